Background: an optimization exercise with open tools, aiming at small area. Do not read the settings as production practice.
RTL that was checked went through simulation tests only; none was proved equivalent to the original.
The runs stand in the order in which they began. Some may have run side by side, so a run need not build on the results above it, and the first need not be the original design.
Not every run is shown, and edits may drop behaviour that the tests do not exercise.
The RTL of runs 2 and 3 was laid out without a check of its function.

===== run.sh =====
#!/bin/bash
# synth_recipe.tcl (not shown) runs the flow's synth.tcl, then flattens the netlist and writes it again
# the make line also repeats each setting of config.mk as NAME=value (left out here)
make -C /OpenROAD-flow-scripts/flow DESIGN_CONFIG=/design/flow/config.mk WORK_HOME=/design/flow/orfs CLKGATE_MAP_FILE= SYNTH_SCRIPT=/design/flow/synth_recipe.tcl finish

===== config.mk =====
export PLATFORM = sky130hd
export DESIGN_NAME = lpc_synth
export DESIGN_NICKNAME = lpc_synth
export VERILOG_FILES = /design/flow/design.v
export SDC_FILE = /design/flow/constraint.sdc
export NUM_CORES = 4
export LEC_CHECK = 0
export CAP_MARGIN = 20
export CORE_MARGIN = 2
export CORE_UTILIZATION = 40
export SLEW_MARGIN = 20

===== constraint.sdc =====
create_clock -name core_clock -period 50.0 [get_ports {clk}]
set_input_delay 10.0000 -clock core_clock [delete_from_list [all_inputs] [get_ports {clk}]]
set_output_delay 10.0000 -clock core_clock [all_outputs]
set_load 0.01 [all_outputs]

===== design.v =====
module lpc_rom (
    input  wire        t,
    input  wire [3:0]  fld,
    input  wire [5:0]  code,
    output reg  [15:0] val
);
    always @* begin
        val = 16'h0000;
        case ({t, fld})
            {1'b0, 4'd0}: case (code)
                6'd0: val = 16'h0000;
                6'd1: val = 16'h0002;
                6'd2: val = 16'h0003;
                6'd3: val = 16'h0004;
                6'd4: val = 16'h0005;
                6'd5: val = 16'h0007;
                6'd6: val = 16'h000a;
                6'd7: val = 16'h000f;
                6'd8: val = 16'h0014;
                6'd9: val = 16'h0020;
                6'd10: val = 16'h0029;
                6'd11: val = 16'h0039;
                6'd12: val = 16'h0051;
                6'd13: val = 16'h0072;
                6'd14: val = 16'h00a1;
                6'd15: val = 16'h00ff;
                default: val = 16'h0000;
            endcase
            {1'b0, 4'd2}: case (code)
                6'd0: val = 16'h0000;
                6'd1: val = 16'h0010;
                6'd2: val = 16'h0011;
                6'd3: val = 16'h0012;
                6'd4: val = 16'h0013;
                6'd5: val = 16'h0014;
                6'd6: val = 16'h0015;
                6'd7: val = 16'h0016;
                6'd8: val = 16'h0017;
                6'd9: val = 16'h0018;
                6'd10: val = 16'h0019;
                6'd11: val = 16'h001a;
                6'd12: val = 16'h001b;
                6'd13: val = 16'h001c;
                6'd14: val = 16'h001d;
                6'd15: val = 16'h001e;
                6'd16: val = 16'h001f;
                6'd17: val = 16'h0020;
                6'd18: val = 16'h0021;
                6'd19: val = 16'h0022;
                6'd20: val = 16'h0023;
                6'd21: val = 16'h0024;
                6'd22: val = 16'h0025;
                6'd23: val = 16'h0026;
                6'd24: val = 16'h0027;
                6'd25: val = 16'h0028;
                6'd26: val = 16'h0029;
                6'd27: val = 16'h002a;
                6'd28: val = 16'h002b;
                6'd29: val = 16'h002d;
                6'd30: val = 16'h002f;
                6'd31: val = 16'h0031;
                6'd32: val = 16'h0033;
                6'd33: val = 16'h0035;
                6'd34: val = 16'h0036;
                6'd35: val = 16'h0039;
                6'd36: val = 16'h003b;
                6'd37: val = 16'h003d;
                6'd38: val = 16'h003f;
                6'd39: val = 16'h0042;
                6'd40: val = 16'h0045;
                6'd41: val = 16'h0047;
                6'd42: val = 16'h0049;
                6'd43: val = 16'h004d;
                6'd44: val = 16'h004f;
                6'd45: val = 16'h0051;
                6'd46: val = 16'h0055;
                6'd47: val = 16'h0057;
                6'd48: val = 16'h005c;
                6'd49: val = 16'h005f;
                6'd50: val = 16'h0063;
                6'd51: val = 16'h0066;
                6'd52: val = 16'h006a;
                6'd53: val = 16'h006e;
                6'd54: val = 16'h0073;
                6'd55: val = 16'h0077;
                6'd56: val = 16'h007b;
                6'd57: val = 16'h0080;
                6'd58: val = 16'h0085;
                6'd59: val = 16'h008a;
                6'd60: val = 16'h008f;
                6'd61: val = 16'h0095;
                6'd62: val = 16'h009a;
                6'd63: val = 16'h00a0;
                default: val = 16'h0000;
            endcase
            {1'b0, 4'd3}: case (code)
                6'd0: val = 16'h82c0;
                6'd1: val = 16'h8380;
                6'd2: val = 16'h83c0;
                6'd3: val = 16'h8440;
                6'd4: val = 16'h84c0;
                6'd5: val = 16'h8540;
                6'd6: val = 16'h8600;
                6'd7: val = 16'h8780;
                6'd8: val = 16'h8880;
                6'd9: val = 16'h8980;
                6'd10: val = 16'h8ac0;
                6'd11: val = 16'h8c00;
                6'd12: val = 16'h8d40;
                6'd13: val = 16'h8f00;
                6'd14: val = 16'h90c0;
                6'd15: val = 16'h92c0;
                6'd16: val = 16'h9900;
                6'd17: val = 16'ha140;
                6'd18: val = 16'hab80;
                6'd19: val = 16'hb840;
                6'd20: val = 16'hc740;
                6'd21: val = 16'hd8c0;
                6'd22: val = 16'hebc0;
                6'd23: val = 16'h0000;
                6'd24: val = 16'h1440;
                6'd25: val = 16'h2740;
                6'd26: val = 16'h38c0;
                6'd27: val = 16'h47c0;
                6'd28: val = 16'h5480;
                6'd29: val = 16'h5ec0;
                6'd30: val = 16'h6700;
                6'd31: val = 16'h6d40;
                default: val = 16'h0000;
            endcase
            {1'b0, 4'd4}: case (code)
                6'd0: val = 16'hae00;
                6'd1: val = 16'hb480;
                6'd2: val = 16'hbb80;
                6'd3: val = 16'hc340;
                6'd4: val = 16'hcb80;
                6'd5: val = 16'hd440;
                6'd6: val = 16'hddc0;
                6'd7: val = 16'he780;
                6'd8: val = 16'hf180;
                6'd9: val = 16'hfbc0;
                6'd10: val = 16'h0600;
                6'd11: val = 16'h1040;
                6'd12: val = 16'h1a40;
                6'd13: val = 16'h2400;
                6'd14: val = 16'h2d40;
                6'd15: val = 16'h3600;
                6'd16: val = 16'h3e40;
                6'd17: val = 16'h45c0;
                6'd18: val = 16'h4cc0;
                6'd19: val = 16'h5300;
                6'd20: val = 16'h5880;
                6'd21: val = 16'h5dc0;
                6'd22: val = 16'h6240;
                6'd23: val = 16'h6640;
                6'd24: val = 16'h69c0;
                6'd25: val = 16'h6cc0;
                6'd26: val = 16'h6f80;
                6'd27: val = 16'h71c0;
                6'd28: val = 16'h73c0;
                6'd29: val = 16'h7580;
                6'd30: val = 16'h7700;
                6'd31: val = 16'h7e80;
                default: val = 16'h0000;
            endcase
            {1'b0, 4'd5}: case (code)
                6'd0: val = 16'hff92;
                6'd1: val = 16'hff9f;
                6'd2: val = 16'hffad;
                6'd3: val = 16'hffba;
                6'd4: val = 16'hffc8;
                6'd5: val = 16'hffd5;
                6'd6: val = 16'hffe3;
                6'd7: val = 16'hfff0;
                6'd8: val = 16'hfffe;
                6'd9: val = 16'h000b;
                6'd10: val = 16'h0019;
                6'd11: val = 16'h0026;
                6'd12: val = 16'h0034;
                6'd13: val = 16'h0041;
                6'd14: val = 16'h004f;
                6'd15: val = 16'h005c;
                default: val = 16'h0000;
            endcase
            {1'b0, 4'd6}: case (code)
                6'd0: val = 16'hffae;
                6'd1: val = 16'hffbc;
                6'd2: val = 16'hffca;
                6'd3: val = 16'hffd8;
                6'd4: val = 16'hffe6;
                6'd5: val = 16'hfff4;
                6'd6: val = 16'h0001;
                6'd7: val = 16'h000f;
                6'd8: val = 16'h001d;
                6'd9: val = 16'h002b;
                6'd10: val = 16'h0039;
                6'd11: val = 16'h0047;
                6'd12: val = 16'h0055;
                6'd13: val = 16'h0063;
                6'd14: val = 16'h0071;
                6'd15: val = 16'h007e;
                default: val = 16'h0000;
            endcase
            {1'b0, 4'd7}: case (code)
                6'd0: val = 16'hffae;
                6'd1: val = 16'hffba;
                6'd2: val = 16'hffc5;
                6'd3: val = 16'hffd1;
                6'd4: val = 16'hffdd;
                6'd5: val = 16'hffe8;
                6'd6: val = 16'hfff4;
                6'd7: val = 16'hffff;
                6'd8: val = 16'h000b;
                6'd9: val = 16'h0017;
                6'd10: val = 16'h0022;
                6'd11: val = 16'h002e;
                6'd12: val = 16'h0039;
                6'd13: val = 16'h0045;
                6'd14: val = 16'h0051;
                6'd15: val = 16'h005c;
                default: val = 16'h0000;
            endcase
            {1'b0, 4'd8}: case (code)
                6'd0: val = 16'hffc0;
                6'd1: val = 16'hffcb;
                6'd2: val = 16'hffd6;
                6'd3: val = 16'hffe1;
                6'd4: val = 16'hffec;
                6'd5: val = 16'hfff7;
                6'd6: val = 16'h0003;
                6'd7: val = 16'h000e;
                6'd8: val = 16'h0019;
                6'd9: val = 16'h0024;
                6'd10: val = 16'h002f;
                6'd11: val = 16'h003a;
                6'd12: val = 16'h0045;
                6'd13: val = 16'h0050;
                6'd14: val = 16'h005b;
                6'd15: val = 16'h0066;
                default: val = 16'h0000;
            endcase
            {1'b0, 4'd9}: case (code)
                6'd0: val = 16'hffb3;
                6'd1: val = 16'hffbf;
                6'd2: val = 16'hffcb;
                6'd3: val = 16'hffd7;
                6'd4: val = 16'hffe3;
                6'd5: val = 16'hffef;
                6'd6: val = 16'hfffb;
                6'd7: val = 16'h0007;
                6'd8: val = 16'h0013;
                6'd9: val = 16'h001f;
                6'd10: val = 16'h002b;
                6'd11: val = 16'h0037;
                6'd12: val = 16'h0043;
                6'd13: val = 16'h004f;
                6'd14: val = 16'h005a;
                6'd15: val = 16'h0066;
                default: val = 16'h0000;
            endcase
            {1'b0, 4'd10}: case (code)
                6'd0: val = 16'hffc0;
                6'd1: val = 16'hffd8;
                6'd2: val = 16'hfff0;
                6'd3: val = 16'h0007;
                6'd4: val = 16'h001f;
                6'd5: val = 16'h0037;
                6'd6: val = 16'h004f;
                6'd7: val = 16'h0066;
                default: val = 16'h0000;
            endcase
            {1'b0, 4'd11}: case (code)
                6'd0: val = 16'hffc0;
                6'd1: val = 16'hffd4;
                6'd2: val = 16'hffe8;
                6'd3: val = 16'hfffc;
                6'd4: val = 16'h0010;
                6'd5: val = 16'h0025;
                6'd6: val = 16'h0039;
                6'd7: val = 16'h004d;
                default: val = 16'h0000;
            endcase
            {1'b0, 4'd12}: case (code)
                6'd0: val = 16'hffcd;
                6'd1: val = 16'hffdf;
                6'd2: val = 16'hfff1;
                6'd3: val = 16'h0004;
                6'd4: val = 16'h0016;
                6'd5: val = 16'h0020;
                6'd6: val = 16'h003a;
                6'd7: val = 16'h004d;
                default: val = 16'h0000;
            endcase
            {1'b1, 4'd0}: case (code)
                6'd0: val = 16'h0000;
                6'd1: val = 16'h0001;
                6'd2: val = 16'h0002;
                6'd3: val = 16'h0003;
                6'd4: val = 16'h0004;
                6'd5: val = 16'h0006;
                6'd6: val = 16'h0008;
                6'd7: val = 16'h000b;
                6'd8: val = 16'h0010;
                6'd9: val = 16'h0017;
                6'd10: val = 16'h0021;
                6'd11: val = 16'h002f;
                6'd12: val = 16'h003f;
                6'd13: val = 16'h0055;
                6'd14: val = 16'h0072;
                6'd15: val = 16'h0000;
                default: val = 16'h0000;
            endcase
            {1'b1, 4'd2}: case (code)
                6'd0: val = 16'h0000;
                6'd1: val = 16'h0029;
                6'd2: val = 16'h002b;
                6'd3: val = 16'h002d;
                6'd4: val = 16'h002f;
                6'd5: val = 16'h0031;
                6'd6: val = 16'h0033;
                6'd7: val = 16'h0035;
                6'd8: val = 16'h0037;
                6'd9: val = 16'h003a;
                6'd10: val = 16'h003c;
                6'd11: val = 16'h003f;
                6'd12: val = 16'h0042;
                6'd13: val = 16'h0046;
                6'd14: val = 16'h0049;
                6'd15: val = 16'h004c;
                6'd16: val = 16'h004f;
                6'd17: val = 16'h0053;
                6'd18: val = 16'h0057;
                6'd19: val = 16'h005a;
                6'd20: val = 16'h005e;
                6'd21: val = 16'h0063;
                6'd22: val = 16'h0067;
                6'd23: val = 16'h0068;
                6'd24: val = 16'h0070;
                6'd25: val = 16'h0076;
                6'd26: val = 16'h007b;
                6'd27: val = 16'h0081;
                6'd28: val = 16'h0086;
                6'd29: val = 16'h008c;
                6'd30: val = 16'h0093;
                6'd31: val = 16'h0099;
                default: val = 16'h0000;
            endcase
            {1'b1, 4'd3}: case (code)
                6'd0: val = 16'h82c0;
                6'd1: val = 16'h83c0;
                6'd2: val = 16'h84c0;
                6'd3: val = 16'h8600;
                6'd4: val = 16'h8800;
                6'd5: val = 16'h8a40;
                6'd6: val = 16'h8d00;
                6'd7: val = 16'h9080;
                6'd8: val = 16'h9540;
                6'd9: val = 16'h9ac0;
                6'd10: val = 16'ha180;
                6'd11: val = 16'haa00;
                6'd12: val = 16'hb3c0;
                6'd13: val = 16'hbf40;
                6'd14: val = 16'hcc80;
                6'd15: val = 16'hdb00;
                6'd16: val = 16'hea80;
                6'd17: val = 16'hfac0;
                6'd18: val = 16'h0b40;
                6'd19: val = 16'h1b80;
                6'd20: val = 16'h2ac0;
                6'd21: val = 16'h38c0;
                6'd22: val = 16'h4540;
                6'd23: val = 16'h5000;
                6'd24: val = 16'h5940;
                6'd25: val = 16'h6100;
                6'd26: val = 16'h6740;
                6'd27: val = 16'h6c80;
                6'd28: val = 16'h70c0;
                6'd29: val = 16'h7400;
                6'd30: val = 16'h7680;
                6'd31: val = 16'h7c80;
                default: val = 16'h0000;
            endcase
            {1'b1, 4'd4}: case (code)
                6'd0: val = 16'ha8c0;
                6'd1: val = 16'hae00;
                6'd2: val = 16'hb3c0;
                6'd3: val = 16'hba00;
                6'd4: val = 16'hc100;
                6'd5: val = 16'hc840;
                6'd6: val = 16'hd000;
                6'd7: val = 16'hd880;
                6'd8: val = 16'he100;
                6'd9: val = 16'hea00;
                6'd10: val = 16'hf340;
                6'd11: val = 16'hfc80;
                6'd12: val = 16'h05c0;
                6'd13: val = 16'h0f00;
                6'd14: val = 16'h1840;
                6'd15: val = 16'h2140;
                6'd16: val = 16'h29c0;
                6'd17: val = 16'h31c0;
                6'd18: val = 16'h3980;
                6'd19: val = 16'h40c0;
                6'd20: val = 16'h4780;
                6'd21: val = 16'h4d80;
                6'd22: val = 16'h5340;
                6'd23: val = 16'h5880;
                6'd24: val = 16'h5d00;
                6'd25: val = 16'h6140;
                6'd26: val = 16'h6500;
                6'd27: val = 16'h6840;
                6'd28: val = 16'h6b40;
                6'd29: val = 16'h6dc0;
                6'd30: val = 16'h7040;
                6'd31: val = 16'h7e80;
                default: val = 16'h0000;
            endcase
            {1'b1, 4'd5}: case (code)
                6'd0: val = 16'hff92;
                6'd1: val = 16'hff9f;
                6'd2: val = 16'hffad;
                6'd3: val = 16'hffba;
                6'd4: val = 16'hffc8;
                6'd5: val = 16'hffd5;
                6'd6: val = 16'hffe3;
                6'd7: val = 16'hfff0;
                6'd8: val = 16'hfffe;
                6'd9: val = 16'h000b;
                6'd10: val = 16'h0019;
                6'd11: val = 16'h0026;
                6'd12: val = 16'h0034;
                6'd13: val = 16'h0041;
                6'd14: val = 16'h004f;
                6'd15: val = 16'h005c;
                default: val = 16'h0000;
            endcase
            {1'b1, 4'd6}: case (code)
                6'd0: val = 16'hffae;
                6'd1: val = 16'hffbc;
                6'd2: val = 16'hffca;
                6'd3: val = 16'hffd8;
                6'd4: val = 16'hffe6;
                6'd5: val = 16'hfff4;
                6'd6: val = 16'h0001;
                6'd7: val = 16'h000f;
                6'd8: val = 16'h001d;
                6'd9: val = 16'h002b;
                6'd10: val = 16'h0039;
                6'd11: val = 16'h0047;
                6'd12: val = 16'h0055;
                6'd13: val = 16'h0063;
                6'd14: val = 16'h0071;
                6'd15: val = 16'h007e;
                default: val = 16'h0000;
            endcase
            {1'b1, 4'd7}: case (code)
                6'd0: val = 16'hffae;
                6'd1: val = 16'hffba;
                6'd2: val = 16'hffc5;
                6'd3: val = 16'hffd1;
                6'd4: val = 16'hffdd;
                6'd5: val = 16'hffe8;
                6'd6: val = 16'hfff4;
                6'd7: val = 16'hffff;
                6'd8: val = 16'h000b;
                6'd9: val = 16'h0017;
                6'd10: val = 16'h0022;
                6'd11: val = 16'h002e;
                6'd12: val = 16'h0039;
                6'd13: val = 16'h0045;
                6'd14: val = 16'h0051;
                6'd15: val = 16'h005c;
                default: val = 16'h0000;
            endcase
            {1'b1, 4'd8}: case (code)
                6'd0: val = 16'hffc0;
                6'd1: val = 16'hffcb;
                6'd2: val = 16'hffd6;
                6'd3: val = 16'hffe1;
                6'd4: val = 16'hffec;
                6'd5: val = 16'hfff7;
                6'd6: val = 16'h0003;
                6'd7: val = 16'h000e;
                6'd8: val = 16'h0019;
                6'd9: val = 16'h0024;
                6'd10: val = 16'h002f;
                6'd11: val = 16'h003a;
                6'd12: val = 16'h0045;
                6'd13: val = 16'h0050;
                6'd14: val = 16'h005b;
                6'd15: val = 16'h0066;
                default: val = 16'h0000;
            endcase
            {1'b1, 4'd9}: case (code)
                6'd0: val = 16'hffb3;
                6'd1: val = 16'hffbf;
                6'd2: val = 16'hffcb;
                6'd3: val = 16'hffd7;
                6'd4: val = 16'hffe3;
                6'd5: val = 16'hffef;
                6'd6: val = 16'hfffb;
                6'd7: val = 16'h0007;
                6'd8: val = 16'h0013;
                6'd9: val = 16'h001f;
                6'd10: val = 16'h002b;
                6'd11: val = 16'h0037;
                6'd12: val = 16'h0043;
                6'd13: val = 16'h004f;
                6'd14: val = 16'h005a;
                6'd15: val = 16'h0066;
                default: val = 16'h0000;
            endcase
            {1'b1, 4'd10}: case (code)
                6'd0: val = 16'hffc0;
                6'd1: val = 16'hffd8;
                6'd2: val = 16'hfff0;
                6'd3: val = 16'h0007;
                6'd4: val = 16'h001f;
                6'd5: val = 16'h0037;
                6'd6: val = 16'h004f;
                6'd7: val = 16'h0066;
                default: val = 16'h0000;
            endcase
            {1'b1, 4'd11}: case (code)
                6'd0: val = 16'hffc0;
                6'd1: val = 16'hffd4;
                6'd2: val = 16'hffe8;
                6'd3: val = 16'hfffc;
                6'd4: val = 16'h0010;
                6'd5: val = 16'h0025;
                6'd6: val = 16'h0039;
                6'd7: val = 16'h004d;
                default: val = 16'h0000;
            endcase
            {1'b1, 4'd12}: case (code)
                6'd0: val = 16'hffcd;
                6'd1: val = 16'hffdf;
                6'd2: val = 16'hfff1;
                6'd3: val = 16'h0004;
                6'd4: val = 16'h0016;
                6'd5: val = 16'h0020;
                6'd6: val = 16'h003a;
                6'd7: val = 16'h004d;
                default: val = 16'h0000;
            endcase
            default: val = 16'h0000;
        endcase
    end
endmodule
module lpc_wave (
    input  wire [5:0] idx,
    output reg  [7:0] val
);
    always @* begin
        case (idx)
            6'd0: val = 8'h00;
            6'd1: val = 8'h2a;
            6'd2: val = 8'hd4;
            6'd3: val = 8'h32;
            6'd4: val = 8'hb2;
            6'd5: val = 8'h12;
            6'd6: val = 8'h25;
            6'd7: val = 8'h14;
            6'd8: val = 8'h02;
            6'd9: val = 8'he1;
            6'd10: val = 8'hc5;
            6'd11: val = 8'h02;
            6'd12: val = 8'h5f;
            6'd13: val = 8'h5a;
            6'd14: val = 8'h05;
            6'd15: val = 8'h0f;
            6'd16: val = 8'h26;
            6'd17: val = 8'hfc;
            6'd18: val = 8'ha5;
            6'd19: val = 8'ha5;
            6'd20: val = 8'hd6;
            6'd21: val = 8'hdd;
            6'd22: val = 8'hdc;
            6'd23: val = 8'hfc;
            6'd24: val = 8'h25;
            6'd25: val = 8'h2b;
            6'd26: val = 8'h22;
            6'd27: val = 8'h21;
            6'd28: val = 8'h0f;
            6'd29: val = 8'hff;
            6'd30: val = 8'hf8;
            6'd31: val = 8'hee;
            6'd32: val = 8'hed;
            6'd33: val = 8'hef;
            6'd34: val = 8'hf7;
            6'd35: val = 8'hf6;
            6'd36: val = 8'hfa;
            6'd37: val = 8'h00;
            6'd38: val = 8'h03;
            6'd39: val = 8'h02;
            6'd40: val = 8'h01;
            default: val = 8'h00;
        endcase
    end
endmodule
module lpc_synth (
    input  wire        clk,
    input  wire        rst,
    input  wire        start,
    input  wire        mode,
    input  wire [15:0] base,
    input  wire        next,
    output wire [15:0] rom_addr,
    input  wire [7:0]  rom_data,
    output wire        ready,
    output wire        sample_valid,
    output wire [15:0] sample,
    output wire        has_next
);
    localparam S_IDLE   = 2'd0;
    localparam S_DECODE = 2'd1;
    localparam S_CALC   = 2'd2;
    localparam F_E   = 4'd0;
    localparam F_R   = 4'd1;
    localparam F_P   = 4'd2;
    localparam F_K1  = 4'd3;
    localparam F_K4  = 4'd6;
    localparam F_K10 = 4'd12;
    reg  [1:0]  state;
    reg  [15:0] base_r;
    reg         mode_r;
    reg  [15:0] cur;
    reg  [2:0]  bitp;
    reg         byte_ok;      
    reg  [3:0]  fld;
    reg  [5:0]  acc;
    reg  [2:0]  nleft;        
    reg         rflag;
    reg  [7:0]  fpos;
    reg  [15:0] energy;
    reg  [7:0]  period;
    reg  signed [15:0] k1, k2;
    reg  signed [7:0]  k3, k4, k5, k6, k7, k8, k9, k10;
    reg  [7:0]  ppos;
    reg  [15:0] lfsr;
    reg  signed [15:0] x0, x1, x2, x3, x4, x5, x6, x7, x8, x9;
    reg         fin;
    reg  [15:0] sample_r;
    reg         valid_r;
    assign rom_addr     = base_r + cur;
    assign ready        = (state == S_IDLE);
    assign sample_valid = valid_r;
    assign sample       = sample_r;
    assign has_next     = ~fin;
    wire accept_start = ready & start;
    wire accept_next  = ready & next & ~start;
    wire        cur_bit   = rom_data[bitp];
    wire [5:0]  field_val = {acc[4:0], cur_bit};
    wire        field_end = byte_ok && (nleft == 3'd1);
    wire [15:0] tab_val;
    lpc_rom u_rom (
        .t    (mode_r),
        .fld  (fld),
        .code (field_val),
        .val  (tab_val)
    );
    reg  [2:0] next_width;
    always @* begin
        case (fld + 4'd1)
            F_R:                  next_width = 3'd1;
            F_P:                  next_width = mode_r ? 3'd5 : 3'd6;
            4'd3, 4'd4:           next_width = 3'd5;
            4'd5, 4'd6, 4'd7,
            4'd8, 4'd9:           next_width = 3'd4;
            default:              next_width = 3'd3;
        endcase
    end
    wire [5:0]  widx = (ppos < 8'd41) ? ppos[5:0] : 6'd0;
    wire [7:0]  wval;
    lpc_wave u_wave (
        .idx (widx),
        .val (wval)
    );
    wire signed [24:0] vprod = $signed(wval) * $signed({1'b0, energy});
    wire [15:0] voiced_u10 = vprod[23:8];
    wire [15:0] lfsr_sh   = {1'b0, lfsr[15:1]};
    wire [15:0] lfsr_next = lfsr[0] ? (lfsr_sh ^ 16'hB800) : lfsr_sh;
    wire [15:0] unvoiced_u10 = lfsr_next[0] ? energy : (16'd0 - energy);
    wire        voiced = (period != 8'd0);
    wire signed [15:0] u10 = voiced ? voiced_u10 : unvoiced_u10;
    wire [8:0]  ppos_inc  = {1'b0, ppos} + 9'd1;
    wire [7:0]  ppos_next = (ppos_inc >= {1'b0, period}) ? 8'd0 : ppos_inc[7:0];
    wire signed [23:0] pf10 = k10 * x9;
    wire signed [23:0] pf9  = k9  * x8;
    wire signed [23:0] pf8  = k8  * x7;
    wire signed [23:0] pf7  = k7  * x6;
    wire signed [23:0] pf6  = k6  * x5;
    wire signed [23:0] pf5  = k5  * x4;
    wire signed [23:0] pf4  = k4  * x3;
    wire signed [23:0] pf3  = k3  * x2;
    wire signed [31:0] pf2  = k2  * x1;
    wire signed [31:0] pf1  = k1  * x0;
    wire signed [15:0] tf10 = $signed(pf10[15:0]) >>> 7;
    wire signed [15:0] tf9  = $signed(pf9[15:0])  >>> 7;
    wire signed [15:0] tf8  = $signed(pf8[15:0])  >>> 7;
    wire signed [15:0] tf7  = $signed(pf7[15:0])  >>> 7;
    wire signed [15:0] tf6  = $signed(pf6[15:0])  >>> 7;
    wire signed [15:0] tf5  = $signed(pf5[15:0])  >>> 7;
    wire signed [15:0] tf4  = $signed(pf4[15:0])  >>> 7;
    wire signed [15:0] tf3  = $signed(pf3[15:0])  >>> 7;
    wire signed [15:0] tf2  = pf2[30:15];
    wire signed [15:0] tf1  = pf1[30:15];
    wire signed [15:0] u9 = u10 - tf10;
    wire signed [15:0] u8 = u9  - tf9;
    wire signed [15:0] u7 = u8  - tf8;
    wire signed [15:0] u6 = u7  - tf7;
    wire signed [15:0] u5 = u6  - tf6;
    wire signed [15:0] u4 = u5  - tf5;
    wire signed [15:0] u3 = u4  - tf4;
    wire signed [15:0] u2 = u3  - tf3;
    wire signed [15:0] u1 = u2  - tf2;
    wire signed [15:0] u0 = u1  - tf1;
    wire signed [15:0] u0c = (u0 < -16'sd512) ? -16'sd512 :
                             (u0 >  16'sd511) ?  16'sd511 : u0;
    wire signed [23:0] pr9 = k9 * u8;
    wire signed [23:0] pr8 = k8 * u7;
    wire signed [23:0] pr7 = k7 * u6;
    wire signed [23:0] pr6 = k6 * u5;
    wire signed [23:0] pr5 = k5 * u4;
    wire signed [23:0] pr4 = k4 * u3;
    wire signed [23:0] pr3 = k3 * u2;
    wire signed [31:0] pr2 = k2 * u1;
    wire signed [31:0] pr1 = k1 * u0c;
    wire signed [15:0] tr9 = $signed(pr9[15:0]) >>> 7;
    wire signed [15:0] tr8 = $signed(pr8[15:0]) >>> 7;
    wire signed [15:0] tr7 = $signed(pr7[15:0]) >>> 7;
    wire signed [15:0] tr6 = $signed(pr6[15:0]) >>> 7;
    wire signed [15:0] tr5 = $signed(pr5[15:0]) >>> 7;
    wire signed [15:0] tr4 = $signed(pr4[15:0]) >>> 7;
    wire signed [15:0] tr3 = $signed(pr3[15:0]) >>> 7;
    wire signed [15:0] tr2 = pr2[30:15];
    wire signed [15:0] tr1 = pr1[30:15];
    always @(posedge clk) begin
        valid_r <= 1'b0;
        if (rst || accept_start) begin
            state    <= S_IDLE;
            base_r   <= rst ? 16'd0 : base;
            mode_r   <= rst ? 1'b0  : mode;
            fld      <= F_E;
            acc      <= 6'd0;
            nleft    <= 3'd4;
            rflag    <= 1'b0;
            if (rst)
                sample_r <= 16'd0;
            cur      <= 16'd0;
            bitp     <= 3'd0;
            byte_ok  <= 1'b0;
            fpos     <= 8'd0;
            energy   <= 16'd0;
            period   <= 8'd0;
            k1 <= 16'sd0; k2 <= 16'sd0;
            k3 <= 8'sd0; k4 <= 8'sd0; k5 <= 8'sd0; k6 <= 8'sd0;
            k7 <= 8'sd0; k8 <= 8'sd0; k9 <= 8'sd0; k10 <= 8'sd0;
            x0 <= 16'sd0; x1 <= 16'sd0; x2 <= 16'sd0; x3 <= 16'sd0; x4 <= 16'sd0;
            x5 <= 16'sd0; x6 <= 16'sd0; x7 <= 16'sd0; x8 <= 16'sd0; x9 <= 16'sd0;
            ppos     <= 8'd0;
            lfsr     <= 16'd1;
            fin      <= 1'b0;
        end else begin
            byte_ok <= 1'b1;
            case (state)
            S_IDLE: begin
                if (accept_next) begin
                    if (fin) begin
                        sample_r <= 16'd0;
                        valid_r  <= 1'b1;
                    end else if (fpos == 8'd0) begin
                        state <= S_DECODE;
                        fld   <= F_E;
                        acc   <= 6'd0;
                        nleft <= 3'd4;
                    end else begin
                        state <= S_CALC;
                    end
                end
            end
            S_DECODE: begin
                if (byte_ok) begin
                    if (bitp == 3'd7) begin
                        bitp    <= 3'd0;
                        cur     <= cur + 16'd1;
                        byte_ok <= 1'b0;
                    end else begin
                        bitp <= bitp + 3'd1;
                    end
                    acc   <= field_val;
                    nleft <= nleft - 3'd1;
                end
                if (field_end) begin
                    acc   <= 6'd0;
                    nleft <= next_width;
                    fld   <= fld + 4'd1;
                    case (fld)
                    F_E: begin
                        if (field_val[3:0] == 4'd0) begin
                            energy <= 16'd0;
                            period <= 8'd0;
                            state  <= S_CALC;
                        end else if (field_val[3:0] == 4'd15) begin
                            energy <= 16'd0;
                            k1 <= 16'sd0; k2 <= 16'sd0;
                            k3 <= 8'sd0; k4 <= 8'sd0; k5 <= 8'sd0; k6 <= 8'sd0;
                            k7 <= 8'sd0; k8 <= 8'sd0; k9 <= 8'sd0; k10 <= 8'sd0;
                            fin      <= 1'b1;
                            sample_r <= 16'd0;
                            valid_r  <= 1'b1;
                            state    <= S_IDLE;
                        end else begin
                            energy <= tab_val;
                        end
                    end
                    F_R: rflag <= field_val[0];
                    F_P: begin
                        period <= tab_val[7:0];
                        if (rflag) begin
                            if (tab_val[7:0] == 8'd0) begin
                                k5 <= 8'sd0; k6 <= 8'sd0; k7 <= 8'sd0;
                                k8 <= 8'sd0; k9 <= 8'sd0; k10 <= 8'sd0;
                            end
                            state <= S_CALC;
                        end
                    end
                    4'd3:  k1  <= tab_val;
                    4'd4:  k2  <= tab_val;
                    4'd5:  k3  <= tab_val[7:0];
                    4'd6:  k4  <= tab_val[7:0];
                    4'd7:  k5  <= tab_val[7:0];
                    4'd8:  k6  <= tab_val[7:0];
                    4'd9:  k7  <= tab_val[7:0];
                    4'd10: k8  <= tab_val[7:0];
                    4'd11: k9  <= tab_val[7:0];
                    default: begin
                        k10   <= tab_val[7:0];
                        state <= S_CALC;
                    end
                    endcase
                    if (fld == F_K4 && period == 8'd0) begin
                        k5 <= 8'sd0; k6 <= 8'sd0; k7 <= 8'sd0;
                        k8 <= 8'sd0; k9 <= 8'sd0; k10 <= 8'sd0;
                        state <= S_CALC;
                    end
                end
            end
            S_CALC: begin
                fpos <= (fpos == 8'd199) ? 8'd0 : fpos + 8'd1;
                if (voiced)
                    ppos <= ppos_next;
                else
                    lfsr <= lfsr_next;
                x9 <= x8 + tr9;
                x8 <= x7 + tr8;
                x7 <= x6 + tr7;
                x6 <= x5 + tr6;
                x5 <= x4 + tr5;
                x4 <= x3 + tr4;
                x3 <= x2 + tr3;
                x2 <= x1 + tr2;
                x1 <= x0 + tr1;
                x0 <= u0c;
                sample_r <= {u0c[9:0], 6'd0};
                valid_r  <= 1'b1;
                state    <= S_IDLE;
            end
            default: state <= S_IDLE;
            endcase
        end
    end
endmodule

==> summary.txt, run 1 <==
Detailed routing
  • Via count: 84600
  • Starting DRT DRC Count: 5006
  • Total wire length: 301000 µm
  • Routed Antenna Nets: 0
  • Drt via density: 5.07
  • Drt wl/cell: 18.0 µm
  • 1st-pass router iterations: 12
  • DRC: 0

Clock tree
  • CTS max path bufs: 3
  • CTS Hold Buffers Added: 0
  • Setup Buffers After CTS: 0
  • TritonCTS clock tree: done
  • Worst skew pair latency: 0.73 ns
  • CTS clock-pin slew for the worst setup and hold paths: 0.06 ns
  • CTS sink cnt: 376
  • Root buffer cell: clkbuf_16
  • CTS buffer count: 53
  • Clock H-tree levels: 2
  • Post-CTS sizing: 0

Placed design
  • DP HPWL: 234000 µm
  • Routability congestion estimate from global placement: 0.948
  • IO buf count: 57

Timing
  • Hold Vio Cnt, Final: 0
  • Fin crit period: 30.79 ns
  • Clock Skews: between 0.04 and 0.05 ns
  • Setup Viol. Count Final: 0
  • F_max: 32.5 MHz
  • Worst Tran Pin Value: 1.28 ns
  • Crit share post-route: 61.6%
  • RSZ-0062 raised after global routing: false
  • Setup TNS: 0 ns
  • Slew Limit Fails: 0
  • Normalized max-slew margin: ~14%

Synth
  • YS warnings: 3
  • Distinct cells, synth: 91
  • XOR/XNOR Fraction of Synth Area: 5.50%
  • Compound-Gate Fraction of Synth Area: 8.26%
  • Ys async rst share: 0%
  • Adder-Cell Fraction of Synth Area: between 40% and 50%
  • Post-synthesis simple-gate area fraction: 18.4%
  • Largest family of logic cells by synthesized area: adder cells
  • Avg Cell Area, Syn: 8.57 µm²
  • Mux cell area share after synthesis: 1.32%
  • Ys flop type: dfxtp_1
  • Synthesized flop and latch total: 376
  • Post-synthesis sequential area ratio: 6.92%
  • EDFF count, synth: 27
  • Mapped Cells: 13100
  • Post-Syn Area: approximately 110000 µm²

Floorplan
  • Die height: 535 µm
  • Die ar.: 286000 µm²
  • Initial Util: 40.3%
  • IO Count: 64
  • Die X: 535 µm
  • Core ar.: approximately 280000 µm²
  • # rows: 194

Worst setup path
  • Max incr delay on CP: 0.87 ns
  • Worst path required time: 50.60 ns
  • CP Buf/Inv Count: 12
  • Crit path DAT: 31.39 ns
  • Slowest-stage cell, CP: xnor2_2
  • Kind of critical path: flop to flop
  • Crit end category: flop
  • Startpoint Class: flop
  • Peak fanout along the critical path: 62
  • Crit path top cell by count: ha_1
  • Crit-path leading delay family: adder cells

Global routing
  • Largest net degree at the start of global routing: ~130
  • Initial antenna violation count: 2
  • Grt total ovfl: 0
  • Overall Global Routing Usage: 21.5%
  • First-pass GRT wire length: between 400000 and 500000 µm
  • Vias in the first global route: between 80000 and 90000

Finish
  • Multi-input logic area: 93300 µm²
  • Area delta synth->final: 5.89%
  • Register area: 7820 µm²
  • Fillcell total: 28100
  • Fin nets: 16200
  • Share of layout cells above drive strength 1: between 2 and 3%

Min path
  • Hold Crit Class: flop to flop

Job
  • Max Cap Viol: 0

Status
  • Outcome: finished clean
==> routing by layer <==
layer / vias to the layer above / track usage, % / wire length [µm]
li1: 39900 / - / -
met1: 42300 / 29.9 / 137000
met2: 1943 / 36.1 / 141000
met3: 405 / 1.65 / 13700
met4: 0 / 5.48 / 8360
met5: - / 0 / 0
==> worst register-to-register path, delay by kind of cell, from the launching register on <==
| family | cells | cell delay, ns |
|---|---|---|
| adder cells (fa/ha/maj) | 25 | 10.28 |
| multiplexers | 1 | 0.14 |
| XOR/XNOR | 16 | 6.13 |
| buffers and inverters | 12 | 1.67 |
| AND/OR/NAND/NOR | 19 | 3.26 |
| AO/OA/AOI/OAI | 38 | 8.71 |
| flip-flops | 1 | 0.44 |
==> area by class of cell <==
| cell class | instances | area share (%) |
|---|---|---|
| Antenna cell | 2 | 0.00420 |
| Clock buffer | 64 | 1.21 |
| Clock inverter | 35 | 0.357 |
| Inverter | 2571 | 8.10 |
| Multi-Input combinational cell | 9664 | 78.2 |
| Sequential cell | 376 | 6.55 |
| Tap cell | 3724 | 3.91 |
| Timing Repair Buffer | 246 | 1.67 |
==> synthesized netlist by cell type, types with 14 or more instances <==
master    count  area share [%]
a211oi_1     52            0.35
a21o_1       94            0.63
a21oi_1     488             2.2
a221oi_1     14            0.11
a22oi_1      76            0.51
a31oi_1      40            0.22
and2_1     1240             6.9
and3_1       50            0.28
buf_1        33            0.11
clkbuf_1    492             1.6
dfxtp_1     349             6.2
edfxtp_1     27            0.72
fa_1       2021              36
ha_1       1194              13
inv_1      2567             8.6
mux2i_1     135             1.2
nand2_1    1271             4.2
nand2b_1    252             1.4
nand3_1     123            0.55
nand4_1      23            0.13
nor2_1      694             2.3
nor2b_1     234             1.3
nor3_1      160            0.71
nor3b_1      17            0.11
nor4_1       17           0.094
o211ai_1     25            0.17
o21a_1      142            0.95
o21ai_0     218            0.97
o21bai_1    127            0.85
o22ai_1      16           0.089
o31ai_1      17            0.11
or2_2        20            0.11
or3_1        22            0.12
xnor2_1     507             3.9
xor2_1      190             1.5
==> layout by cell type, fill, tap and decap left out, drive strengths merged, types with 23 or more instances in the layout <==
cell,instances
mux2i,135
o211ai,25
o21ai,221
fa,2021
a21oi,492
and2,1242
clkdlybuf4s50,57
xnor2,507
nand2,1271
o21a,142
nand2b,252
xor2,190
nor2,694
a31oi,40
and3,50
dfxtp,349
nor3,160
o21bai,131
a211oi,52
buf,189
nor2b,234
inv,2574
ha,1194
edfxtp,27
a21o,94
nand4,23
nand3,123
a22oi,76
clkbuf,64
==> logic make-up after synthesis <==
| kind of cell | after synthesis |
|---|---|
| compound gates | 1452 |
| xor+xnor | 701 |
| fa+ha+maj | 3215 |
| buf+inv | 3105 |
| flops | 376 |
| mux | 142 |
| other cells | 1 |
| simple gates | 4148 |
==> through the flow <==
step	utilization (%)	hold WS, ns	area (µm²)	worst slack [ns]	cells
2_1_floorplan	-	0.432	113000	24.62	13100
3_3_place_gp	42.0	0.439	117000	19.75	16600
3_5_place_dp	42.0	0.444	117000	19.40	16600
4_1_cts	42.7	0.454	119000	19.23	16700
5_1_grt	42.7	0.472	119000	16.76	16700
6_report	42.7	0.451	119000	19.21	16700
==> path summary, 6_finish.rpt <==
path                             start                   end  slack [ns]  cells past startpoint
hold / removal    lfsr[5]$_SDFFE_PN0P_  lfsr[4]$_SDFFE_PN0P_        0.45                      2
setup reg to reg  ppos[1]$_SDFFE_PN0P_   x1[15]$_SDFFE_PN0P_       19.21                    111
setup / recovery  ppos[1]$_SDFFE_PN0P_   x1[15]$_SDFFE_PN0P_       19.21                    111
hold reg to reg   lfsr[5]$_SDFFE_PN0P_  lfsr[4]$_SDFFE_PN0P_        0.45                      2
Power of run 1 is not shown: the default activity estimate is doubtful for this run.
==> inputs of run 2 (changes only) <==
==> design.v (replaced) <==
module lpc_rom (
    input  wire        t,
    input  wire [3:0]  sel,
    input  wire [4:0]  code,
    output reg  [9:0]  val
);
    always @* begin
        val = 10'd0;
        case (sel)
            4'd0: if (!t) begin
                case (code[3:0])
                    4'd0: val = 10'h000;
                    4'd1: val = 10'h002;
                    4'd2: val = 10'h003;
                    4'd3: val = 10'h004;
                    4'd4: val = 10'h005;
                    4'd5: val = 10'h007;
                    4'd6: val = 10'h00a;
                    4'd7: val = 10'h00f;
                    4'd8: val = 10'h014;
                    4'd9: val = 10'h020;
                    4'd10: val = 10'h029;
                    4'd11: val = 10'h039;
                    4'd12: val = 10'h051;
                    4'd13: val = 10'h072;
                    4'd14: val = 10'h0a1;
                    4'd15: val = 10'h000;
                    default: val = 10'd0;
                endcase
            end else begin
                case (code[3:0])
                    4'd0: val = 10'h000;
                    4'd1: val = 10'h001;
                    4'd2: val = 10'h002;
                    4'd3: val = 10'h003;
                    4'd4: val = 10'h004;
                    4'd5: val = 10'h006;
                    4'd6: val = 10'h008;
                    4'd7: val = 10'h00b;
                    4'd8: val = 10'h010;
                    4'd9: val = 10'h017;
                    4'd10: val = 10'h021;
                    4'd11: val = 10'h02f;
                    4'd12: val = 10'h03f;
                    4'd13: val = 10'h055;
                    4'd14: val = 10'h072;
                    4'd15: val = 10'h000;
                    default: val = 10'd0;
                endcase
            end
            4'd1: if (!t) begin
                case (code[4:0])
                    5'd0: val = 10'h20b;
                    5'd1: val = 10'h20e;
                    5'd2: val = 10'h20f;
                    5'd3: val = 10'h211;
                    5'd4: val = 10'h213;
                    5'd5: val = 10'h215;
                    5'd6: val = 10'h218;
                    5'd7: val = 10'h21e;
                    5'd8: val = 10'h222;
                    5'd9: val = 10'h226;
                    5'd10: val = 10'h22b;
                    5'd11: val = 10'h230;
                    5'd12: val = 10'h235;
                    5'd13: val = 10'h23c;
                    5'd14: val = 10'h243;
                    5'd15: val = 10'h24b;
                    5'd16: val = 10'h264;
                    5'd17: val = 10'h285;
                    5'd18: val = 10'h2ae;
                    5'd19: val = 10'h2e1;
                    5'd20: val = 10'h31d;
                    5'd21: val = 10'h363;
                    5'd22: val = 10'h3af;
                    5'd23: val = 10'h000;
                    5'd24: val = 10'h051;
                    5'd25: val = 10'h09d;
                    5'd26: val = 10'h0e3;
                    5'd27: val = 10'h11f;
                    5'd28: val = 10'h152;
                    5'd29: val = 10'h17b;
                    5'd30: val = 10'h19c;
                    5'd31: val = 10'h1b5;
                    default: val = 10'd0;
                endcase
            end else begin
                case (code[4:0])
                    5'd0: val = 10'h20b;
                    5'd1: val = 10'h20f;
                    5'd2: val = 10'h213;
                    5'd3: val = 10'h218;
                    5'd4: val = 10'h220;
                    5'd5: val = 10'h229;
                    5'd6: val = 10'h234;
                    5'd7: val = 10'h242;
                    5'd8: val = 10'h255;
                    5'd9: val = 10'h26b;
                    5'd10: val = 10'h286;
                    5'd11: val = 10'h2a8;
                    5'd12: val = 10'h2cf;
                    5'd13: val = 10'h2fd;
                    5'd14: val = 10'h332;
                    5'd15: val = 10'h36c;
                    5'd16: val = 10'h3aa;
                    5'd17: val = 10'h3eb;
                    5'd18: val = 10'h02d;
                    5'd19: val = 10'h06e;
                    5'd20: val = 10'h0ab;
                    5'd21: val = 10'h0e3;
                    5'd22: val = 10'h115;
                    5'd23: val = 10'h140;
                    5'd24: val = 10'h165;
                    5'd25: val = 10'h184;
                    5'd26: val = 10'h19d;
                    5'd27: val = 10'h1b2;
                    5'd28: val = 10'h1c3;
                    5'd29: val = 10'h1d0;
                    5'd30: val = 10'h1da;
                    5'd31: val = 10'h1f2;
                    default: val = 10'd0;
                endcase
            end
            4'd2: if (!t) begin
                case (code[4:0])
                    5'd0: val = 10'h2b8;
                    5'd1: val = 10'h2d2;
                    5'd2: val = 10'h2ee;
                    5'd3: val = 10'h30d;
                    5'd4: val = 10'h32e;
                    5'd5: val = 10'h351;
                    5'd6: val = 10'h377;
                    5'd7: val = 10'h39e;
                    5'd8: val = 10'h3c6;
                    5'd9: val = 10'h3ef;
                    5'd10: val = 10'h018;
                    5'd11: val = 10'h041;
                    5'd12: val = 10'h069;
                    5'd13: val = 10'h090;
                    5'd14: val = 10'h0b5;
                    5'd15: val = 10'h0d8;
                    5'd16: val = 10'h0f9;
                    5'd17: val = 10'h117;
                    5'd18: val = 10'h133;
                    5'd19: val = 10'h14c;
                    5'd20: val = 10'h162;
                    5'd21: val = 10'h177;
                    5'd22: val = 10'h189;
                    5'd23: val = 10'h199;
                    5'd24: val = 10'h1a7;
                    5'd25: val = 10'h1b3;
                    5'd26: val = 10'h1be;
                    5'd27: val = 10'h1c7;
                    5'd28: val = 10'h1cf;
                    5'd29: val = 10'h1d6;
                    5'd30: val = 10'h1dc;
                    5'd31: val = 10'h1fa;
                    default: val = 10'd0;
                endcase
            end else begin
                case (code[4:0])
                    5'd0: val = 10'h2a3;
                    5'd1: val = 10'h2b8;
                    5'd2: val = 10'h2cf;
                    5'd3: val = 10'h2e8;
                    5'd4: val = 10'h304;
                    5'd5: val = 10'h321;
                    5'd6: val = 10'h340;
                    5'd7: val = 10'h362;
                    5'd8: val = 10'h384;
                    5'd9: val = 10'h3a8;
                    5'd10: val = 10'h3cd;
                    5'd11: val = 10'h3f2;
                    5'd12: val = 10'h017;
                    5'd13: val = 10'h03c;
                    5'd14: val = 10'h061;
                    5'd15: val = 10'h085;
                    5'd16: val = 10'h0a7;
                    5'd17: val = 10'h0c7;
                    5'd18: val = 10'h0e6;
                    5'd19: val = 10'h103;
                    5'd20: val = 10'h11e;
                    5'd21: val = 10'h136;
                    5'd22: val = 10'h14d;
                    5'd23: val = 10'h162;
                    5'd24: val = 10'h174;
                    5'd25: val = 10'h185;
                    5'd26: val = 10'h194;
                    5'd27: val = 10'h1a1;
                    5'd28: val = 10'h1ad;
                    5'd29: val = 10'h1b7;
                    5'd30: val = 10'h1c1;
                    5'd31: val = 10'h1fa;
                    default: val = 10'd0;
                endcase
            end
            4'd3: case (code[3:0])
                4'd0: val = 10'h392;
                4'd1: val = 10'h39f;
                4'd2: val = 10'h3ad;
                4'd3: val = 10'h3ba;
                4'd4: val = 10'h3c8;
                4'd5: val = 10'h3d5;
                4'd6: val = 10'h3e3;
                4'd7: val = 10'h3f0;
                4'd8: val = 10'h3fe;
                4'd9: val = 10'h00b;
                4'd10: val = 10'h019;
                4'd11: val = 10'h026;
                4'd12: val = 10'h034;
                4'd13: val = 10'h041;
                4'd14: val = 10'h04f;
                4'd15: val = 10'h05c;
                default: val = 10'd0;
            endcase
            4'd4: case (code[3:0])
                4'd0: val = 10'h3ae;
                4'd1: val = 10'h3bc;
                4'd2: val = 10'h3ca;
                4'd3: val = 10'h3d8;
                4'd4: val = 10'h3e6;
                4'd5: val = 10'h3f4;
                4'd6: val = 10'h001;
                4'd7: val = 10'h00f;
                4'd8: val = 10'h01d;
                4'd9: val = 10'h02b;
                4'd10: val = 10'h039;
                4'd11: val = 10'h047;
                4'd12: val = 10'h055;
                4'd13: val = 10'h063;
                4'd14: val = 10'h071;
                4'd15: val = 10'h07e;
                default: val = 10'd0;
            endcase
            4'd5: case (code[3:0])
                4'd0: val = 10'h3ae;
                4'd1: val = 10'h3ba;
                4'd2: val = 10'h3c5;
                4'd3: val = 10'h3d1;
                4'd4: val = 10'h3dd;
                4'd5: val = 10'h3e8;
                4'd6: val = 10'h3f4;
                4'd7: val = 10'h3ff;
                4'd8: val = 10'h00b;
                4'd9: val = 10'h017;
                4'd10: val = 10'h022;
                4'd11: val = 10'h02e;
                4'd12: val = 10'h039;
                4'd13: val = 10'h045;
                4'd14: val = 10'h051;
                4'd15: val = 10'h05c;
                default: val = 10'd0;
            endcase
            4'd6: case (code[3:0])
                4'd0: val = 10'h3c0;
                4'd1: val = 10'h3cb;
                4'd2: val = 10'h3d6;
                4'd3: val = 10'h3e1;
                4'd4: val = 10'h3ec;
                4'd5: val = 10'h3f7;
                4'd6: val = 10'h003;
                4'd7: val = 10'h00e;
                4'd8: val = 10'h019;
                4'd9: val = 10'h024;
                4'd10: val = 10'h02f;
                4'd11: val = 10'h03a;
                4'd12: val = 10'h045;
                4'd13: val = 10'h050;
                4'd14: val = 10'h05b;
                4'd15: val = 10'h066;
                default: val = 10'd0;
            endcase
            4'd7: case (code[3:0])
                4'd0: val = 10'h3b3;
                4'd1: val = 10'h3bf;
                4'd2: val = 10'h3cb;
                4'd3: val = 10'h3d7;
                4'd4: val = 10'h3e3;
                4'd5: val = 10'h3ef;
                4'd6: val = 10'h3fb;
                4'd7: val = 10'h007;
                4'd8: val = 10'h013;
                4'd9: val = 10'h01f;
                4'd10: val = 10'h02b;
                4'd11: val = 10'h037;
                4'd12: val = 10'h043;
                4'd13: val = 10'h04f;
                4'd14: val = 10'h05a;
                4'd15: val = 10'h066;
                default: val = 10'd0;
            endcase
            4'd8: case (code[2:0])
                3'd0: val = 10'h3c0;
                3'd1: val = 10'h3d8;
                3'd2: val = 10'h3f0;
                3'd3: val = 10'h007;
                3'd4: val = 10'h01f;
                3'd5: val = 10'h037;
                3'd6: val = 10'h04f;
                3'd7: val = 10'h066;
                default: val = 10'd0;
            endcase
            4'd9: case (code[2:0])
                3'd0: val = 10'h3c0;
                3'd1: val = 10'h3d4;
                3'd2: val = 10'h3e8;
                3'd3: val = 10'h3fc;
                3'd4: val = 10'h010;
                3'd5: val = 10'h025;
                3'd6: val = 10'h039;
                3'd7: val = 10'h04d;
                default: val = 10'd0;
            endcase
            4'd10: case (code[2:0])
                3'd0: val = 10'h3cd;
                3'd1: val = 10'h3df;
                3'd2: val = 10'h3f1;
                3'd3: val = 10'h004;
                3'd4: val = 10'h016;
                3'd5: val = 10'h020;
                3'd6: val = 10'h03a;
                3'd7: val = 10'h04d;
                default: val = 10'd0;
            endcase
            default: val = 10'd0;
        endcase
    end
endmodule
module lpc_period (
    input  wire        t,
    input  wire [5:0]  code,
    output reg  [7:0]  val
);
    always @* begin
        val = 8'd0;
        if (!t) case (code)
            6'd0: val = 8'h00;
            6'd1: val = 8'h10;
            6'd2: val = 8'h11;
            6'd3: val = 8'h12;
            6'd4: val = 8'h13;
            6'd5: val = 8'h14;
            6'd6: val = 8'h15;
            6'd7: val = 8'h16;
            6'd8: val = 8'h17;
            6'd9: val = 8'h18;
            6'd10: val = 8'h19;
            6'd11: val = 8'h1a;
            6'd12: val = 8'h1b;
            6'd13: val = 8'h1c;
            6'd14: val = 8'h1d;
            6'd15: val = 8'h1e;
            6'd16: val = 8'h1f;
            6'd17: val = 8'h20;
            6'd18: val = 8'h21;
            6'd19: val = 8'h22;
            6'd20: val = 8'h23;
            6'd21: val = 8'h24;
            6'd22: val = 8'h25;
            6'd23: val = 8'h26;
            6'd24: val = 8'h27;
            6'd25: val = 8'h28;
            6'd26: val = 8'h29;
            6'd27: val = 8'h2a;
            6'd28: val = 8'h2b;
            6'd29: val = 8'h2d;
            6'd30: val = 8'h2f;
            6'd31: val = 8'h31;
            6'd32: val = 8'h33;
            6'd33: val = 8'h35;
            6'd34: val = 8'h36;
            6'd35: val = 8'h39;
            6'd36: val = 8'h3b;
            6'd37: val = 8'h3d;
            6'd38: val = 8'h3f;
            6'd39: val = 8'h42;
            6'd40: val = 8'h45;
            6'd41: val = 8'h47;
            6'd42: val = 8'h49;
            6'd43: val = 8'h4d;
            6'd44: val = 8'h4f;
            6'd45: val = 8'h51;
            6'd46: val = 8'h55;
            6'd47: val = 8'h57;
            6'd48: val = 8'h5c;
            6'd49: val = 8'h5f;
            6'd50: val = 8'h63;
            6'd51: val = 8'h66;
            6'd52: val = 8'h6a;
            6'd53: val = 8'h6e;
            6'd54: val = 8'h73;
            6'd55: val = 8'h77;
            6'd56: val = 8'h7b;
            6'd57: val = 8'h80;
            6'd58: val = 8'h85;
            6'd59: val = 8'h8a;
            6'd60: val = 8'h8f;
            6'd61: val = 8'h95;
            6'd62: val = 8'h9a;
            6'd63: val = 8'ha0;
            default: val = 8'd0;
        endcase else case (code[4:0])
            5'd0: val = 8'h00;
            5'd1: val = 8'h29;
            5'd2: val = 8'h2b;
            5'd3: val = 8'h2d;
            5'd4: val = 8'h2f;
            5'd5: val = 8'h31;
            5'd6: val = 8'h33;
            5'd7: val = 8'h35;
            5'd8: val = 8'h37;
            5'd9: val = 8'h3a;
            5'd10: val = 8'h3c;
            5'd11: val = 8'h3f;
            5'd12: val = 8'h42;
            5'd13: val = 8'h46;
            5'd14: val = 8'h49;
            5'd15: val = 8'h4c;
            5'd16: val = 8'h4f;
            5'd17: val = 8'h53;
            5'd18: val = 8'h57;
            5'd19: val = 8'h5a;
            5'd20: val = 8'h5e;
            5'd21: val = 8'h63;
            5'd22: val = 8'h67;
            5'd23: val = 8'h68;
            5'd24: val = 8'h70;
            5'd25: val = 8'h76;
            5'd26: val = 8'h7b;
            5'd27: val = 8'h81;
            5'd28: val = 8'h86;
            5'd29: val = 8'h8c;
            5'd30: val = 8'h93;
            5'd31: val = 8'h99;
            default: val = 8'd0;
        endcase
    end
endmodule
module lpc_wave (
    input  wire [5:0] idx,
    output reg  [7:0] val
);
    always @* begin
        case (idx)
            6'd0: val = 8'h00;
            6'd1: val = 8'h2a;
            6'd2: val = 8'hd4;
            6'd3: val = 8'h32;
            6'd4: val = 8'hb2;
            6'd5: val = 8'h12;
            6'd6: val = 8'h25;
            6'd7: val = 8'h14;
            6'd8: val = 8'h02;
            6'd9: val = 8'he1;
            6'd10: val = 8'hc5;
            6'd11: val = 8'h02;
            6'd12: val = 8'h5f;
            6'd13: val = 8'h5a;
            6'd14: val = 8'h05;
            6'd15: val = 8'h0f;
            6'd16: val = 8'h26;
            6'd17: val = 8'hfc;
            6'd18: val = 8'ha5;
            6'd19: val = 8'ha5;
            6'd20: val = 8'hd6;
            6'd21: val = 8'hdd;
            6'd22: val = 8'hdc;
            6'd23: val = 8'hfc;
            6'd24: val = 8'h25;
            6'd25: val = 8'h2b;
            6'd26: val = 8'h22;
            6'd27: val = 8'h21;
            6'd28: val = 8'h0f;
            6'd29: val = 8'hff;
            6'd30: val = 8'hf8;
            6'd31: val = 8'hee;
            6'd32: val = 8'hed;
            6'd33: val = 8'hef;
            6'd34: val = 8'hf7;
            6'd35: val = 8'hf6;
            6'd36: val = 8'hfa;
            6'd37: val = 8'h00;
            6'd38: val = 8'h03;
            6'd39: val = 8'h02;
            6'd40: val = 8'h01;
            default: val = 8'h00;
        endcase
    end
endmodule
module lpc_synth (
    input  wire        clk,
    input  wire        rst,
    input  wire        start,
    input  wire        mode,
    input  wire [15:0] base,
    input  wire        next,
    output wire [15:0] rom_addr,
    input  wire [7:0]  rom_data,
    output wire        ready,
    output wire        sample_valid,
    output wire [15:0] sample,
    output wire        has_next
);
    localparam NS     = 12;
    localparam SLOT_U = 4'd10;
    localparam SLOT_A = 4'd11;
    localparam S_IDLE  = 5'd0;
    localparam S_CLR   = 5'd1;
    localparam S_VZ    = 5'd2;    
    localparam S_DEC   = 5'd3;
    localparam S_EXC   = 5'd4;
    localparam S_MULE  = 5'd5;
    localparam S_WUE   = 5'd6;
    localparam S_FLD   = 5'd7;
    localparam S_MULF  = 5'd8;
    localparam S_WUF   = 5'd9;
    localparam S_UA    = 5'd10;
    localparam S_X0W   = 5'd11;
    localparam S_MULU1 = 5'd12;
    localparam S_UB    = 5'd13;
    localparam S_MULU2 = 5'd14;
    localparam S_UC    = 5'd15;
    localparam S_OUT   = 5'd16;
    localparam S_VX    = 5'd17;   
    localparam S_KPAD  = 5'd18;   
    function [7:0] inc8(input [7:0] x);
        integer k;
        reg c;
        begin
            c = 1'b1;
            for (k = 0; k < 8; k = k + 1) begin
                inc8[k] = x[k] ^ c;
                c = c & x[k];
            end
        end
    endfunction
    reg  [4:0]  state;
    reg  [16*NS-1:0] ring;
    reg  [3:0]  sc;
    wire [15:0] r9 = ring[16*NS-1 -: 16];
    reg  signed [15:0] V;
    reg  signed [15:0] S;
    reg  [3:0]  j;            
    reg  [3:0]  i;            
    reg  [3:0]  ptr;          
    reg         mode_r;
    reg         fin;
    reg  [2:0]  bitp;
    reg  [5:0]  fb;           
    reg         armed;        
    reg         rflag;
    reg  [3:0]  ecode;
    reg  [5:0]  pcode;
    reg  [38:0] kch;          
    reg         kzl;          
    reg         kzh;          
    reg  [7:0]  fpos;
    reg  [7:0]  ppos;
    reg  [15:0] lfsr;
    assign rom_addr = r9;
    assign ready    = (state == S_IDLE) | (state == S_VZ) | (state == S_VX);
    assign has_next = ~fin;
    wire accept_start = ready & start;
    wire accept_next  = ready & next & ~start;
    wire at_u   = (sc == SLOT_U);
    wire at_ptr = (sc == ptr);
    wire pzero = ~(pcode[4] | pcode[3] | pcode[2] | pcode[1] | pcode[0] |
                   (pcode[5] & ~mode_r));
    wire voiced = ~pzero;
    wire [7:0] period;
    lpc_period u_per (.t(mode_r), .code(pcode), .val(period));
    wire plt41 = ~ppos[7] & ~ppos[6] &
                 (~ppos[5] | (~ppos[4] & (~ppos[3] | (ppos[2:0] == 3'd0))));
    wire [5:0] widx = plt41 ? ppos[5:0] : 6'd0;
    wire [7:0] wval;
    lpc_wave u_wave (.idx(widx), .val(wval));
    wire is_e = (state == S_MULE);
    wire [3:0] sel = is_e ? 4'd0 : i;
    reg  [4:0] code;
    always @* begin
        case (sel)
            4'd1:    code = kch[38:34];
            4'd2:    code = kch[33:29];
            4'd3:    code = {1'b0, kch[28:25]};
            4'd4:    code = {1'b0, kch[24:21]};
            4'd5:    code = {1'b0, kch[20:17]};
            4'd6:    code = {1'b0, kch[16:13]};
            4'd7:    code = {1'b0, kch[12:9]};
            4'd8:    code = {2'b0, kch[8:6]};
            4'd9:    code = {2'b0, kch[5:3]};
            4'd10:   code = {2'b0, kch[2:0]};
            default: code = {1'b0, ecode};
        endcase
    end
    wire [9:0] kval;
    lpc_rom u_rom (.t(mode_r), .sel(sel), .code(code), .val(kval));
    wire i_le2 = ~i[3] & ~i[2] & ~(i[1] & i[0]);
    wire i_le4 = ~i[3] & (~i[2] | (~i[1] & ~i[0]));
    wire kzero = ~is_e & (i_le4 ? kzl : kzh);
    wire wide  = i_le2;
    wire kbit  = kval[j] & ~kzero;
    wire last  = (~is_e & wide) ? (j == 4'd9) : (j == 4'd7);
    wire mul_neg = ~is_e & last;            
    wire is_mul = (state == S_MULE) | (state == S_MULF) |
                  (state == S_MULU1) | (state == S_MULU2);
    wire signed [15:0] T = wide ? S : {{7{S[8]}}, S[8:0]};
    reg  [1:0]  asel;        
    reg  [1:0]  bsel;        
    reg         bneg;
    reg         cin;
    always @* begin
        asel = 2'd0; bsel = 2'd0; bneg = 1'b0; cin = 1'b0;
        case (state)
            S_MULE, S_MULF, S_MULU1, S_MULU2: begin
                asel = 2'd2;
                bsel = kbit ? 2'd1 : 2'd0;
                bneg = kbit & mul_neg;
            end
            S_WUE:  asel = 2'd2;
            S_WUF:  begin asel = 2'd1; bsel = 2'd2; bneg = 1'b1; end
            S_UB, S_UC: begin asel = 2'd1; bsel = 2'd2; end
            S_X0W:  bsel = 2'd1;
            S_DEC:  begin asel = 2'd1; cin = 1'b1; end
            default: ;
        endcase
    end
    wire [15:0] aop = (asel == 2'd1) ? r9 : (asel == 2'd2) ? S : 16'd0;
    wire [15:0] bop = (bsel == 2'd1) ? V : (bsel == 2'd2) ? T : 16'd0;
    wire [16:0] ax = {aop[15], aop};
    wire [16:0] bx = {bop[15], bop} ^ {17{bneg}};
    wire [17:0] cy;
    assign cy[0] = bneg | cin;
    genvar g;
    generate for (g = 0; g < 17; g = g + 1) begin : g_add
        assign cy[g+1] = (ax[g] & bx[g]) | (cy[g] & (ax[g] ^ bx[g]));
    end endgenerate
    wire [16:0] sum = ax ^ bx ^ cy[16:0];
    wire        clamp_en = (state == S_UA) & (i == 4'd1);
    wire        ovf = ~((r9[15:9] == 7'h00) | (r9[15:9] == 7'h7f));
    wire [15:0] r9c = (clamp_en & ovf) ? {{7{r9[15]}}, {9{~r9[15]}}} : r9;
    assign sample_valid = (state == S_VZ) | (state == S_VX);
    assign sample       = {r9[9:0] & {10{state != S_VZ}}, 6'd0};
    wire [15:0] lfsr_sh   = {1'b0, lfsr[15:1]};
    wire [15:0] lfsr_next = lfsr[0] ? (lfsr_sh ^ 16'hB800) : lfsr_sh;
    wire [15:0] exc_v = voiced ? {{8{wval[7]}}, wval} :
                        (lfsr_next[0] ? 16'h0100 : 16'hff00);
    wire [7:0] ppos_inc = inc8(ppos);
    reg        pwrap;
    integer    q;
    always @* begin
        pwrap = 1'b1;
        for (q = 0; q < 8; q = q + 1)
            pwrap = (ppos_inc[q] & ~period[q]) | (pwrap & ~(ppos_inc[q] ^ period[q]));
        pwrap = pwrap | (ppos == 8'hff);
    end
    wire do_start = rst | accept_start;
    reg  wr;
    always @* begin
        case (state)
            S_CLR:  wr = 1'b1;
            S_DEC:  wr = (sc == SLOT_A) & (bitp == 3'd7);
            S_WUE, S_WUF, S_UC: wr = at_u;
            S_X0W, S_UB: wr = at_ptr;
            default: wr = 1'b0;
        endcase
    end
    wire [15:0] din = do_start ? (base & {16{~rst}}) :
                      (wr ? sum[15:0] : r9);
    wire cbit    = rom_data[bitp];
    wire consume = (state == S_DEC) & armed;
    wire [3:0] e_full = {ecode[2:0], cbit};
    wire pz_in = ~(pcode[3] | pcode[2] | pcode[1] | pcode[0] | cbit |
                   (pcode[4] & ~mode_r));
    wire fb_e = (fb[5:2] == 4'd0);                                
    wire fb_p = ~fb[5] & ~fb[4] &                                 
                ((~fb[3] & fb[2] & (fb[1] | fb[0])) |
                 (fb[3] & ~fb[2] & ~(fb[1] & fb[0])));
    wire fb_k = fb[5] | fb[4] | (fb[3] & (fb[2] | (fb[1] & fb[0])));   
    wire [7:0] fb_i8 = inc8({2'b0, fb});
    wire [5:0] fb_inc = (fb == 6'd4 && mode_r) ? 6'd6 : fb_i8[5:0];
    reg  [3:0] ptr_dec, ptr_inc;
    always @* begin
        case (ptr)
            4'd0: begin ptr_dec = 4'd9; ptr_inc = 4'd1; end
            4'd1: begin ptr_dec = 4'd0; ptr_inc = 4'd2; end
            4'd2: begin ptr_dec = 4'd1; ptr_inc = 4'd3; end
            4'd3: begin ptr_dec = 4'd2; ptr_inc = 4'd4; end
            4'd4: begin ptr_dec = 4'd3; ptr_inc = 4'd5; end
            4'd5: begin ptr_dec = 4'd4; ptr_inc = 4'd6; end
            4'd6: begin ptr_dec = 4'd5; ptr_inc = 4'd7; end
            4'd7: begin ptr_dec = 4'd6; ptr_inc = 4'd8; end
            4'd8: begin ptr_dec = 4'd7; ptr_inc = 4'd9; end
            default: begin ptr_dec = 4'd8; ptr_inc = 4'd0; end
        endcase
    end
    wire [7:0] sc_i8 = inc8({4'b0, sc});
    wire [7:0] j_i8  = inc8({4'b0, j});
    wire [7:0] i_i8  = inc8({4'b0, i});
    wire [7:0] i_d8  = ~inc8(~{4'b0, i});
    wire [7:0] bitp_i8 = inc8({5'b0, bitp});
    always @(posedge clk) begin
        ring  <= {ring[16*(NS-1)-1:0], din};
        sc    <= (sc == SLOT_A) ? 4'd0 : sc_i8[3:0];
        armed <= (state == S_DEC) & (sc == SLOT_A);
        if (do_start) begin
            sc     <= 4'd0;
            state  <= S_CLR;
            mode_r <= rst ? 1'b0 : mode;
            fin    <= 1'b0;
            bitp   <= 3'd0;
            ecode  <= 4'd0;
            pcode  <= 6'd0;
            kzl    <= 1'b1;
            kzh    <= 1'b1;
            fpos   <= 8'd0;
            ppos   <= 8'd0;
            lfsr   <= 16'd1;
            ptr    <= 4'd0;
        end else begin
            if (is_mul) begin
                S <= mul_neg ? sum[15:0] : sum[16:1];
                j <= j_i8[3:0];
            end
            case (state)
            S_IDLE, S_VZ, S_VX: begin
                fb <= 6'd0;
                state <= S_IDLE;
                if (accept_next) begin
                    if (fin)
                        state <= S_VZ;
                    else if (fpos == 8'd0)
                        state <= S_DEC;
                    else
                        state <= S_EXC;
                end
            end
            S_CLR:  if (sc == SLOT_U) state <= S_IDLE;
            S_DEC: if (consume) begin
                bitp <= bitp_i8[2:0];
                fb   <= fb_inc;
                if (fb_e) ecode <= e_full;
                if (fb == 6'd3) begin
                    if (e_full == 4'd15) begin
                        fin   <= 1'b1;
                        state <= S_VZ;
                    end else if (e_full == 4'd0) begin
                        pcode <= 6'd0;
                        state <= S_EXC;
                    end
                end
                if (fb == 6'd4) rflag <= cbit;
                if (fb_p) pcode <= {pcode[4:0], cbit};
                if (fb == 6'd10 && rflag) begin
                    if (pz_in) kzh <= 1'b1;
                    state <= S_EXC;
                end
                if (fb_k) kch <= {kch[37:0], cbit};
                if (fb == 6'd28) begin
                    kzl <= 1'b0;
                    if (pzero) begin
                        kzh   <= 1'b1;
                        state <= S_KPAD;
                    end
                end
                if (fb == 6'd49) begin
                    kzh   <= 1'b0;
                    state <= S_EXC;
                end
            end
            S_KPAD: begin
                fb  <= fb_inc;
                kch <= {kch[37:0], cbit};
                if (fb == 6'd49) state <= S_EXC;
            end
            S_EXC: begin
                fpos <= (fpos == 8'd199) ? 8'd0 : inc8(fpos);
                if (voiced)
                    ppos <= pwrap ? 8'd0 : ppos_inc;
                else
                    lfsr <= lfsr_next;
                V <= exc_v;
                S <= 16'd0;
                j <= 4'd0;
                state <= S_MULE;
            end
            S_MULE: if (last) state <= S_WUE;
            S_WUE: if (at_u) begin
                i <= 4'd10;
                state <= S_FLD;
            end
            S_FLD: if (at_ptr) begin
                V <= r9;
                S <= 16'd0;
                j <= 4'd0;
                state <= S_MULF;
            end
            S_MULF: if (last) state <= S_WUF;
            S_WUF: if (at_u) begin
                if (i == 4'd1) begin
                    state <= S_UA;
                end else begin
                    i   <= i_d8[3:0];
                    ptr <= ptr_dec;
                    state <= S_FLD;
                end
            end
            S_UA: if (at_u) begin
                V <= r9c;
                S <= 16'd0;
                j <= 4'd0;
                if (i == 4'd1) begin
                    ptr   <= ptr_dec;
                    state <= S_X0W;
                end else
                    state <= S_MULU1;
            end
            S_X0W: if (at_ptr) begin
                ptr   <= ptr_inc;
                state <= S_MULU1;
            end
            S_MULU1: if (last) state <= S_UB;
            S_UB: if (at_ptr) begin
                V <= r9;
                S <= 16'd0;
                j <= 4'd0;
                state <= (i == 4'd9) ? S_OUT : S_MULU2;
            end
            S_MULU2: if (last) state <= S_UC;
            S_UC: if (at_u) begin
                i   <= i_i8[3:0];
                ptr <= ptr_inc;
                state <= S_UA;
            end
            S_OUT: if ((ptr == 4'd9) ? (sc == SLOT_A) : at_ptr) state <= S_VX;
            default: state <= S_IDLE;
            endcase
        end
    end
endmodule
--- a/config.mk
+++ b/config.mk
@@ -5,7 +5,10 @@
 export SDC_FILE = /design/flow/constraint.sdc
 export NUM_CORES = 4
 export LEC_CHECK = 0
+export ABC_AREA = 1
 export CAP_MARGIN = 20
 export CORE_MARGIN = 2
-export CORE_UTILIZATION = 40
+export CORE_UTILIZATION = 60
+export CTS_BUF_LIST = sky130_fd_sc_hd__clkbuf_4
+export HOLD_SLACK_MARGIN = 0
 export SLEW_MARGIN = 20
==> summary.txt, run 2 <==
Detailed routing
  • DRC: 0
  • 1st-pass router iterations: 12
  • Total wire length: 56700 µm
  • Drt wl/cell: 19.1 µm
  • Routed Antenna Nets: 0
  • Drt via density: 5.98
  • Via count: ~18000
  • Starting DRT DRC Count: 2193

Timing
  • Slew Limit Fails: 0
  • Hold Vio Cnt, Final: 0
  • Fin crit period: ~13 ns
  • Normalized max-slew margin: between 30% and 40%
  • RSZ-0062 raised after global routing: false
  • Worst Tran Pin Value: 0.998 ns
  • F_max: 74.9 MHz
  • Crit share post-route: 26.7%
  • Setup Viol. Count Final: 0
  • Setup TNS: 0 ns
  • Clock Skews: around 0.10 ns

Worst setup path
  • R2R depth: 50
  • Max incr delay on CP: 0.71 ns
  • Crit-path leading delay family: adder cells
  • Crit path DAT: between 10 and 15 ns
  • Crit end category: flop
  • Crit Reg-Reg Endpoint: S[14]$_DFFE_PP_
  • Peak fanout along the critical path: 62
  • FF-to-FF setup slack: 36.65 ns
  • Crit path top cell by count: fa_1
  • Worst reg2reg startpoint: i[1]$_DFFE_PP_
  • Slowest-stage cell, CP: edfxtp_1
  • Worst path required time: around 51 ns
  • CP Buf/Inv Count: 7
  • Startpoint Class: flop
  • Kind of critical path: flop to flop

Placed design
  • Routability congestion estimate from global placement: a little over 1
  • IO buf count: 57
  • Cell count after placement: 2800
  • Cell area after placement: 19400 µm²
  • DP HPWL: 39400 µm

Min path
  • Hold_sp: ring[75]$_DFF_P_
  • Hold Crit Class: flop to flop
  • Hold path cells: 0
  • Hold EP: ring[91]$_DFF_P_

Status
  • Outcome: finished clean

Floorplan
  • IO Count: 64
  • Die height: between 150 and 200 µm
  • Die X: 181 µm
  • Die ar.: around 33000 µm²
  • Core ar.: about 30000 µm²
  • Initial Util: 61.1%
  • # rows: 64

Synth
  • EDFF count, synth: 87
  • Top cell type's share of synthesized area: 29.5%
  • Distinct cells, synth: 61
  • Area leader, netlist: dfxtp_1
  • Post-synthesis sequential area ratio: between 40% and 50%
  • Most frequent cell after synthesis: nand2_1
  • Ys async rst share: 0%
  • Synth cell count leaders: nand2_1, dfxtp_1, inv_1
  • Synthesized flop and latch total: between 300 and 400
  • Post-Syn Area: 18800 µm²
  • Mapped Cells: between 2000 and 2500
  • YS warnings: 4
  • Ys flop type: dfxtp_1
  • Avg Cell Area, Syn: 7.73 µm²
  • Synth area leaders: dfxtp_1, edfxtp_1, nand2_1, nand3_1, inv_1

Finish
  • Fin area: 20600 µm²
  • Area delta synth->final: 9.54%
  • Fin nets: 2618
  • Register area: 8160 µm²
  • Post-Layout Cell Count: ~3000
  • Max reg flops: 192
  • Fillcell total: 2605
  • Biggest register: ring
  • Commonest non-fill, non-tap cells in the layout: nand2_1, dfxtp_1, inv_1, nand3_1, nor2_1
  • Multi-input logic area: 8930 µm²
  • Most common cell after layout, fill and taps aside: nand2_1
  • Share of layout cells above drive strength 1: under 10%
  • Largest registers: ring: 192 flops, kch: 39 flops

Clock tree
  • Worst skew pair latency: between 0.8 and 0.9 ns
  • Clock H-tree levels: 3
  • Setup Buffers After CTS: 0
  • CTS max path bufs: 3
  • CTS Hold Buffers Added: 0
  • CTS buffer count: 89
  • Post-CTS sizing: 0
  • TritonCTS clock tree: done
  • Root buffer cell: clkbuf_4
  • CTS clock-pin slew for the worst setup and hold paths: 0.07 ns
  • CTS sink cnt: 364

Job
  • Max Cap Viol: 0

Global routing
  • First-pass GRT wire length: 89100 µm
  • Overall Global Routing Usage: around a third
  • Largest net degree at the start of global routing: 73
  • Vias in the first global route: 16700
  • Initial antenna violation count: 2
  • Grt total ovfl: 0
[run 2: cell types whose count changed after synthesis, moves of 252 or more]
cell / delta
clkbuf_1: -447
nor2_1: -468
a21oi_1: -366
inv_1: -2292
and2_1: -1240
xnor2_1: -501
ha_1: -1116
nand2b_1: -252
fa_1: -2005
nand2_1: -743
[run 2: worst register-to-register path: cells and delay by family (launching register included)]
family          cells  cell delay [ns]
fa+ha+maj          16             7.19
compound gates      3             0.37
buf+inv             7             1.07
flops               1             0.71
simple gates       24             3.81
[run 2: worst max-delay path by stage]
| stage | slack, ns | startpoint | end | depth (start not counted) |
|---|---|---|---|---|
| 4_1_cts | 36.88 | i[1]$_DFFE_PP_ | S[14]$_DFFE_PP_ | 49 |
| 3_5_place_dp | 36.42 | rom_data[2] | flop | 15 |
| 5_1_grt | 36.11 | i[1]$_DFFE_PP_ | S[14]$_DFFE_PP_ | 51 |
| 3_3_place_gp | 36.47 | rom_data[2] | flop | 15 |
| 6_report | 36.65 | i[1]$_DFFE_PP_ | S[14]$_DFFE_PP_ | 50 |
| 2_1_floorplan | 36.21 | start | kch[0]$_DFFE_PP_ | 6 |
[run 2: area by class of cell]
class | instances | area share [%]
timing repair buffer | 75 | 3.43
clock buffer | 131 | 4.78
inverter | 300 | 5.49
sequential | 364 | 39.6
multi-input combinational | 1665 | 43.4
antenna | 4 | 0.0486
clock inverter | 33 | 0.863
tap | 396 | 2.41
[run 2: stage by stage]
| stage | hold slack [ns] | utilization (%) | setup WS, ns |
|---|---|---|---|
| 6_report | 0.262 | 67.0 | 36.65 |
| 5_1_grt | 0.275 | 67.0 | 36.11 |
| 4_1_cts | 0.284 | 66.9 | 36.88 |
| 3_5_place_dp | 0.312 | 63.1 | 36.42 |
| 3_3_place_gp | 0.309 | 63.1 | 36.47 |
| 2_1_floorplan | 0.310 | - | 36.21 |
[run 2: layer usage]
layer | vias to the layer above | track usage [%] | share of wire, % | wire (µm)
met5 | - | 0 | 0 | 0
met4 | 0 | 18.7 | 5.6 | 3200
met3 | 253 | 7.64 | 10 | 5760
met2 | 1159 | 55.0 | 46 | 25900
met1 | 8075 | 43.5 | 38 | 21800
li1 | 8259 | - | - | -
[run 2: cells by family (layout without fill, tap and decap cells)]
logic type,after synthesis,count (layout),synth area share (%)
adder cells (fa/ha/maj),94,94,6.90
XOR/XNOR,13,13,0.606
AO/OA/AOI/OAI,428,428,13.2
buffers and inverters,409,539,9.39
multiplexers,8,8,0.426
other,1,10,0.0200
AND/OR/NAND/NOR,1116,1116,26.0
flip-flops,364,364,43.4
Power of run 2 is not shown: the default activity estimate is doubtful for this run.
==> inputs of run 3 (changes only) <==
--- a/config.mk
+++ b/config.mk
@@ -9,6 +9,7 @@
 export CAP_MARGIN = 20
 export CORE_MARGIN = 2
 export CORE_UTILIZATION = 60
-export CTS_BUF_LIST = sky130_fd_sc_hd__clkbuf_4
+export CTS_BUF_LIST = sky130_fd_sc_hd__clkbuf_2 sky130_fd_sc_hd__clkbuf_4
+export CTS_CLUSTER_SIZE = 40
 export HOLD_SLACK_MARGIN = 0
 export SLEW_MARGIN = 20
==> summary.txt, run 3 <==
Finish
  • Most common cell after layout, fill and taps aside: nand2_1
  • Biggest register: ring
  • Register area: 8160 µm²
  • Max reg flops: 192
  • Fillcell total: 2605
  • Fin nets: 2618
  • Share of layout cells above drive strength 1: 9.03%
  • Multi-input logic area: 8930 µm²
  • Commonest non-fill, non-tap cells in the layout: nand2_1, dfxtp_1, inv_1, nand3_1, nor2_1
  • Largest registers: ring: 192 flops, kch: 39 flops
  • Area delta synth->final: 9.54%

Floorplan
  • # rows: 64
  • IO Count: 64
  • Die height: 181 µm
  • Core ar.: 30700 µm²
  • Initial Util: 61.1%
  • Die X: around 180 µm
  • Die ar.: around 33000 µm²

Placed design
  • Dpl ws: 36.42 ns
  • DP HPWL: 39400 µm
  • IO buf count: 57
  • Routability congestion estimate from global placement: slightly above 1

Synth
  • Post-synthesis sequential area ratio: 43.4%
  • Mux cell area share after synthesis: less than 1%
  • Post-Syn Area: 18800 µm²
  • Synth cell count leaders: nand2_1, dfxtp_1, inv_1
  • Adder-Cell Fraction of Synth Area: a little under 7%
  • Compound-Gate Fraction of Synth Area: 13.2%
  • Mapped Cells: approximately 2400
  • YS warnings: 4
  • Largest family of logic cells by synthesized area: simple AND/OR/NAND/NOR gates
  • Top cell type's share of synthesized area: 29.5%
  • EDFF count, synth: 87
  • Post-synthesis simple-gate area fraction: 26.0%
  • XOR/XNOR Fraction of Synth Area: less than 1%
  • Distinct cells, synth: 61
  • Ys flop type: dfxtp_1
  • Ys async rst share: 0%
  • Avg Cell Area, Syn: 7.73 µm²
  • Most frequent cell after synthesis: nand2_1
  • Synth area leaders: dfxtp_1, edfxtp_1, nand2_1, nand3_1, inv_1
  • Synthesized flop and latch total: 364
  • Area leader, netlist: dfxtp_1

Clock tree
  • Setup Buffers After CTS: 0
  • TritonCTS clock tree: done
  • CTS buffer count: 89
  • CTS Hold Buffers Added: 0
  • Root buffer cell: clkbuf_4
  • CTS max path bufs: 3
  • CTS sink cnt: 364
  • CTS clock-pin slew for the worst setup and hold paths: 0.07 ns
  • Post-CTS sizing: 0
  • Worst skew pair latency: 0.88 ns
  • Clock H-tree levels: 3

Detailed routing
  • Total wire length: ~57000 µm
  • DRC: 0
  • Starting DRT DRC Count: 2193
  • 1st-pass router iterations: 12
  • Drt via density: 5.98
  • Routed Antenna Nets: 0
  • Drt wl/cell: between 15 and 20 µm
  • Via count: about 18000

Timing
  • Clock Skews: 0.105 ns
  • RSZ-0062 raised after global routing: false
  • Setup TNS: 0 ns
  • Fin crit period: 13.35 ns
  • Normalized max-slew margin: between 30% and 40%
  • Hold Vio Cnt, Final: 0
  • Setup Viol. Count Final: 0
  • Crit share post-route: between 20% and 30%
  • Slew Limit Fails: 0
  • Worst setup margin: 36.65 ns
  • Worst Tran Pin Value: 0.998 ns
  • F_max: 74.9 MHz

Worst setup path
  • Kind of critical path: flop to flop
  • Worst path required time: 50.61 ns
  • Max incr delay on CP: between 0.7 and 0.8 ns
  • Crit end category: flop
  • Crit path DAT: 13.95 ns
  • Startpoint Class: flop
  • R2R depth: 50
  • Crit path top cell by count: fa_1
  • Peak fanout along the critical path: 62
  • Slowest-stage cell, CP: edfxtp_1

Min path
  • Hold Crit Class: flop to flop
  • Hold path cells: 0

Global routing
  • Grt total ovfl: 0
  • First-pass GRT wire length: 89100 µm
  • Overall Global Routing Usage: 34.4%
  • Largest net degree at the start of global routing: 73
  • Initial antenna violation count: 2
  • Vias in the first global route: 16700

Job
  • Max Cap Viol: 0

Status
  • Outcome: finished clean
==> run 3: cell counts in the layout (fill, tap and decap cells not counted) <==
No cell type changed its count.
==> run 3: final cells by class <==
type                            instances  area share [%]
Timing Repair Buffer                   75            3.43
Tap cell                              396            2.41
Multi-Input combinational cell       1665            43.4
Antenna cell                            4          0.0486
Sequential cell                       364            39.6
Inverter                              300            5.49
Clock inverter                         33           0.863
Clock buffer                          131            4.78
==> run 3: routing by layer <==
layer / up-vias / wire (µm) / global-route usage [%]
li1: 8259 / - / -
met1: 8075 / 21800 / 43.5
met2: 1159 / 25900 / 55.0
met3: 253 / 5760 / 7.64
met4: 0 / 3200 / 18.7
met5: - / 0 / 0
==> run 3: final timing paths <==
| check | startpoint | slack, ns | to |
|---|---|---|---|
| min | ring[75]$_DFF_P_ | 0.26 | ring[91]$_DFF_P_ |
| max reg2reg | i[1]$_DFFE_PP_ | 36.65 | S[14]$_DFFE_PP_ |
| min reg2reg | ring[75]$_DFF_P_ | 0.26 | ring[91]$_DFF_P_ |
| max | i[1]$_DFFE_PP_ | 36.65 | S[14]$_DFFE_PP_ |
==> run 3: cell families after synthesis <==
group,Yosys count
AND/OR/NAND/NOR,1116
buffers and inverters,409
flip-flops,364
XOR/XNOR,13
adder cells (fa/ha/maj),94
AO/OA/AOI/OAI,428
multiplexers,8
other,1
==> run 3: critical path, delay by kind of cell, from the launching register on <==
kind / cells / cell delay (ns)
flip-flops: 1 / 0.71
buffers and inverters: 7 / 1.07
adder cells (fa/ha/maj): 16 / 7.19
AND/OR/NAND/NOR: 24 / 3.76
AO/OA/AOI/OAI: 3 / 0.37
==> run 3: per-stage QoR <==
| stage | hold WS (ns) | utilization [%] | area (µm²) | cells |
|---|---|---|---|---|
| floorplan | 0.310 | - | 18800 | 2438 |
| global placement | 0.309 | 63.1 | 19400 | 2800 |
| detailed placement | 0.312 | 63.1 | 19400 | 2800 |
| CTS | 0.284 | 66.9 | 20600 | 2964 |
| global route | 0.275 | 67.0 | 20600 | 2968 |
| finish | 0.262 | 67.0 | 20600 | 2968 |
Power of run 3 is not shown: the default activity estimate is doubtful for this run.

==> port drivers added, routing unchanged <==
Ports are ideal in the flow. The routed layouts listed here were re-timed in OpenROAD.
Step 1 assumes that a clkbuf_16 drives the clock port and a buf_2 every other input.
Step 2 moves the port delays by t, midway between the first and last clock arrival at a register: inputs arrive t later, outputs are due t later. That takes back most of the time a late clock gives input paths.
Three values: ideal, step 1, step 2; two values: the first two.
| run | t (ns) | setup WS [ns] | latest minus earliest clock arrival (ns) |
|---|---|---|---|
| run 1 | 0.774 | 19.212 / 19.212 / 19.212 | 0.049 / 0.049 |
| run 2 | 0.877 | 36.654 / 36.654 / 36.298 | 0.110 / 0.110 |
| run 3 | 0.877 | 36.654 / 36.654 / 36.298 | 0.110 / 0.110 |
After both steps setup and hold are still met in every run listed.
